Source: an optimization exercise on an open RTL-to-GDS flow (aim: small area, a short achievable clock period and few clock cycles per item). Production flows keep margins and buffers that such runs may drop.
Only simulation tests tie the RTL to the original design; equivalence was not proved.
Order is by start time. A run may have started before the one above it ended, and the first run may already hold edits.
Not every run is shown, and edits may drop behaviour that the tests do not exercise.

==> flow/design.v <==
module amk_core (
    input  wire        clk,
    input  wire        rst,          
    input  wire        south_hist,   
    input  wire        in_valid,
    output wire        in_ready,
    input  wire [31:0] cmd,
    input  wire [31:0] opa,
    input  wire [31:0] opb,
    input  wire [31:0] opc,
    input  wire [31:0] opd,
    output reg         done,
    output reg  [31:0] res0,
    output reg  [31:0] res1,
    output reg  [31:0] res2,
    output reg  [31:0] res3,
    output reg  [11:0] pulse_a,
    output reg  [11:0] pulse_b,
    output reg  [1:0]  status,       
    output reg         pw_valid,
    output reg  [3:0]  pw_ch,
    output reg  [11:0] pw_off
);
    localparam signed [31:0] ONE  = 32'sh0001_0000;
    localparam signed [31:0] MONE = -32'sh0001_0000;
    localparam [2:0] S_IDLE   = 3'd0,
                     S_EXEC   = 3'd1,
                     S_SCALE  = 3'd2,
                     S_MSETUP = 3'd3,
                     S_DIV    = 3'd4,
                     S_EMIT2  = 3'd5;
    reg [2:0] state;
    assign in_ready = (state == S_IDLE);
    reg [31:0] cmd_r, opa_r, opb_r, opc_r, opd_r;
    reg [31:0] pv [0:3];
    reg        pv_r;
    reg [11:0] cal_maxb [0:15];
    reg [11:0] cal_minb [0:15];
    reg [11:0] cal_stop [0:15];
    reg [11:0] cal_minf [0:15];
    reg [11:0] cal_maxf [0:15];
    wire is_nop      = (cmd_r == 32'h0000_0000);
    wire is_pvnew    = ((cmd_r & 32'hFFFF_FFFE) == 32'h0100_0000);
    wire is_pvset    = (cmd_r == 32'h0200_0000);
    wire is_pvscale  = (cmd_r == 32'h0300_0000);
    wire is_pvvalues = (cmd_r == 32'h0400_0000);
    wire is_move     = ((cmd_r & 32'hFFFF_FFC0) == 32'h1000_0000) && (cmd_r[5:4] != 2'b11);
    wire is_mecanum  = ((cmd_r & 32'hFFFF_FFFE) == 32'h1100_0000);
    wire is_encdc    = ((cmd_r & 32'hFFFF_F000) == 32'h2000_0000);
    wire is_encang   = ((cmd_r & 32'hFFFF_E0F0) == 32'h2100_0000);
    wire is_enccrs   = ((cmd_r & 32'hFFF0_F0F0) == 32'h2200_0000);
    wire is_calwr    = ((cmd_r & 32'hFFF0_FFFF) == 32'h3000_0000);
    wire is_calrd    = ((cmd_r & 32'hFFF0_FFFF) == 32'h3100_0000);
    wire [3:0] f_move = cmd_r[3:0];
    wire [1:0] f_lay  = cmd_r[5:4];
    wire       f_emit = cmd_r[11];
    wire       f_src  = cmd_r[10];
    wire [1:0] f_lane = cmd_r[9:8];
    wire [3:0] f_cha  = cmd_r[3:0];
    wire [3:0] f_chb  = cmd_r[7:4];
    wire       f_angl = cmd_r[12];
    wire [3:0] f_slot = cmd_r[19:16];
    function [31:0] clamp32;
        input signed [31:0] x;
        input signed [31:0] lo;
        input signed [31:0] hi;
        begin
            if (x < lo)      clamp32 = lo;
            else if (x > hi) clamp32 = hi;
            else             clamp32 = x;
        end
    endfunction
    wire signed [31:0] lo_cur = pv_r ? 32'sd0 : MONE;
    wire signed [31:0] srcval = f_src ? pv[f_lane] : opa_r;
    wire signed [31:0] src_c = clamp32(srcval, MONE, ONE);
    wire               src_neg = src_c[31];
    wire signed [31:0] src_mag = src_neg ? -src_c : src_c;    
    reg [7:0] mv_vec;    
    reg       mv_unsup;
    always @(*) begin
        mv_vec   = 8'b00_00_00_00;
        mv_unsup = 1'b0;
        if (f_lay == 2'd2) begin
            case (f_move)
                4'd0:  mv_vec = {2'b00, 2'b00, 2'b00, 2'b00};
                4'd1:  mv_vec = {2'b01, 2'b01, 2'b01, 2'b01};
                4'd2:  mv_vec = {2'b01, 2'b00, 2'b01, 2'b00};
                4'd3:  mv_vec = {2'b01, 2'b11, 2'b01, 2'b11};
                4'd4:  mv_vec = {2'b00, 2'b11, 2'b00, 2'b11};
                4'd5:  mv_vec = south_hist ? {2'b00, 2'b11, 2'b11, 2'b00}
                                           : {2'b11, 2'b11, 2'b11, 2'b11};
                4'd6:  mv_vec = {2'b00, 2'b11, 2'b11, 2'b00};
                4'd7:  mv_vec = {2'b11, 2'b01, 2'b11, 2'b01};
                4'd8:  mv_vec = {2'b00, 2'b01, 2'b00, 2'b01};
                4'd9:  mv_vec = {2'b11, 2'b11, 2'b01, 2'b01};
                4'd10: mv_vec = {2'b01, 2'b01, 2'b11, 2'b11};
                default: mv_unsup = 1'b1;
            endcase
        end else begin
            case (f_move)
                4'd0:  mv_vec[3:0] = {2'b00, 2'b00};
                4'd1:  mv_vec[3:0] = {2'b01, 2'b01};
                4'd5:  mv_vec[3:0] = {2'b11, 2'b11};
                4'd9:  mv_vec[3:0] = {2'b01, 2'b11};
                4'd10: mv_vec[3:0] = {2'b11, 2'b01};
                default: mv_unsup = 1'b1;
            endcase
            if (f_lay == 2'd1)
                mv_vec[7:4] = mv_vec[3:0];
        end
    end
    function [31:0] unit_word;
        input [1:0] code;
        begin
            case (code)
                2'b01:   unit_word = 32'h0001_0000;
                2'b11:   unit_word = 32'hFFFF_0000;
                default: unit_word = 32'h0000_0000;
            endcase
        end
    endfunction
    reg  signed [31:0] mul_a;
    reg  signed [17:0] mul_b;
    wire signed [49:0] mul_p = mul_a * mul_b;
    reg [1:0] lane;
    wire [11:0] c_maxb = cal_maxb[f_slot];
    wire [11:0] c_minb = cal_minb[f_slot];
    wire [11:0] c_stop = cal_stop[f_slot];
    wire [11:0] c_minf = cal_minf[f_slot];
    wire [11:0] c_maxf = cal_maxf[f_slot];
    always @(*) begin
        mul_a = 32'sd0;
        mul_b = 18'sd0;
        if (state == S_SCALE) begin
            mul_a = opa_r;
            mul_b = pv[lane][17:0];
        end else if (is_encdc) begin
            mul_a = 32'sd4095;
            mul_b = src_mag[17:0];
        end else if (is_enccrs) begin
            mul_a = src_neg ? ($signed({20'd0, c_maxb}) - $signed({20'd0, c_minb}))
                            : ($signed({20'd0, c_maxf}) - $signed({20'd0, c_minf}));
            mul_b = src_mag[17:0];
        end
    end
    wire signed [49:0] scl_rnd = (mul_p + 50'sd32768) >>> 16;
    wire signed [31:0] scl_res = (scl_rnd < $signed({{18{lo_cur[31]}}, lo_cur})) ? lo_cur :
                                 (scl_rnd > 50'sd65536) ? ONE : scl_rnd[31:0];
    wire [11:0] dc_mag = mul_p[27:0] + 28'd32768 >> 16;
    wire signed [49:0] crs_off = (mul_p + 50'sd32768) >>> 16;
    wire [11:0] crs_base = src_neg ? c_minb : c_minf;
    wire [11:0] crs_cnt  = (src_c == 32'sd0) ? c_stop : (crs_base + crs_off[11:0]);
    wire signed [31:0] ang_lim = f_angl ? 32'sd8847360 : 32'sd5898240;
    wire signed [31:0] ang_d   = clamp32(srcval, -ang_lim, ang_lim);
    wire signed [31:0] ang_num = ang_d + 32'sd3948160;
    wire signed [31:0] mk_lim = cmd_r[0] ? 32'sd6553600 : 32'sd65536;
    wire signed [31:0] mk_a_w = clamp32(opa_r, -mk_lim, mk_lim);
    wire signed [31:0] mk_b_w = clamp32(opb_r, -mk_lim, mk_lim);
    wire signed [31:0] mk_c_w = clamp32(opc_r, -mk_lim, mk_lim);
    reg signed [24:0] mk_a, mk_b, mk_c;
    reg        [25:0] mk_r;
    wire [31:0] abs_a = mk_a_w[31] ? -mk_a_w : mk_a_w;
    wire [31:0] abs_b = mk_b_w[31] ? -mk_b_w : mk_b_w;
    wire [31:0] abs_c = mk_c_w[31] ? -mk_c_w : mk_c_w;
    wire [31:0] mk_r_w = abs_a + abs_b + abs_c;
    reg signed [26:0] mk_n;
    always @(*) begin
        case (lane)
            2'd0: mk_n = mk_a + mk_b + mk_c;
            2'd1: mk_n = mk_a - mk_b - mk_c;
            2'd2: mk_n = mk_a - mk_b + mk_c;
            default: mk_n = mk_a + mk_b - mk_c;
        endcase
    end
    wire [26:0] mk_np = mk_n + $signed({1'b0, mk_r});
    wire [43:0] mk_x  = {mk_np[25:0], 17'd0} + {18'd0, mk_r};
    wire [26:0] mk_y  = {mk_r, 1'b0};
    reg [43:0] dv_rem;
    reg [43:0] dv_den;      
    reg [17:0] dv_q;
    reg [4:0]  dv_cnt;
    wire        dv_ge   = (dv_rem >= dv_den);
    wire [17:0] dv_qn   = {dv_q[16:0], dv_ge};
    wire [17:0] mk_lane = dv_qn - 18'd65536;    
    integer i;
    always @(posedge clk) begin
        if (rst) begin
            state    <= S_IDLE;
            done     <= 1'b0;
            pw_valid <= 1'b0;
            pw_ch    <= 4'd0;
            pw_off   <= 12'd0;
            res0     <= 32'd0;
            res1     <= 32'd0;
            res2     <= 32'd0;
            res3     <= 32'd0;
            pulse_a  <= 12'd0;
            pulse_b  <= 12'd0;
            status   <= 2'b00;
            pv_r     <= 1'b0;
            lane     <= 2'd0;
            cmd_r    <= 32'd0;
            opa_r    <= 32'd0;
            opb_r    <= 32'd0;
            opc_r    <= 32'd0;
            opd_r    <= 32'd0;
            mk_a     <= 25'sd0;
            mk_b     <= 25'sd0;
            mk_c     <= 25'sd0;
            mk_r     <= 26'd0;
            dv_rem   <= 44'd0;
            dv_den   <= 44'd0;
            dv_q     <= 18'd0;
            dv_cnt   <= 5'd0;
            for (i = 0; i < 4; i = i + 1)
                pv[i] <= 32'd0;
            for (i = 0; i < 16; i = i + 1) begin
                cal_maxb[i] <= 12'd85;
                cal_minb[i] <= 12'd285;
                cal_stop[i] <= 12'd310;
                cal_minf[i] <= 12'd335;
                cal_maxf[i] <= 12'd535;
            end
        end else begin
            done     <= 1'b0;
            pw_valid <= 1'b0;
            case (state)
            S_IDLE: begin
                if (in_valid) begin
                    cmd_r <= cmd;
                    opa_r <= opa;
                    opb_r <= opb;
                    opc_r <= opc;
                    opd_r <= opd;
                    state <= S_EXEC;
                end
            end
            S_EXEC: begin
                state  <= S_IDLE;
                done   <= 1'b1;
                status <= 2'b00;
                if (is_pvscale || (is_mecanum && mk_r_w != 32'd0) ||
                    (is_encang && !ang_num[31]) || (is_encdc && f_emit))
                    status <= status;
                if (is_nop) begin
                end else if (is_pvnew) begin
                    pv[0] <= clamp32(opa_r, cmd_r[0] ? 32'sd0 : MONE, ONE);
                    pv[1] <= clamp32(opb_r, cmd_r[0] ? 32'sd0 : MONE, ONE);
                    pv[2] <= clamp32(opc_r, cmd_r[0] ? 32'sd0 : MONE, ONE);
                    pv[3] <= clamp32(opd_r, cmd_r[0] ? 32'sd0 : MONE, ONE);
                    pv_r  <= cmd_r[0];
                end else if (is_pvset) begin
                    pv[0] <= clamp32(opa_r, lo_cur, ONE);
                    pv[1] <= clamp32(opb_r, lo_cur, ONE);
                    pv[2] <= clamp32(opc_r, lo_cur, ONE);
                    pv[3] <= clamp32(opd_r, lo_cur, ONE);
                end else if (is_pvscale) begin
                    lane  <= 2'd0;
                    state <= S_SCALE;
                    done  <= 1'b0;
                end else if (is_pvvalues) begin
                    res0 <= pv[0];
                    res1 <= pv[1];
                    res2 <= pv[2];
                    res3 <= pv[3];
                end else if (is_move) begin
                    pv[0]  <= unit_word(mv_vec[1:0]);
                    pv[1]  <= unit_word(mv_vec[3:2]);
                    pv[2]  <= unit_word(mv_vec[5:4]);
                    pv[3]  <= unit_word(mv_vec[7:6]);
                    pv_r   <= 1'b0;
                    status <= {1'b0, mv_unsup};
                end else if (is_mecanum) begin
                    mk_a <= mk_a_w[24:0];
                    mk_b <= mk_b_w[24:0];
                    mk_c <= mk_c_w[24:0];
                    mk_r <= mk_r_w[25:0];
                    pv_r <= 1'b0;
                    if (mk_r_w == 32'd0) begin
                        for (i = 0; i < 4; i = i + 1)
                            pv[i] <= 32'd0;
                    end else begin
                        lane  <= 2'd0;
                        state <= S_MSETUP;
                        done  <= 1'b0;
                    end
                end else if (is_encdc) begin
                    if (f_emit) begin
                        pw_valid <= 1'b1;
                        pw_ch    <= f_cha;
                        pw_off   <= (src_c > 32'sd0) ? dc_mag : 12'd0;
                        state    <= S_EMIT2;
                        done     <= 1'b0;
                    end else begin
                        pulse_a <= (src_c > 32'sd0) ? dc_mag : 12'd0;
                        pulse_b <= src_neg ? dc_mag : 12'd0;
                    end
                end else if (is_encang) begin
                    if (ang_num[31]) begin
                        pulse_a <= 12'd0;
                        pulse_b <= 12'd0;
                        if (f_emit) begin
                            pw_valid <= 1'b1;
                            pw_ch    <= f_cha;
                            pw_off   <= 12'd0;
                        end
                    end else begin
                        dv_rem <= {12'd0, ang_num};
                        dv_den <= {27'd32000, 17'd0};
                        dv_q   <= 18'd0;
                        dv_cnt <= 5'd0;
                        state  <= S_DIV;
                        done   <= 1'b0;
                    end
                end else if (is_enccrs) begin
                    pulse_a <= crs_cnt;
                    pulse_b <= 12'd0;
                    if (f_emit) begin
                        pw_valid <= 1'b1;
                        pw_ch    <= f_cha;
                        pw_off   <= crs_cnt;
                    end
                end else if (is_calwr) begin
                    cal_maxb[f_slot] <= opa_r[11:0];
                    cal_minb[f_slot] <= opa_r[27:16];
                    cal_stop[f_slot] <= opb_r[11:0];
                    cal_minf[f_slot] <= opb_r[27:16];
                    cal_maxf[f_slot] <= opc_r[11:0];
                end else if (is_calrd) begin
                    res0 <= {4'd0, c_minb, 4'd0, c_maxb};
                    res1 <= {4'd0, c_minf, 4'd0, c_stop};
                    res2 <= {20'd0, c_maxf};
                    res3 <= 32'd0;
                end else begin
                    status <= 2'b10;
                end
            end
            S_SCALE: begin
                pv[lane] <= scl_res;
                lane     <= lane + 2'd1;
                if (lane == 2'd3) begin
                    status <= 2'b00;
                    done   <= 1'b1;
                    state  <= S_IDLE;
                end
            end
            S_MSETUP: begin
                dv_rem <= mk_x;
                dv_den <= {mk_y, 17'd0};
                dv_q   <= 18'd0;
                dv_cnt <= 5'd0;
                state  <= S_DIV;
            end
            S_DIV: begin
                if (dv_ge)
                    dv_rem <= dv_rem - dv_den;
                dv_den <= dv_den >> 1;
                dv_q   <= dv_qn;
                dv_cnt <= dv_cnt + 5'd1;
                if (dv_cnt == 5'd17) begin
                    if (is_encang) begin
                        pulse_a <= dv_qn[11:0];
                        pulse_b <= 12'd0;
                        status  <= 2'b00;
                        if (f_emit) begin
                            pw_valid <= 1'b1;
                            pw_ch    <= f_cha;
                            pw_off   <= dv_qn[11:0];
                        end
                        done  <= 1'b1;
                        state <= S_IDLE;
                    end else begin
                        pv[lane] <= {{14{mk_lane[17]}}, mk_lane};
                        lane     <= lane + 2'd1;
                        if (lane == 2'd3) begin
                            status <= 2'b00;
                            done   <= 1'b1;
                            state  <= S_IDLE;
                        end else begin
                            state <= S_MSETUP;
                        end
                    end
                end
            end
            S_EMIT2: begin
                pulse_a  <= (src_c > 32'sd0) ? dc_mag : 12'd0;
                pulse_b  <= src_neg ? dc_mag : 12'd0;
                status   <= 2'b00;
                pw_valid <= 1'b1;
                pw_ch    <= f_chb;
                pw_off   <= src_neg ? dc_mag : 12'd0;
                done     <= 1'b1;
                state    <= S_IDLE;
            end
            default: state <= S_IDLE;
            endcase
        end
    end
endmodule
==> flow/run.sh <==
#!/bin/bash
# synth_recipe.tcl (not shown) runs the flow's synth.tcl, then flattens the netlist and writes it again
# the make line also repeats each setting of config.mk as NAME=value (left out here)
make -C /OpenROAD-flow-scripts/flow DESIGN_CONFIG=/design/flow/config.mk WORK_HOME=/design/flow/orfs CLKGATE_MAP_FILE= SYNTH_SCRIPT=/design/flow/synth_recipe.tcl finish
==> flow/config.mk <==
export PLATFORM = sky130hd
export DESIGN_NAME = amk_core
export DESIGN_NICKNAME = amk_core
export VERILOG_FILES = /design/flow/design.v
export SDC_FILE = /design/flow/constraint.sdc
export NUM_CORES = 4
export LEC_CHECK = 0
export CAP_MARGIN = 20
export CORE_MARGIN = 2
export CORE_UTILIZATION = 40
export PLACE_DENSITY = 0.6
export SLEW_MARGIN = 20
==> flow/constraint.sdc <==
create_clock -name core_clock -period 18.0 [get_ports {clk}]
set_input_delay 3.6000 -clock core_clock [delete_from_list [all_inputs] [get_ports {clk}]]
set_output_delay 3.6000 -clock core_clock [all_outputs]
set_load 0.01 [all_outputs]
==> out/metrics.yaml, run 1 <==
sta:
  rsz0062_at_grt: "false"
  whs_ns: 0.455
  setup_violations: 0
  fin_setup_tns_ns: 0
  post-route-min-period_ns: 16.83
  setup_slack_ns: 1.17
  min_period_over_period: 0.935
  slew_violations: 0
  timing.fmax_mhz: 59.4
  tightest_slew_ns: 1.24
  fin_skew_ns: 0.102
  slew_headroom: 0.173
  finalHoldViolCount: 0
synth:
  synth_flop_cell: "edfxtp_1"
  async_reset_ff_frac: 0
  yosys_register_bits: 1645
  yosysTopAreaCell: "edfxtp_1"
  avgSynthCellArea_sq_um: 9.99
  synth_cell_type_count: 100
  synth_area_sq_um: 114000
  synth_most_common_cell: "nand2_1"
  syn-instance-count: 11500
  synth_warnings: 1
  netlist.area_leader.share: 0.286
  synth_edf_count: 1088
  netlist_top_cells_count: "nand2_1 (1443), edfxtp_1 (1088), inv_1 (814), nor2_1 (778), clkbuf_1 (751)"
  yosys-top-cells-area: "edfxtp_1 (29%), fa_1 (10%), dfxtp_1 (9.7%), mux4_2 (6.7%), ha_1 (5.9%)"
  ys_seq_area_frac: 0.383
routing:
  vias_per_cell: 6.14
  num_vias: 94800
  ant_nets: 0
  wl_met2_microns: 202000
  wl_microns: 472000
  drt_pass1_iterations: 10
  top_layer_used: "met5"
  wl_met3_microns: 53200
  routedWlPerCell_microns: 30.6
  drt-met1-wl_microns: 181000
  drc: 0
  drtIter0Drc: 12800
worst_setup_path:
  crit_type: "reg2reg"
  crit_arrival_ns: 17.47
  max_stage_delay_ns: 0.82
  worst_setup_path_end_kind: "register"
  startpoint_type: "register"
  crit_family: "compound AO/OA/AOI/OAI gates"
  crit_path_top_delay_cell: "a2111oi_0"
  required_ns: 18.64
  critPathMaxFanout: 26
  critPathBufInv: 7
floorplan:
  row_count: 196
  core-area_sq_um: 285000
  io_pins: 337
  die_h_microns: 539
  die_x_microns: 539
  die_area_sq_um: 290000
  start_util: 0.402
clock_tree:
  htreeDepth: 4
  numClockSinks: 1645
  cts_tree: "built"
  clock_latency_ns: 0.95
  ctsResizeCount: 0
  clkSlewWorstSetupHoldPaths_ns: 0.07
  cts_buffers: 189
  cts_max_path_buffers: 4
  post_cts_buffers: 0
  hold_buffers: 0
  root_buffer: "clkbuf_16"
finish:
  areaGrowthSynthToFinish_pct: 12.6
  drive_gt1_frac: 0.0998
  layout.nets: 12800
  final_util: 0.452
job:
  maxCapViolCount: 0
placement:
  place_congestion: 1.04
  place_hpwl_microns: 342000
  place.port_buffers: 336
  post-place-ws_ns: 1.45
min_path:
  min_path_type: "reg2reg"
global_routing:
  grt_pass1_vias: 92300
  grt.total_usage: 0.318
  grt_pass1_wl_microns: 671000
  grt_max_degree: 170
  overflow: 0
  antenna_found_initial: 24
run_status:
  run_status: "timing/DRC/antenna clean"
[per-layer routing]
metal | global-route usage | vias to the layer above
met3 | 0.0736 | 1144
li1 | - | 40300
met4 | 0.203 | 6
met2 | 0.473 | 5707
met1 | 0.417 | 47700
met5 | 0 | -
[worst min-delay path: stages, from the launching register on]
cell     delay [ns]
dfxtp_1        0.31
nand2_1        0.05
a21oi_1        0.05
[cells by family (layout without fill, tap and decap cells)]
kind of cell               Yosys count  count (layout)  synth area share
and+or+nand+nor                   4037            4037             0.170
muxes                              506             506            0.0816
xor gates and xnor gates           341             341            0.0261
adders and majority gates         1129            1129             0.162
other                                1              32         0.0000328
buffers and inverters             1649            1837            0.0544
AOI/OAI and AO/OA                 2146            2146             0.123
DFF                               1645            1645             0.383
[cell usage in the layout, fill, tap and decap left out, drive strengths merged, types with 81 or more instances in the layout]
cell / n
o21a: 140
a211oi: 145
clkbuf: 245
fa: 594
nand2b: 158
edfxtp: 1088
and2: 548
or3: 283
nand3: 170
nor2: 778
mux4: 339
xor2: 99
inv: 826
buf: 334
ha: 535
a21o: 139
a22oi: 117
nor2b: 114
mux2i: 147
o21ai: 325
clkdlybuf4s50: 335
xnor2: 242
a21oi: 712
dfxtp: 557
nand2: 1443
nor3: 239
nor4: 81
[cell type report]
class	instances	area, sq um
multi-input combinational	8180	64800
clock buffer	245	5230
sequential	1645	43900
timing repair buffer	669	5950
antenna	11	27.5
fill	26500	156000
inverter	830	3120
tap	3762	4710
clock inverter	93	1110
[state kept, by name (all words and copies together) (netlist names), 32 cells and up, named ones only]
register,flops
cal_maxb,192
cal_maxf,192
cal_minb,192
cal_minf,192
cal_stop,192
pv,128
dv_den,44
dv_rem,44
cmd_r,32
opa_r,32
opb_r,32
opc_r,32
opd_r,32
res0,32
res1,32
res2,32
res3,32
[per-stage QoR]
stage,area [sq um],instances
CTS,129000,15400
global route,129000,15400
finish,129000,15400
floorplan,114000,11500
detailed placement,122000,15100
global placement,122000,15100
[worst paths after layout]
path / start / end / slack (ns) / depth (start not counted)
worst min register to register: opa_r[26] / opa_r[26] / 0.46 / 2
worst max-delay path: register / pv[1][3] / 1.17 / 61
worst min-delay path: opa_r[26] / opa_r[26] / 0.46 / 2
worst max register to register: register / pv[1][3] / 1.17 / 61
Testbench counts, summed over its fixed seeds: cycles 30,594, cmds 2,560.
Power of run 1 is not shown: the default activity estimate is doubtful for this run.
==> inputs of run 2 (changes only) <==
==> flow/design.v (replaced) <==
module amk_core (
    input  wire        clk,
    input  wire        rst,          
    input  wire        south_hist,   
    input  wire        in_valid,
    output wire        in_ready,
    input  wire [31:0] cmd,
    input  wire [31:0] opa,
    input  wire [31:0] opb,
    input  wire [31:0] opc,
    input  wire [31:0] opd,
    output reg         done,
    output reg  [31:0] res0,
    output reg  [31:0] res1,
    output wire [31:0] res2,
    output wire [31:0] res3,
    output reg  [11:0] pulse_a,
    output reg  [11:0] pulse_b,
    output reg  [1:0]  status,       
    output reg         pw_valid,
    output reg  [3:0]  pw_ch,
    output reg  [11:0] pw_off
);
    localparam signed [31:0] ONE  = 32'sh0001_0000;
    localparam signed [31:0] MONE = -32'sh0001_0000;
    localparam [2:0] LAST_SCALE = 3'd4;    
    localparam [2:0] LAST_MECA  = 3'd6;    
    function [31:0] clamp32;
        input signed [31:0] x;
        input signed [31:0] lo;
        input signed [31:0] hi;
        begin
            if (x < lo)      clamp32 = lo;
            else if (x > hi) clamp32 = hi;
            else             clamp32 = x;
        end
    endfunction
    wire        i_mecanum = ((cmd & 32'hFFFF_FFFE) == 32'h1100_0000);
    wire signed [31:0] i_lim = cmd[0] ? 32'sd6553600 : 32'sd65536;
    wire [31:0] i_opa = i_mecanum ? clamp32(opa, -i_lim, i_lim) : opa;
    wire [31:0] i_opb = i_mecanum ? clamp32(opb, -i_lim, i_lim) : opb;
    wire [31:0] i_opc = i_mecanum ? clamp32(opc, -i_lim, i_lim) : opc;
    reg        in_ready_r;
    assign in_ready = in_ready_r;
    wire       adv;              
    reg        c_v;
    reg [31:0] c_cmd, c_opa, c_opb, c_opc, c_opd;
    wire c_nop      = (c_cmd == 32'h0000_0000);
    wire c_pvnew    = ((c_cmd & 32'hFFFF_FFFE) == 32'h0100_0000);
    wire c_pvset    = (c_cmd == 32'h0200_0000);
    wire c_pvscale  = (c_cmd == 32'h0300_0000);
    wire c_pvvalues = (c_cmd == 32'h0400_0000);
    wire c_move     = ((c_cmd & 32'hFFFF_FFC0) == 32'h1000_0000) && (c_cmd[5:4] != 2'b11);
    wire c_mecanum  = ((c_cmd & 32'hFFFF_FFFE) == 32'h1100_0000);
    wire c_encdc    = ((c_cmd & 32'hFFFF_F000) == 32'h2000_0000);
    wire c_encang   = ((c_cmd & 32'hFFFF_E0F0) == 32'h2100_0000);
    wire c_enccrs   = ((c_cmd & 32'hFFF0_F0F0) == 32'h2200_0000);
    wire c_calwr    = ((c_cmd & 32'hFFF0_FFFF) == 32'h3000_0000);
    wire c_calrd    = ((c_cmd & 32'hFFF0_FFFF) == 32'h3100_0000);
    wire c_ill      = !(c_nop | c_pvnew | c_pvset | c_pvscale | c_pvvalues | c_move |
                        c_mecanum | c_encdc | c_encang | c_enccrs | c_calwr | c_calrd);
    wire [31:0] cl0 = clamp32(c_opa, MONE, ONE);
    wire [31:0] cl1 = clamp32(c_opb, MONE, ONE);
    wire [31:0] cl2 = clamp32(c_opc, MONE, ONE);
    wire [31:0] cl3 = clamp32(c_opd, MONE, ONE);
    wire [71:0] c_pay = (c_pvnew | c_pvset) ? {cl3[17:0], cl2[17:0], cl1[17:0], cl0[17:0]} :
                        c_calwr ? {12'd0, c_opc[11:0], c_opb[27:16], c_opb[11:0],
                                   c_opa[27:16], c_opa[11:0]} :
                                  {40'd0, c_opa};
    wire [31:0] mka = c_opa;
    wire [31:0] mkb = c_opb;
    wire [31:0] mkc = c_opc;
    wire        sa = mka[31], sb = mkb[31], sc = mkc[31];
    wire [22:0] ap = sa ? 23'd0 : mka[22:0];
    wire [22:0] bp = sb ? 23'd0 : mkb[22:0];
    wire [22:0] cp = sc ? 23'd0 : mkc[22:0];
    wire [22:0] an = sa ? ~mka[22:0] : 23'd0;      
    wire [22:0] bn = sb ? ~mkb[22:0] : 23'd0;
    wire [22:0] cn = sc ? ~mkc[22:0] : 23'd0;
    wire [24:0] ax = ap | an, bx = bp | bn, cx = cp | cn;
    wire [24:0] mk_r  = ax + bx + cx + sa + sb + sc;
    wire [26:0] mk_r3 = ax + bx + cx + {ax, 1'b0} + {bx, 1'b0} + {cx, 1'b0} +
                        {sa, 1'b0} + {sb, 1'b0} + {sc, 1'b0} + sa + sb + sc;
    wire [24:0] mk_s0 = ap + bp + cp;
    wire [24:0] mk_s1 = ap + bn + cn + sb + sc;
    wire [24:0] mk_s2 = ap + bn + cp + sb;
    wire [24:0] mk_s3 = ap + bp + cn + sc;
    reg        e1_v;
    reg [6:0]  e1_oh;            
    reg [19:0] e1_cmd;
    reg [71:0] e1_pay;
    reg [3:0]  e1_ridx;
    reg e1_pvnew, e1_pvset, e1_pvscale, e1_pvvalues, e1_move, e1_mecanum,
        e1_encdc, e1_encang, e1_enccrs, e1_calwr, e1_calrd, e1_ill;
    wire [3:0] f_move = e1_cmd[3:0];
    wire [1:0] f_lay  = e1_cmd[5:4];
    wire       f_emit = e1_cmd[11];
    wire       f_src  = e1_cmd[10];
    wire [1:0] f_lane = e1_cmd[9:8];
    wire [3:0] f_cha  = e1_cmd[3:0];
    wire [3:0] f_chb  = e1_cmd[7:4];
    wire       f_angl = e1_cmd[12];
    wire [3:0] f_slot = e1_cmd[19:16];
    reg [17:0] pv0, pv1, pv2, pv3;
    reg        pv_r;
    wire [31:0] pv0w = {{14{pv0[17]}}, pv0};
    wire [31:0] pv1w = {{14{pv1[17]}}, pv1};
    wire [31:0] pv2w = {{14{pv2[17]}}, pv2};
    wire [31:0] pv3w = {{14{pv3[17]}}, pv3};
    reg [17:0] res2_r, res3_r;
    assign res2 = {{14{res2_r[17]}}, res2_r};
    assign res3 = {{14{res3_r[17]}}, res3_r};
    reg [959:0] ring;            
    reg [15:0]  cvalid;
    reg [3:0]   rot;
    reg         wb_v;
    reg [3:0]   wb_s;
    reg [59:0]  wb_d;
    reg        e2_v;
    reg        e2_pvvalues, e2_calrd, e2_encdc, e2_encang, e2_enccrs, e2_emit;
    reg [1:0]  e2_st;
    reg [7:0]  e2_ch;
    reg [67:0] e2_pay;
    localparam [59:0] CAL_DEF = {12'd535, 12'd335, 12'd310, 12'd285, 12'd85};
    wire [59:0] ring_rd = ring[60*e1_ridx +: 60];
    wire        wb_hit  = wb_v && (wb_s == f_slot);
    wire [59:0] cal_rd  = wb_hit ? wb_d : (cvalid[f_slot] ? ring_rd : CAL_DEF);
    wire [11:0] c_maxb = cal_rd[11:0];
    wire [11:0] c_minb = cal_rd[23:12];
    wire [11:0] c_stop = cal_rd[35:24];
    wire [11:0] c_minf = cal_rd[47:36];
    wire [11:0] c_maxf = cal_rd[59:48];
    reg  [31:0] pv_lane;
    always @(*) begin
        case (f_lane)
            2'd0: pv_lane = pv0w;
            2'd1: pv_lane = pv1w;
            2'd2: pv_lane = pv2w;
            default: pv_lane = pv3w;
        endcase
    end
    wire [31:0] srcval   = f_src ? pv_lane : e1_pay[31:0];
    wire        src_neg  = srcval[31];
    wire        src_zero = (srcval == 32'd0);
    wire [31:0] src_abs  = src_neg ? (~srcval + 32'd1) : srcval;
    wire        src_sat  = |src_abs[31:16];          
    wire [15:0] src_frac = src_abs[15:0];
    wire [28:0] e1_dcp  = {1'b0, src_frac, 12'd0} - {13'd0, src_frac} + 29'd32768;
    wire [11:0] e1_dcm  = src_sat ? 12'd4095 : e1_dcp[27:16];
    wire [11:0] e1_fwd  = (!src_neg && !src_zero) ? e1_dcm : 12'd0;
    wire [11:0] crs_base  = src_neg ? c_minb : c_minf;
    wire [11:0] crs_other = src_neg ? c_maxb : c_maxf;
    wire [12:0] crs_diff  = {1'b0, crs_other} - {1'b0, crs_base};
    wire signed [31:0] ang_lim = f_angl ? 32'sd8847360 : 32'sd5898240;
    wire signed [31:0] ang_d   = clamp32(srcval, -ang_lim, ang_lim);
    wire signed [31:0] ang_num = ang_d + 32'sd3948160;
    wire [67:0] e1_pay2 = e1_calrd  ? {8'd0, cal_rd} :
                          e1_encang ? {49'd0, ang_num[31], 2'b00, ang_num[23:8]} :
                                      {c_stop, crs_other, crs_base, crs_diff,
                                       src_neg, src_zero, src_sat, src_frac};
    reg [7:0] mv_vec;    
    reg       mv_unsup;
    always @(*) begin
        mv_vec   = 8'b00_00_00_00;
        mv_unsup = 1'b0;
        if (f_lay == 2'd2) begin
            case (f_move)
                4'd0:  mv_vec = {2'b00, 2'b00, 2'b00, 2'b00};
                4'd1:  mv_vec = {2'b01, 2'b01, 2'b01, 2'b01};
                4'd2:  mv_vec = {2'b01, 2'b00, 2'b01, 2'b00};
                4'd3:  mv_vec = {2'b01, 2'b11, 2'b01, 2'b11};
                4'd4:  mv_vec = {2'b00, 2'b11, 2'b00, 2'b11};
                4'd5:  mv_vec = south_hist ? {2'b00, 2'b11, 2'b11, 2'b00}
                                           : {2'b11, 2'b11, 2'b11, 2'b11};
                4'd6:  mv_vec = {2'b00, 2'b11, 2'b11, 2'b00};
                4'd7:  mv_vec = {2'b11, 2'b01, 2'b11, 2'b01};
                4'd8:  mv_vec = {2'b00, 2'b01, 2'b00, 2'b01};
                4'd9:  mv_vec = {2'b11, 2'b11, 2'b01, 2'b01};
                4'd10: mv_vec = {2'b01, 2'b01, 2'b11, 2'b11};
                default: mv_unsup = 1'b1;
            endcase
        end else begin
            case (f_move)
                4'd0:  mv_vec[3:0] = {2'b00, 2'b00};
                4'd1:  mv_vec[3:0] = {2'b01, 2'b01};
                4'd5:  mv_vec[3:0] = {2'b11, 2'b11};
                4'd9:  mv_vec[3:0] = {2'b01, 2'b11};
                4'd10: mv_vec[3:0] = {2'b11, 2'b01};
                default: mv_unsup = 1'b1;
            endcase
            if (f_lay == 2'd1)
                mv_vec[7:4] = mv_vec[3:0];
        end
    end
    function [17:0] unit_word;
        input [1:0] code;
        begin
            case (code)
                2'b01:   unit_word = 18'h1_0000;
                2'b11:   unit_word = 18'h3_0000;
                default: unit_word = 18'h0_0000;
            endcase
        end
    endfunction
    wire nr_r = e1_pvnew ? e1_cmd[0] : pv_r;
    function [17:0] set_lane;
        input [17:0] c;
        input        r;
        begin
            set_lane = (r && c[17]) ? 18'd0 : c;
        end
    endfunction
    reg [17:0] sc_v;             
    wire signed [33:0] sc_ph_n = $signed(sc_v[17:0]) * $signed(e1_pay[31:16]);
    wire signed [34:0] sc_pl_n = $signed(sc_v[17:0]) * $signed({1'b0, e1_pay[15:0]});
    reg  signed [33:0] sc_ph;
    reg  signed [34:0] sc_pl;
    wire signed [18:0] sc_plr = (sc_pl + 35'sd32768) >>> 16;
    wire signed [33:0] sc_rn  = sc_ph + sc_plr;
    wire signed [31:0] lo_cur = pv_r ? 32'sd0 : MONE;
    wire [31:0] sc_res = (sc_rn < $signed({{2{lo_cur[31]}}, lo_cur})) ? lo_cur :
                         (sc_rn > 34'sd65536) ? ONE : sc_rn[31:0];
    reg  [24:0] dv_r;
    reg  [26:0] dv_r3;
    reg  [17:0] dv_lo;           
    reg         dv_rz;
    wire [27:0] dD1 = {2'b0, dv_r, 1'b0};
    wire [27:0] dD2 = {1'b0, dv_r, 2'b0};
    wire [27:0] dD3 = {dv_r3, 1'b0};
    wire        dv_first = e1_oh[0];
    wire [127:0] mk_lanes;
    genvar gl;
    generate
        for (gl = 0; gl < 4; gl = gl + 1) begin : g_div
            reg  [25:0] rem;
            reg  [15:0] q;
            wire [24:0] s = (gl == 0) ? mk_s0 : (gl == 1) ? mk_s1 : (gl == 2) ? mk_s2 : mk_s3;
            wire [27:0] ra  = {rem, dv_lo[17:16]};
            wire [28:0] ta1 = {1'b0, ra} - {1'b0, dD1};
            wire [28:0] ta2 = {1'b0, ra} - {1'b0, dD2};
            wire [28:0] ta3 = {1'b0, ra} - {1'b0, dD3};
            wire [1:0]  qa  = !ta3[28] ? 2'd3 : !ta2[28] ? 2'd2 : !ta1[28] ? 2'd1 : 2'd0;
            wire [25:0] r1  = !ta3[28] ? ta3[25:0] : !ta2[28] ? ta2[25:0] :
                              !ta1[28] ? ta1[25:0] : ra[25:0];
            wire [25:0] rbi = dv_first ? (rem + dv_r[24:18]) : r1;
            wire [26:0] rb  = {rbi, dv_first ? dv_lo[17] : dv_lo[15]};
            wire [27:0] tb  = {1'b0, rb} - {1'b0, dD1[26:0]};
            wire        qb  = !tb[27];
            wire [25:0] r2  = qb ? tb[25:0] : rb[25:0];
            always @(posedge clk) begin
                if (adv && c_mecanum) begin
                    rem <= {1'b0, s};
                end else if (dv_first) begin
                    rem <= r2;
                    q   <= {15'd0, qb};
                end else begin
                    rem <= r2;
                    q   <= {q[12:0], qa, qb};
                end
            end
            wire [17:0] qf = {q[15:0], qa};
            wire [1:0]  qh = qf[17:16] - 2'd1;
            assign mk_lanes[32*gl +: 32] = dv_rz ? 32'd0 : {{15{qh[1]}}, qh[0], qf[15:0]};
        end
    endgenerate
    wire e2_emits = e2_v && e2_emit;      
    wire drain  = wb_v && (wb_s == rot);
    wire cw_ok  = !wb_v || drain || (wb_s == f_slot);
    wire e1_dcemit = e1_encdc && f_emit;
    wire e1_last = (e1_pvscale && e1_oh[LAST_SCALE]) ||
                   (e1_mecanum && e1_oh[LAST_MECA]) ||
                   (e1_dcemit && (!e1_oh[0] || !e2_emits)) ||
                   (e1_calwr && cw_ok) ||
                   !(e1_pvscale || e1_mecanum || e1_dcemit || e1_calwr);
    wire e1_fin  = e1_v && e1_last;
    wire e1_free = !e1_v || e1_last;
    assign adv   = c_v && e1_free;
    wire       wb_load = e1_v && e1_calwr && cw_ok;
    wire       wb_v_n  = wb_load || (wb_v && !drain);
    wire [3:0] wb_s_n  = wb_load ? f_slot : wb_s;
    wire [3:0] rot_n   = rot + 4'd1;
    wire       e2_emits_n = e1_fin && ((e1_encdc || e1_encang || e1_enccrs) && f_emit);
    wire       nx_new_fin = !c_pvscale && !c_mecanum &&
                            !(c_encdc && c_cmd[11] && e2_emits_n) &&
                            !(c_calwr && !(!wb_v_n || (wb_s_n == rot_n) || (wb_s_n == c_cmd[19:16])));
    wire       nx_old_fin = (e1_pvscale && e1_oh[LAST_SCALE - 1]) ||
                            (e1_mecanum && e1_oh[LAST_MECA - 1]) ||
                            e1_dcemit ||
                            (e1_calwr && (!wb_v_n || (wb_s_n == rot_n) || (wb_s_n == f_slot)));
    wire       e1_free_n = adv ? nx_new_fin : ((e1_v && !e1_last) ? nx_old_fin : 1'b1);
    wire       c_v_n     = in_ready_r ? in_valid : (c_v && !adv);
    wire       ready_n   = !c_v_n || e1_free_n;
    wire [15:0] e2_frac = e2_pay[15:0];
    wire        e2_sat  = e2_pay[16];
    wire        e2_zero = e2_pay[17];
    wire        e2_neg  = e2_pay[18];
    wire signed [12:0] e2_diff = e2_pay[31:19];
    wire [11:0] e2_base  = e2_pay[43:32];
    wire [11:0] e2_other = e2_pay[55:44];
    wire [11:0] e2_stop  = e2_pay[67:56];
    wire [28:0] e2_dcp  = {1'b0, e2_frac, 12'd0} - {13'd0, e2_frac} + 29'd32768;
    wire [11:0] e2_dcm  = e2_sat ? 12'd4095 : e2_dcp[27:16];
    wire [11:0] e2_fwd  = (!e2_neg && !e2_zero) ? e2_dcm : 12'd0;
    wire [11:0] e2_rev  = e2_neg ? e2_dcm : 12'd0;
    wire signed [29:0] e2_crsp = $signed({1'b0, e2_base, 16'h8000}) +
                                 $signed({1'b0, e2_frac}) * e2_diff;
    wire [11:0] e2_crs = e2_zero ? e2_stop : e2_sat ? e2_other : e2_crsp[27:16];
    wire [31:0] e2_angq = {16'd0, e2_frac} * 32'd33555;
    wire [11:0] e2_ang  = e2_neg ? 12'd0 : {3'd0, e2_angq[30:22]};
    wire [11:0] e2_cnt  = e2_encang ? e2_ang : e2_crs;
    reg [17:0] pv0_n, pv1_n, pv2_n, pv3_n;
    reg        pv_r_n;
    always @(*) begin
        pv0_n  = pv0;
        pv1_n  = pv1;
        pv2_n  = pv2;
        pv3_n  = pv3;
        pv_r_n = pv_r;
        if (e1_v) begin
            if (e1_pvnew || e1_pvset) begin
                pv0_n  = set_lane(e1_pay[17:0],  nr_r);
                pv1_n  = set_lane(e1_pay[35:18], nr_r);
                pv2_n  = set_lane(e1_pay[53:36], nr_r);
                pv3_n  = set_lane(e1_pay[71:54], nr_r);
                pv_r_n = nr_r;
            end
            if (e1_move) begin
                pv0_n  = unit_word(mv_vec[1:0]);
                pv1_n  = unit_word(mv_vec[3:2]);
                pv2_n  = unit_word(mv_vec[5:4]);
                pv3_n  = unit_word(mv_vec[7:6]);
                pv_r_n = 1'b0;
            end
            if (e1_pvscale) begin
                if (e1_oh[1]) pv0_n = sc_res;
                if (e1_oh[2]) pv1_n = sc_res;
                if (e1_oh[3]) pv2_n = sc_res;
                if (e1_oh[4]) pv3_n = sc_res;
            end
            if (e1_mecanum && e1_oh[LAST_MECA]) begin
                pv0_n  = mk_lanes[17:0];
                pv1_n  = mk_lanes[49:32];
                pv2_n  = mk_lanes[81:64];
                pv3_n  = mk_lanes[113:96];
                pv_r_n = 1'b0;
            end
        end
    end
    always @(posedge clk) begin
        if (in_ready_r) begin
            c_cmd <= cmd;
            c_opa <= i_opa;
            c_opb <= i_opb;
            c_opc <= i_opc;
            c_opd <= opd;
        end
        if (adv) begin
            e1_oh       <= 7'd1;
            e1_cmd      <= c_cmd[19:0];
            e1_pay      <= c_pay;
            e1_ridx     <= c_cmd[19:16] - rot_n;
            e1_pvnew    <= c_pvnew;
            e1_pvset    <= c_pvset;
            e1_pvscale  <= c_pvscale;
            e1_pvvalues <= c_pvvalues;
            e1_move     <= c_move;
            e1_mecanum  <= c_mecanum;
            e1_encdc    <= c_encdc;
            e1_encang   <= c_encang;
            e1_enccrs   <= c_enccrs;
            e1_calwr    <= c_calwr;
            e1_calrd    <= c_calrd;
            e1_ill      <= c_ill;
        end else begin
            e1_oh       <= {e1_oh[5:0], 1'b0};
        end
        if (adv && c_mecanum) begin
            dv_r  <= mk_r;
            dv_r3 <= mk_r3;
            dv_lo <= mk_r[17:0];
            dv_rz <= (mk_r == 25'd0);
        end else begin
            dv_lo <= dv_first ? {dv_lo[16:0], 1'b0} : {dv_lo[14:0], 3'b000};
        end
        sc_ph <= sc_ph_n;
        sc_pl <= sc_pl_n;
        sc_v  <= adv ? pv0_n : e1_oh[0] ? pv1 : e1_oh[1] ? pv2 : pv3;
        e2_pvvalues <= e1_pvvalues;
        e2_calrd    <= e1_calrd;
        e2_encdc    <= e1_encdc;
        e2_encang   <= e1_encang;
        e2_enccrs   <= e1_enccrs;
        e2_emit     <= (e1_encdc || e1_encang || e1_enccrs) && f_emit;
        e2_st       <= {e1_ill, e1_move && mv_unsup};
        e2_ch       <= {f_chb, f_cha};
        e2_pay      <= e1_pay2;
        ring <= {drain ? wb_d : ring[59:0], ring[959:60]};
        if (wb_load)
            wb_d <= e1_pay[59:0];
        if (rst) begin
            in_ready_r <= 1'b1;
            c_v      <= 1'b0;
            e1_v     <= 1'b0;
            e2_v     <= 1'b0;
            done     <= 1'b0;
            pw_valid <= 1'b0;
            res0     <= 32'd0;
            res1     <= 32'd0;
            res2_r   <= 18'd0;
            res3_r   <= 18'd0;
            pulse_a  <= 12'd0;
            pulse_b  <= 12'd0;
            status   <= 2'b00;
            pv0      <= 18'd0;
            pv1      <= 18'd0;
            pv2      <= 18'd0;
            pv3      <= 18'd0;
            pv_r     <= 1'b0;
            cvalid   <= 16'd0;
            rot      <= 4'd0;
            wb_v     <= 1'b0;
            wb_s     <= 4'd0;
        end else begin
            in_ready_r <= ready_n;
            c_v        <= c_v_n;
            rot        <= rot_n;
            wb_v       <= wb_v_n;
            wb_s       <= wb_s_n;
            if (drain)
                cvalid[wb_s] <= 1'b1;
            if (adv)
                e1_v <= 1'b1;
            else if (e1_fin)
                e1_v <= 1'b0;
            e2_v <= e1_fin;
            pv0  <= pv0_n;
            pv1  <= pv1_n;
            pv2  <= pv2_n;
            pv3  <= pv3_n;
            pv_r <= pv_r_n;
            done     <= e2_v;
            pw_valid <= 1'b0;
            if (e2_v) begin
                status <= e2_st;
                if (e2_pvvalues) begin
                    res0   <= pv0w;
                    res1   <= pv1w;
                    res2_r <= pv2;
                    res3_r <= pv3;
                end
                if (e2_calrd) begin
                    res0 <= {4'd0, e2_pay[23:12], 4'd0, e2_pay[11:0]};
                    res1 <= {4'd0, e2_pay[47:36], 4'd0, e2_pay[35:24]};
                    res2_r <= {6'd0, e2_pay[59:48]};
                    res3_r <= 18'd0;
                end
                if (e2_encdc) begin
                    pulse_a <= e2_fwd;
                    pulse_b <= e2_rev;
                end
                if (e2_encang || e2_enccrs) begin
                    pulse_a <= e2_cnt;
                    pulse_b <= 12'd0;
                end
                if (e2_emit) begin
                    pw_valid <= 1'b1;
                    pw_ch    <= e2_encdc ? e2_ch[7:4] : e2_ch[3:0];
                    pw_off   <= e2_encdc ? e2_rev : e2_cnt;
                end
            end
            if (e1_fin && e1_dcemit) begin
                pw_valid <= 1'b1;
                pw_ch    <= f_cha;
                pw_off   <= e1_fwd;
            end
        end
    end
endmodule
--- a/flow/config.mk
+++ b/flow/config.mk
@@ -8,5 +8,5 @@
 export CAP_MARGIN = 20
 export CORE_MARGIN = 2
-export CORE_UTILIZATION = 40
-export PLACE_DENSITY = 0.6
+export CORE_UTILIZATION = 55
+export PLACE_DENSITY = 0.7
 export SLEW_MARGIN = 20
==> out/metrics.yaml, run 2 <==
placement:
  place.port_buffers: 336
  place_congestion: 1.01
  place_hpwl_microns: 356000
synth:
  synth_compound_area_frac: 0.136
  ys_seq_area_frac: 0.303
  yosys_register_bits: 1927
  synth_most_common_cell: "inv_1"
  synth_area_sq_um: 143000
  synthSimpleGateAreaFrac: 0.135
  yosysTopAreaCell: "dfxtp_1"
  yosys-top-cells-area: "dfxtp_1 (21%), fa_1 (13%), ha_1 (12%), edfxtp_1 (9.6%), mux4_2 (5.1%)"
  netlist.area_leader.share: 0.206
  netlist_top_cells_count: "inv_1 (1541), dfxtp_1 (1469), ha_1 (1342), nand2_1 (1268), fa_1 (935)"
  synth_xor_xnor_area_share: 0.0463
  synth_fa_ha_area_frac: 0.249
  avgSynthCellArea_sq_um: 9.67
  synth_warnings: 1
  synth_edf_count: 458
  synth_comb_area_leader: "adder cells"
  synth_flop_cell: "dfxtp_1"
  synth_cell_type_count: 97
  syn-instance-count: 14700
  muxShareOfSynthArea: 0.0731
  async_reset_ff_frac: 0
global_routing:
  grt_pass1_wl_microns: 694000
  antenna_found_initial: 23
  grt.total_usage: 0.349
  grt_max_degree: 121
  grt_pass1_vias: 109000
  overflow: 0
worst_setup_path:
  crit_type: "reg2reg"
  crit_path_top_delay_cell: "edfxtp_1"
  startpoint_type: "register"
  max_stage_delay_ns: 0.71
  crit_arrival_ns: 9.50
  critPathBufInv: 3
  critPathMaxFanout: 29
  crit_family: "compound AO/OA/AOI/OAI gates"
  required_ns: 18.77
  reg2reg_depth: 29
  worst_setup_path_end_kind: "register"
  cpMostUsedCell: "o21ai_0"
  worstSetupPathDepth: 29
run_status:
  run_status: "timing/DRC/antenna clean"
job:
  maxCapViolCount: 0
clock_tree:
  htreeDepth: 4
  clkSlewWorstSetupHoldPaths_ns: 0.06
  numClockSinks: 1927
  post_cts_buffers: 0
  cts_tree: "built"
  cts_buffers: 193
  cts_max_path_buffers: 3
  ctsResizeCount: 0
  clock_latency_ns: 0.88
  root_buffer: "clkbuf_16"
  hold_buffers: 0
routing:
  drt_pass1_iterations: 9
  drc: 0
  wl_microns: 465000
  num_vias: 113000
  routedWlPerCell_microns: 25.2
  vias_per_cell: 6.12
  drtIter0Drc: 11300
  ant_nets: 0
finish:
  largest_reg_flops: 960
  final_common_cell: "inv_1"
  areaGrowthSynthToFinish_pct: 9.48
  final_cell_mix: "inv_1 (1538), dfxtp_1 (1460), ha_1 (1342)"
  top_regs: "ring (960), g_div.rem (104), e1_pay (72)"
  layout.nets: 17300
  regMostFlops: "ring"
  nFillCells: 21800
  drive_gt1_frac: 0.0706
min_path:
  min_path_type: "reg2reg"
  min_path_cells: 0
sta:
  post-route-min-period_ns: 8.73
  fin_skew_ns: 0.0687
  timing.fmax_mhz: 115
  tightest_slew_ns: 1.26
  slew_violations: 0
  min_period_over_period: 0.485
  slew_headroom: 0.162
  setup_violations: 0
  rsz0062_at_grt: "false"
  finalHoldViolCount: 0
  fin_setup_tns_ns: 0
floorplan:
  start_util: 0.554
  row_count: 186
  die_area_sq_um: 263000
  die_x_microns: 513
  core-area_sq_um: 257000
  die_h_microns: 513
  io_pins: 337
run 2: cell types whose count changed after synthesis, sizes merged, moves of 189 or more:
| cell | before | now |
|---|---|---|
| clkbuf | 751 | 524 |
| dfxtp | 557 | 1469 |
| edfxtp | 1088 | 458 |
| fa | 594 | 935 |
| ha | 535 | 1342 |
| inv | 816 | 1543 |
| o21ai | 325 | 622 |
| or3 | 283 | 94 |
| xnor2 | 242 | 502 |
run 2: kinds of logic (layout without fill, tap and decap cells):
| logic type | Yosys count | after routing |
|---|---|---|
| simple gates | 3961 | 3961 |
| xor+xnor | 754 | 754 |
| fa+ha+maj | 2277 | 2277 |
| flops | 1927 | 1927 |
| other cells | 0 | 18 |
| mux | 632 | 632 |
| buf+inv | 2186 | 2462 |
| compound gates | 3009 | 3009 |
run 2: area by class of cell:
cell class / instances / area, sq um / share of cell area
clock buffer: 290 / 5660 / 0.0363
inverter: 1547 / 5810 / 0.0372
tap: 3384 / 4230 / 0.0271
antenna: 18 / 45.0 / 0.000289
sequential: 1927 / 43200 / 0.277
multi-input combinational: 10600 / 91300 / 0.585
clock inverter: 71 / 846 / 0.00542
timing repair buffer: 554 / 5050 / 0.0324
run 2: per-layer routing:
layer  up-vias  GRT usage  share of wire
met5         -          0        0.00017
li1      51600          -              -
met4        12      0.234          0.079
met2      5130      0.535           0.44
met1     55000      0.452           0.39
met3      1102     0.0644          0.090
run 2: final timing paths:
kind | slack [ns] | start | end
worst max-delay path | 9.27 | dv_r[0] | g_div[2].rem[1]
worst min-delay path | 0.29 | ring[703] | ring[643]
worst min register to register | 0.29 | ring[703] | ring[643]
worst max register to register | 9.27 | dv_r[0] | g_div[2].rem[1]
run 2: through the flow:
| stage | hold slack (ns) | cell area, sq um | worst slack [ns] | std cells | util |
|---|---|---|---|---|---|
| after floorplan | 0.323 | 143000 | 10.53 | 14700 | - |
| after global placement | 0.326 | 150000 | 9.63 | 18000 | 0.581 |
| after detailed placement | 0.331 | 150000 | 9.54 | 18000 | 0.581 |
| after CTS | 0.295 | 156000 | 9.50 | 18400 | 0.606 |
| after global routing | 0.306 | 156000 | 8.65 | 18400 | 0.606 |
| final | 0.292 | 156000 | 9.27 | 18400 | 0.607 |
Testbench counts for the RTL of run 2, summed over its fixed seeds: cycles 5,458, cmds 2,560.
Power of run 2 is not shown: the default activity estimate is doubtful for this run.
==> inputs of run 3 (changes only) <==
--- a/flow/design.v
+++ b/flow/design.v
@@ -24,6 +24,6 @@
     localparam signed [31:0] ONE  = 32'sh0001_0000;
     localparam signed [31:0] MONE = -32'sh0001_0000;
-    localparam [2:0] LAST_SCALE = 3'd4;    
-    localparam [2:0] LAST_MECA  = 3'd6;    
+    localparam [2:0] LAST_SCALE = 3'd1;    
+    localparam [2:0] LAST_MECA  = 3'd5;    
     function [31:0] clamp32;
         input signed [31:0] x;
@@ -37,4 +37,8 @@
     endfunction
     wire        i_mecanum = ((cmd & 32'hFFFF_FFFE) == 32'h1100_0000);
+    wire        i_pvuse   = i_mecanum || (cmd == 32'h0300_0000) || (cmd[10] && (
+                            ((cmd & 32'hFFFF_F000) == 32'h2000_0000) ||
+                            ((cmd & 32'hFFFF_E0F0) == 32'h2100_0000) ||
+                            ((cmd & 32'hFFF0_F0F0) == 32'h2200_0000)));
     wire signed [31:0] i_lim = cmd[0] ? 32'sd6553600 : 32'sd65536;
     wire [31:0] i_opa = i_mecanum ? clamp32(opa, -i_lim, i_lim) : opa;
@@ -82,8 +86,8 @@
     wire [26:0] mk_r3 = ax + bx + cx + {ax, 1'b0} + {bx, 1'b0} + {cx, 1'b0} +
                         {sa, 1'b0} + {sb, 1'b0} + {sc, 1'b0} + sa + sb + sc;
-    wire [24:0] mk_s0 = ap + bp + cp;
-    wire [24:0] mk_s1 = ap + bn + cn + sb + sc;
-    wire [24:0] mk_s2 = ap + bn + cp + sb;
-    wire [24:0] mk_s3 = ap + bp + cn + sc;
+    wire [24:0] mk_n0 = an + bn + cn + sa + sb + sc;
+    wire [24:0] mk_n1 = an + bp + cp + sa;
+    wire [24:0] mk_n2 = an + bp + cn + sa + sc;
+    wire [24:0] mk_n3 = an + bn + cp + sa + sb;
     reg        e1_v;
     reg [6:0]  e1_oh;            
@@ -211,30 +215,77 @@
         end
     endfunction
-    reg [17:0] sc_v;             
-    wire signed [33:0] sc_ph_n = $signed(sc_v[17:0]) * $signed(e1_pay[31:16]);
-    wire signed [34:0] sc_pl_n = $signed(sc_v[17:0]) * $signed({1'b0, e1_pay[15:0]});
-    reg  signed [33:0] sc_ph;
-    reg  signed [34:0] sc_pl;
-    wire signed [18:0] sc_plr = (sc_pl + 35'sd32768) >>> 16;
-    wire signed [33:0] sc_rn  = sc_ph + sc_plr;
+    reg  [35:0] sc_v;            
+    wire [67:0] sc_rn_n;
+    localparam [49:0] BTH_K = 50'h8000 - (50'h2_0000_0000 * 50'h15555);
+    genvar gm, gb;
+    generate
+        for (gm = 0; gm < 2; gm = gm + 1) begin : g_mul
+            wire [18:0] bth_y = {sc_v[18*gm +: 18], 1'b0};
+            wire [49:0] bth_row [0:8];
+            wire [16:0] bth_neg;
+            for (gb = 0; gb < 9; gb = gb + 1) begin : g_booth
+                wire b2 = bth_y[2*gb+2], b1 = bth_y[2*gb+1], b0 = bth_y[2*gb];
+                wire neg = b2 & ~(b1 & b0);
+                wire one = b1 ^ b0;
+                wire two = (b2 & ~b1 & ~b0) | (~b2 & b1 & b0);
+                wire [33:0] xe  = {{2{e1_pay[31]}}, e1_pay[31:0]};
+                wire [33:0] x2  = {e1_pay[31], e1_pay[31:0], 1'b0};
+                wire [33:0] sel = ({34{one}} & xe) | ({34{two}} & x2);
+                wire [33:0] pp  = sel ^ {34{neg}};
+                assign bth_row[gb] = {16'd0, ~pp[33], pp[32:0]} << (2*gb);
+                assign bth_neg[2*gb] = neg;
+                if (gb < 8) begin : g_z
+                    assign bth_neg[2*gb+1] = 1'b0;
+                end
+            end
+            wire [49:0] p = bth_row[0] + bth_row[1] + bth_row[2] + bth_row[3] + bth_row[4] +
+                            bth_row[5] + bth_row[6] + bth_row[7] + bth_row[8] +
+                            {33'd0, bth_neg} + BTH_K;
+            assign sc_rn_n[34*gm +: 34] = p[49:16];
+        end
+    endgenerate
+    reg  [67:0] sc_rn;           
+    reg         sc_wr3;          
     wire signed [31:0] lo_cur = pv_r ? 32'sd0 : MONE;
-    wire [31:0] sc_res = (sc_rn < $signed({{2{lo_cur[31]}}, lo_cur})) ? lo_cur :
-                         (sc_rn > 34'sd65536) ? ONE : sc_rn[31:0];
+    function [17:0] sc_clamp;
+        input signed [33:0] rn;
+        input               r;
+        begin
+            if (r ? rn[33] : (rn < -34'sd65536))
+                sc_clamp = r ? 18'd0 : 18'h3_0000;
+            else if (rn > 34'sd65536)
+                sc_clamp = 18'h1_0000;
+            else
+                sc_clamp = rn[17:0];
+        end
+    endfunction
+    wire [17:0] sc_res0 = sc_clamp(sc_rn[33:0],  pv_r);
+    wire [17:0] sc_res1 = sc_clamp(sc_rn[67:34], pv_r);
     reg  [24:0] dv_r;
     reg  [26:0] dv_r3;
-    reg  [17:0] dv_lo;           
+    reg  [16:0] dv_lo;           
     reg         dv_rz;
     wire [27:0] dD1 = {2'b0, dv_r, 1'b0};
     wire [27:0] dD2 = {1'b0, dv_r, 2'b0};
     wire [27:0] dD3 = {dv_r3, 1'b0};
-    wire        dv_first = e1_oh[0];
+    wire [27:0] dvU = {2'b0, dv_r, 1'b0} + {20'd0, dv_r[24:17]};    
+    reg         dv_first;        
+    reg         mk_wr;           
     wire [127:0] mk_lanes;
     genvar gl;
     generate
         for (gl = 0; gl < 4; gl = gl + 1) begin : g_div
-            reg  [25:0] rem;
-            reg  [15:0] q;
-            wire [24:0] s = (gl == 0) ? mk_s0 : (gl == 1) ? mk_s1 : (gl == 2) ? mk_s2 : mk_s3;
-            wire [27:0] ra  = {rem, dv_lo[17:16]};
+            reg  [25:0] rem;         
+            reg  [14:0] q;
+            wire [24:0] nb = (gl == 0) ? mk_n0 : (gl == 1) ? mk_n1 : (gl == 2) ? mk_n2 : mk_n3;
+            wire [27:0] t0  = {20'd0, dv_r[24:17]} - {1'b0, rem, 1'b0};
+            wire [27:0] u0  = dvU - {1'b0, rem, 1'b0};
+            wire        q0  = !t0[27];
+            wire [25:0] rr0 = q0 ? t0[25:0] : u0[25:0];
+            wire [26:0] rb  = {rem, dv_lo[16]};
+            wire [27:0] tb  = {1'b0, rb} - {1'b0, dD1[26:0]};
+            wire        qb  = !tb[27];
+            wire [25:0] r2  = qb ? tb[25:0] : rb[25:0];
+            wire [27:0] ra  = dv_first ? {rr0, dv_lo[16:15]} : {r2, dv_lo[15:14]};
             wire [28:0] ta1 = {1'b0, ra} - {1'b0, dD1};
             wire [28:0] ta2 = {1'b0, ra} - {1'b0, dD2};
@@ -243,21 +294,13 @@
             wire [25:0] r1  = !ta3[28] ? ta3[25:0] : !ta2[28] ? ta2[25:0] :
                               !ta1[28] ? ta1[25:0] : ra[25:0];
-            wire [25:0] rbi = dv_first ? (rem + dv_r[24:18]) : r1;
-            wire [26:0] rb  = {rbi, dv_first ? dv_lo[17] : dv_lo[15]};
-            wire [27:0] tb  = {1'b0, rb} - {1'b0, dD1[26:0]};
-            wire        qb  = !tb[27];
-            wire [25:0] r2  = qb ? tb[25:0] : rb[25:0];
             always @(posedge clk) begin
                 if (adv && c_mecanum) begin
-                    rem <= {1'b0, s};
-                end else if (dv_first) begin
-                    rem <= r2;
-                    q   <= {15'd0, qb};
+                    rem <= {1'b0, nb};
                 end else begin
-                    rem <= r2;
-                    q   <= {q[12:0], qa, qb};
+                    rem <= r1;
+                    q   <= dv_first ? {12'd0, q0, qa} : {q[11:0], qb, qa};
                 end
             end
-            wire [17:0] qf = {q[15:0], qa};
+            wire [17:0] qf = {q, qb, qa};
             wire [1:0]  qh = qf[17:16] - 2'd1;
             assign mk_lanes[32*gl +: 32] = dv_rz ? 32'd0 : {{15{qh[1]}}, qh[0], qf[15:0]};
@@ -268,6 +311,10 @@
     wire cw_ok  = !wb_v || drain || (wb_s == f_slot);
     wire e1_dcemit = e1_encdc && f_emit;
-    wire e1_last = (e1_pvscale && e1_oh[LAST_SCALE]) ||
-                   (e1_mecanum && e1_oh[LAST_MECA]) ||
+    wire e1_haz  = sc_wr3 && (e1_encdc || e1_encang || e1_enccrs) && f_src && f_lane[1];
+    wire c_pvuse = c_mecanum || c_pvscale || ((c_encdc || c_encang || c_enccrs) && c_cmd[10]);
+    wire mk_early = !(c_v && c_pvuse);
+    wire e1_last = e1_haz ? 1'b0 :
+                   (e1_pvscale && e1_oh[LAST_SCALE]) ||
+                   (e1_mecanum && (e1_oh[LAST_MECA] || (e1_oh[LAST_MECA - 1] && mk_early))) ||
                    (e1_dcemit && (!e1_oh[0] || !e2_emits)) ||
                    (e1_calwr && cw_ok) ||
@@ -281,9 +328,15 @@
     wire [3:0] rot_n   = rot + 4'd1;
     wire       e2_emits_n = e1_fin && ((e1_encdc || e1_encang || e1_enccrs) && f_emit);
+    wire       sc_wr3_n   = e1_fin && e1_pvscale;
     wire       nx_new_fin = !c_pvscale && !c_mecanum &&
+                            !(sc_wr3_n && (c_encdc || c_encang || c_enccrs) &&
+                              c_cmd[10] && c_cmd[9]) &&
                             !(c_encdc && c_cmd[11] && e2_emits_n) &&
                             !(c_calwr && !(!wb_v_n || (wb_s_n == rot_n) || (wb_s_n == c_cmd[19:16])));
-    wire       nx_old_fin = (e1_pvscale && e1_oh[LAST_SCALE - 1]) ||
+    wire       nx_old_fin = e1_haz ||
+                            (e1_pvscale && e1_oh[LAST_SCALE - 1]) ||
                             (e1_mecanum && e1_oh[LAST_MECA - 1]) ||
+                            (e1_mecanum && e1_oh[LAST_MECA - 2] &&
+                             (in_ready_r ? !(in_valid && i_pvuse) : mk_early)) ||
                             e1_dcemit ||
                             (e1_calwr && (!wb_v_n || (wb_s_n == rot_n) || (wb_s_n == f_slot)));
@@ -317,4 +370,14 @@
         pv3_n  = pv3;
         pv_r_n = pv_r;
+        if (sc_wr3) begin
+            pv2_n = sc_res0;
+            pv3_n = sc_res1;
+        end
+        if (mk_wr) begin
+            pv0_n  = mk_lanes[17:0];
+            pv1_n  = mk_lanes[49:32];
+            pv2_n  = mk_lanes[81:64];
+            pv3_n  = mk_lanes[113:96];
+        end
         if (e1_v) begin
             if (e1_pvnew || e1_pvset) begin
@@ -333,9 +396,11 @@
             end
             if (e1_pvscale) begin
-                if (e1_oh[1]) pv0_n = sc_res;
-                if (e1_oh[2]) pv1_n = sc_res;
-                if (e1_oh[3]) pv2_n = sc_res;
-                if (e1_oh[4]) pv3_n = sc_res;
+                if (e1_oh[1]) begin
+                    pv0_n = sc_res0;
+                    pv1_n = sc_res1;
+                end
             end
+            if (e1_mecanum && e1_oh[LAST_MECA - 1])
+                pv_r_n = 1'b0;
             if (e1_mecanum && e1_oh[LAST_MECA]) begin
                 pv0_n  = mk_lanes[17:0];
@@ -374,16 +439,18 @@
         end else begin
             e1_oh       <= {e1_oh[5:0], 1'b0};
+            e1_ridx     <= e1_ridx - 4'd1;   
         end
         if (adv && c_mecanum) begin
             dv_r  <= mk_r;
             dv_r3 <= mk_r3;
-            dv_lo <= mk_r[17:0];
+            dv_lo <= mk_r[16:0];
             dv_rz <= (mk_r == 25'd0);
+            dv_first <= 1'b1;
         end else begin
-            dv_lo <= dv_first ? {dv_lo[16:0], 1'b0} : {dv_lo[14:0], 3'b000};
+            dv_lo <= dv_first ? {dv_lo[14:0], 2'b00} : {dv_lo[13:0], 3'b000};
+            dv_first <= 1'b0;
         end
-        sc_ph <= sc_ph_n;
-        sc_pl <= sc_pl_n;
-        sc_v  <= adv ? pv0_n : e1_oh[0] ? pv1 : e1_oh[1] ? pv2 : pv3;
+        sc_rn <= sc_rn_n;
+        sc_v  <= adv ? {pv1_n, pv0_n} : {pv3_n, pv2_n};
         e2_pvvalues <= e1_pvvalues;
         e2_calrd    <= e1_calrd;
@@ -417,4 +484,6 @@
             pv3      <= 18'd0;
             pv_r     <= 1'b0;
+            sc_wr3   <= 1'b0;
+            mk_wr    <= 1'b0;
             cvalid   <= 16'd0;
             rot      <= 4'd0;
@@ -439,4 +508,6 @@
             pv3  <= pv3_n;
             pv_r <= pv_r_n;
+            sc_wr3 <= sc_wr3_n;
+            mk_wr  <= e1_fin && e1_mecanum && e1_oh[LAST_MECA - 1];
             done     <= e2_v;
             pw_valid <= 1'b0;
==> flow/flow/run.sh (new file) <==
#!/bin/bash
# The standard ORFS layout (standard.sh), with repair_timing asked for
# setup slack margin so that it sizes and buffers the longest paths; the clock
# period and constraints are the design's own. All of make's output goes to
# flow_make.log; ORFS keeps each step's log under orfs/logs/.
set -euo pipefail
bash standard.sh SETUP_SLACK_MARGIN=10.5 TNS_END_PERCENT=5 finish > flow_make.log 2>&1
==> flow/standard.sh (new file) <==
#!/bin/bash
# synth_recipe.tcl (not shown) runs the flow's synth.tcl, then flattens the netlist and writes it again
# the make line also repeats each setting of config.mk as NAME=value (left out here)
make -C /OpenROAD-flow-scripts/flow DESIGN_CONFIG=/design/flow/config.mk WORK_HOME=/design/flow/orfs CLKGATE_MAP_FILE= SYNTH_SCRIPT=/design/flow/synth_recipe.tcl "${@:-finish}"
removed: flow/run.sh
==> out/metrics.yaml, run 3 <==
min_path:
  min_path_type: "reg2reg"
synth:
  synth_fa_ha_area_frac: 0.231
  netlist.area_leader.share: 0.199
  synth_area_sq_um: 151000
  synth_xor_xnor_area_share: 0.0733
  syn-instance-count: 15800
  avgSynthCellArea_sq_um: 9.56
  yosys_register_bits: 1956
  async_reset_ff_frac: 0
  muxShareOfSynthArea: 0.0711
  synth_warnings: 1
  synthSimpleGateAreaFrac: 0.117
  synth_flop_cell: "dfxtp_1"
  yosys-top-cells-area: "dfxtp_1 (20%), ha_1 (13%), fa_1 (10%), edfxtp_1 (8.9%), mux4_2 (4.6%)"
  synth_cell_type_count: 107
  netlist_top_cells_count: "ha_1 (1540), dfxtp_1 (1506), inv_1 (1252), nand2_1 (1029), a21oi_1 (957)"
  synth_compound_area_frac: 0.165
  synth_comb_area_leader: "adder cells"
  synth_edf_count: 450
  synth_most_common_cell: "ha_1"
  ys_seq_area_frac: 0.288
  yosysTopAreaCell: "dfxtp_1"
global_routing:
  antenna_found_initial: 65
  grt.total_usage: 0.391
  overflow: 0
  grt_max_degree: 91
  grt_pass1_wl_microns: 811000
  grt_pass1_vias: 122000
sta:
  fin_skew_ns: 0.0928
  slew_violations: 0
  finalHoldViolCount: 0
  timing.fmax_mhz: 132
  setup_violations: 0
  min_period_over_period: 0.422
  post-route-min-period_ns: 7.60
  rsz0062_at_grt: "true"
  tightest_slew_ns: 1.29
  slew_headroom: 0.133
  fin_setup_tns_ns: 0
routing:
  routedWlPerCell_microns: 28.5
  top_layer_used: "met5"
  wl_met3_microns: 67800
  ant_nets: 0
  drt_pass1_iterations: 9
  drt-met1-wl_microns: 213000
  wl_microns: 563000
  drc: 0
  num_vias: 128000
  drtIter0Drc: 15400
  vias_per_cell: 6.48
  wl_met2_microns: 235000
placement:
  place.port_buffers: 336
  place_hpwl_microns: 419000
  place_congestion: 1.05
worst_setup_path:
  startpoint_type: "register"
  r2r_slack_ns: 10.40
  worst_setup_path_end_kind: "register"
  required_ns: 18.76
  crit_arrival_ns: 8.36
  crit_type: "reg2reg"
  critPathMaxFanout: 4
clock_tree:
  clock_latency_ns: 0.92
  cts_buffers: 205
  numClockSinks: 1956
  htreeDepth: 4
  root_buffer: "clkbuf_16"
  hold_buffers: 0
  cts_max_path_buffers: 4
  clkSlewWorstSetupHoldPaths_ns: 0.07
  cts_tree: "built"
floorplan:
  die_area_sq_um: 279000
  start_util: 0.553
  core-area_sq_um: 274000
  io_pins: 337
  row_count: 192
  die_x_microns: 529
  die_h_microns: 529
finish:
  nFillCells: 22800
  layout.nets: 18400
  regArea_sq_um: 43700
  multiInputGateArea_sq_um: 102000
  top_regs: "ring (960), g_div.rem (104), e1_pay (72)"
  final_common_cell: "ha_1"
  regMostFlops: "ring"
  final_cell_mix: "ha_1 (1515), dfxtp_1 (1478), inv_1 (1242)"
  areaGrowthSynthToFinish_pct: 11.8
  largest_reg_flops: 960
  drive_gt1_frac: 0.102
run_status:
  run_status: "timing/DRC/antenna clean"
job:
  maxCapViolCount: 0
run 3: cells by family (layout without fill, tap and decap cells):
logic type      after synthesis  after routing
compound gates             3827           3827
simple gates               3668           3669
fa+ha+maj                  2326           2326
buf+inv                    2125           2411
flops                      1956           1956
xor+xnor                   1264           1264
mux                         672            672
other cells                   0             60
run 3: path summary, 6_finish.rpt:
kind | startpoint | to | depth (start not counted)
worst min-delay path | ring[297] | ring[237] | 0
worst min register to register | ring[297] | ring[237] | 0
worst max register to register | c_opa[0] | g_div[0].rem[23] | 26
worst max-delay path | c_opa[0] | g_div[0].rem[23] | 26
run 3: routing by layer:
layer  vias to the layer above  global-route usage
li1                      56700                   -
met1                     61700               0.498
met2                      7851               0.572
met3                      1926               0.111
met4                        54               0.272
met5                         -                   0
run 3: area by class of cell:
cell class                      instances  area share
Clock inverter                        112     0.00802
Tap cell                             3589      0.0265
Inverter                             1261      0.0283
Antenna cell                           60    0.000887
Clock buffer                          269      0.0345
Multi-Input combinational cell      11800       0.601
Sequential cell                      1956       0.258
Timing Repair Buffer                  769      0.0424
run 3: timing repair:
action                                  in CTS  in global routing
endpoints found under the setup margin     160                146
resized for setup                          197                275
gates cloned                                 1                  5
pin swaps                                   25                 76
setup buffers                               48                 90
endpoints found under the hold margin        0                  0
run 3: critical path, cell delays in order (launching register included):
cell and delay (ns):
edfxtp_1 0.58, inv_1 0.28, ha_1 0.31, ha_1 0.24, fa_1 0.45, a21o_1 0.20
a21oi_1 0.24, nor2b_1 0.08, o21a_1 0.21, o311a_1 0.33, a2111oi_0 0.51, nor3_1 0.27
a41o_1 0.33, o211a_1 0.26, o21a_1 0.21, nor2_1 0.51, ha_1 0.35, ha_1 0.22
or3_1 0.37, o21ai_0 0.09, a21oi_1 0.09, nand3_1 0.10, nand2_1 0.08, a21o_1 0.19
a21oi_1 0.18, xor2_1 0.61, a221oi_1 0.15
run 3: per-stage QoR:
stage	instances	setup WS [ns]	utilization	hold WS (ns)	instance area [sq um]
global route	19700	10.24	0.618	0.284	169000
global placement	19200	8.49	0.579	0.326	158000
finish	19800	10.40	0.618	0.291	169000
CTS	19600	10.44	0.610	0.275	167000
floorplan	15800	10.52	-	0.323	151000
detailed placement	19200	8.53	0.579	0.327	158000
Testbench counts for the RTL of run 3, summed over its fixed seeds: cycles 4,174, cmds 2,560.
Power of run 3 is not shown: the default activity estimate is doubtful for this run.
==> inputs of run 4 (changes only) <==
--- a/flow/design.v
+++ b/flow/design.v
@@ -24,5 +24,5 @@
     localparam signed [31:0] ONE  = 32'sh0001_0000;
     localparam signed [31:0] MONE = -32'sh0001_0000;
-    localparam [2:0] LAST_SCALE = 3'd1;    
+    localparam [2:0] LAST_SCALE = 3'd3;    
     localparam [2:0] LAST_MECA  = 3'd5;    
     function [31:0] clamp32;
@@ -215,51 +215,35 @@
         end
     endfunction
-    reg  [35:0] sc_v;            
-    wire [67:0] sc_rn_n;
-    localparam [49:0] BTH_K = 50'h8000 - (50'h2_0000_0000 * 50'h15555);
-    genvar gm, gb;
+    reg [17:0] sc_v;             
+    wire [18:0] bth_y = {sc_v, 1'b0};
+    wire [49:0] bth_row [0:8];
+    wire [16:0] bth_neg;
+    genvar gb;
     generate
-        for (gm = 0; gm < 2; gm = gm + 1) begin : g_mul
-            wire [18:0] bth_y = {sc_v[18*gm +: 18], 1'b0};
-            wire [49:0] bth_row [0:8];
-            wire [16:0] bth_neg;
-            for (gb = 0; gb < 9; gb = gb + 1) begin : g_booth
-                wire b2 = bth_y[2*gb+2], b1 = bth_y[2*gb+1], b0 = bth_y[2*gb];
-                wire neg = b2 & ~(b1 & b0);
-                wire one = b1 ^ b0;
-                wire two = (b2 & ~b1 & ~b0) | (~b2 & b1 & b0);
-                wire [33:0] xe  = {{2{e1_pay[31]}}, e1_pay[31:0]};
-                wire [33:0] x2  = {e1_pay[31], e1_pay[31:0], 1'b0};
-                wire [33:0] sel = ({34{one}} & xe) | ({34{two}} & x2);
-                wire [33:0] pp  = sel ^ {34{neg}};
-                assign bth_row[gb] = {16'd0, ~pp[33], pp[32:0]} << (2*gb);
-                assign bth_neg[2*gb] = neg;
-                if (gb < 8) begin : g_z
-                    assign bth_neg[2*gb+1] = 1'b0;
-                end
+        for (gb = 0; gb < 9; gb = gb + 1) begin : g_booth
+            wire b2 = bth_y[2*gb+2], b1 = bth_y[2*gb+1], b0 = bth_y[2*gb];
+            wire neg = b2 & ~(b1 & b0);
+            wire one = b1 ^ b0;
+            wire two = (b2 & ~b1 & ~b0) | (~b2 & b1 & b0);
+            wire [33:0] xe  = {{2{e1_pay[31]}}, e1_pay[31:0]};
+            wire [33:0] x2  = {e1_pay[31], e1_pay[31:0], 1'b0};
+            wire [33:0] sel = ({34{one}} & xe) | ({34{two}} & x2);
+            wire [33:0] pp  = sel ^ {34{neg}};
+            assign bth_row[gb] = {16'd0, ~pp[33], pp[32:0]} << (2*gb);
+            assign bth_neg[2*gb] = neg;
+            if (gb < 8) begin : g_z
+                assign bth_neg[2*gb+1] = 1'b0;
             end
-            wire [49:0] p = bth_row[0] + bth_row[1] + bth_row[2] + bth_row[3] + bth_row[4] +
-                            bth_row[5] + bth_row[6] + bth_row[7] + bth_row[8] +
-                            {33'd0, bth_neg} + BTH_K;
-            assign sc_rn_n[34*gm +: 34] = p[49:16];
         end
     endgenerate
-    reg  [67:0] sc_rn;           
-    reg         sc_wr3;          
+    localparam [49:0] BTH_K = 50'h8000 - (50'h2_0000_0000 * 50'h15555);
+    wire [49:0] sc_p_n = bth_row[0] + bth_row[1] + bth_row[2] + bth_row[3] + bth_row[4] +
+                         bth_row[5] + bth_row[6] + bth_row[7] + bth_row[8] +
+                         {33'd0, bth_neg} + BTH_K;
+    reg  signed [33:0] sc_rn;    
+    reg                sc_wr3;   
     wire signed [31:0] lo_cur = pv_r ? 32'sd0 : MONE;
-    function [17:0] sc_clamp;
-        input signed [33:0] rn;
-        input               r;
-        begin
-            if (r ? rn[33] : (rn < -34'sd65536))
-                sc_clamp = r ? 18'd0 : 18'h3_0000;
-            else if (rn > 34'sd65536)
-                sc_clamp = 18'h1_0000;
-            else
-                sc_clamp = rn[17:0];
-        end
-    endfunction
-    wire [17:0] sc_res0 = sc_clamp(sc_rn[33:0],  pv_r);
-    wire [17:0] sc_res1 = sc_clamp(sc_rn[67:34], pv_r);
+    wire [31:0] sc_res = (sc_rn < $signed({{2{lo_cur[31]}}, lo_cur})) ? lo_cur :
+                         (sc_rn > 34'sd65536) ? ONE : sc_rn[31:0];
     reg  [24:0] dv_r;
     reg  [26:0] dv_r3;
@@ -311,5 +295,5 @@
     wire cw_ok  = !wb_v || drain || (wb_s == f_slot);
     wire e1_dcemit = e1_encdc && f_emit;
-    wire e1_haz  = sc_wr3 && (e1_encdc || e1_encang || e1_enccrs) && f_src && f_lane[1];
+    wire e1_haz  = sc_wr3 && (e1_encdc || e1_encang || e1_enccrs) && f_src && (f_lane == 2'd3);
     wire c_pvuse = c_mecanum || c_pvscale || ((c_encdc || c_encang || c_enccrs) && c_cmd[10]);
     wire mk_early = !(c_v && c_pvuse);
@@ -331,5 +315,5 @@
     wire       nx_new_fin = !c_pvscale && !c_mecanum &&
                             !(sc_wr3_n && (c_encdc || c_encang || c_enccrs) &&
-                              c_cmd[10] && c_cmd[9]) &&
+                              c_cmd[10] && (c_cmd[9:8] == 2'd3)) &&
                             !(c_encdc && c_cmd[11] && e2_emits_n) &&
                             !(c_calwr && !(!wb_v_n || (wb_s_n == rot_n) || (wb_s_n == c_cmd[19:16])));
@@ -370,8 +354,6 @@
         pv3_n  = pv3;
         pv_r_n = pv_r;
-        if (sc_wr3) begin
-            pv2_n = sc_res0;
-            pv3_n = sc_res1;
-        end
+        if (sc_wr3)
+            pv3_n = sc_res;
         if (mk_wr) begin
             pv0_n  = mk_lanes[17:0];
@@ -396,8 +378,7 @@
             end
             if (e1_pvscale) begin
-                if (e1_oh[1]) begin
-                    pv0_n = sc_res0;
-                    pv1_n = sc_res1;
-                end
+                if (e1_oh[1]) pv0_n = sc_res;
+                if (e1_oh[2]) pv1_n = sc_res;
+                if (e1_oh[3]) pv2_n = sc_res;
             end
             if (e1_mecanum && e1_oh[LAST_MECA - 1])
@@ -451,6 +432,6 @@
             dv_first <= 1'b0;
         end
-        sc_rn <= sc_rn_n;
-        sc_v  <= adv ? {pv1_n, pv0_n} : {pv3_n, pv2_n};
+        sc_rn <= sc_p_n[49:16];
+        sc_v  <= adv ? pv0_n : e1_oh[0] ? pv1 : e1_oh[1] ? pv2 : pv3;
         e2_pvvalues <= e1_pvvalues;
         e2_calrd    <= e1_calrd;
==> out/metrics.yaml, run 4 <==
placement:
  dp.cells: 17600
  post-place-ws_ns: 8.70
  place_area_sq_um: 145000
  place_congestion: 1.04
  place.port_buffers: 336
  place_hpwl_microns: 375000
worst_setup_path:
  crit_type: "reg2reg"
  startpoint_type: "register"
  crit_arrival_ns: 8.09
  crit_path_top_delay_cell: "xnor2_2"
  reg2reg_depth: 29
  max_stage_delay_ns: 0.77
  required_ns: 18.69
  critPathMaxFanout: 15
  worst_setup_path_end_kind: "register"
finish:
  areaGrowthSynthToFinish_pct: 11.9
  top_regs: "ring (960), g_div.rem (104), e1_pay (72)"
  final_cell_mix: "dfxtp_1 (1427), ha_1 (1409), inv_1 (1120)"
  regMostFlops: "ring"
  layout.cells.non_filler: 18200
  final_common_cell: "dfxtp_1"
  layout.nets: 16800
  drive_gt1_frac: 0.103
  nFillCells: 21100
  final_area_sq_um: 155000
  largest_reg_flops: 960
synth:
  synth_compound_area_frac: 0.167
  ys_seq_area_frac: 0.308
  netlist.area_leader.share: 0.210
  yosysTopAreaCell: "dfxtp_1"
  synth_fa_ha_area_frac: 0.211
  synth_edf_count: 450
  avgSynthCellArea_sq_um: 9.58
  async_reset_ff_frac: 0
  synth_flop_cell: "dfxtp_1"
  synth_area_sq_um: 138000
  yosys_register_bits: 1904
  synthSimpleGateAreaFrac: 0.125
  synth_warnings: 1
  synth_cell_type_count: 120
  synth_comb_area_leader: "adder cells"
  synth_most_common_cell: "dfxtp_1"
  yosys-top-cells-area: "dfxtp_1 (21%), ha_1 (13%), edfxtp_1 (9.8%), fa_1 (8.2%), mux4_2 (5.2%)"
  muxShareOfSynthArea: 0.0779
  synth_xor_xnor_area_share: 0.0593
  syn-instance-count: 14400
  netlist_top_cells_count: "dfxtp_1 (1454), ha_1 (1417), inv_1 (1126), nand2_1 (1014), nor2_1 (932)"
routing:
  drt_pass1_iterations: 6
  routedWlPerCell_microns: 27.6
  wl_microns: 502000
  drtIter0Drc: 12600
  ant_nets: 0
  drc: 0
  num_vias: 116000
  vias_per_cell: 6.37
sta:
  timing.fmax_mhz: 135
  tightest_slew_ns: 1.25
  post-route-min-period_ns: 7.39
  fin_setup_tns_ns: 0
  setup_violations: 0
  finalHoldViolCount: 0
  rsz0062_at_grt: "true"
  fin_skew_ns: 0.139
  slew_violations: 0
  min_period_over_period: 0.411
  setup_slack_ns: 10.61
  slew_headroom: 0.164
clock_tree:
  numClockSinks: 1904
  cts_buffers: 196
  clkSlewWorstSetupHoldPaths_ns: 0.06
  cts_tree: "built"
  root_buffer: "clkbuf_16"
  clock_latency_ns: 0.94
  htreeDepth: 4
  cts_max_path_buffers: 3
global_routing:
  antenna_found_initial: 28
  grt_pass1_wl_microns: 727000
  grt_max_degree: 114
  overflow: 0
  grt_pass1_vias: 110000
  grt.total_usage: 0.380
min_path:
  min_path_cells: 0
  min_path_type: "reg2reg"
job:
  maxCapViolCount: 0
floorplan:
  io_pins: 337
  die_area_sq_um: 256000
  row_count: 184
  core-area_sq_um: 251000
  die_h_microns: 506
  die_x_microns: 506
  start_util: 0.552
run_status:
  run_status: "timing/DRC/antenna clean"
run 4: cell types whose count changed after synthesis, moves of 33 or more:
cell	previous run	this run
a21oi_1	957	845
a22oi_1	559	305
buf_1	126	88
clkbuf_1	686	562
dfxtp_1	1506	1454
fa_1	786	570
ha_1	1540	1417
inv_1	1252	1126
nor2b_1	304	243
o21ai_0	679	739
o21ai_1	73	23
or3_1	88	121
xnor2_1	580	521
xor2_1	682	410
run 4: layer usage:
layer | wire length (microns) | GRT usage
met5 | 276 | 0
met4 | 45700 | 0.284
met3 | 49000 | 0.0776
met2 | 213000 | 0.571
met1 | 194000 | 0.483
run 4: logic make-up (layout without fill, tap and decap cells):
logic type,after synthesis,in the layout
multiplexers,663,663
flip-flops,1904,1904
AND/OR/NAND/NOR,3579,3581
XOR/XNOR,933,933
AO/OA/AOI/OAI,3521,3523
adder cells (fa/ha/maj),1987,1987
other,0,24
buffers and inverters,1850,2188
run 4: final timing paths:
check / startpoint / to / slack, ns
setup reg to reg: dv_r[1] / g_div[1].rem[19] / 10.61
hold reg to reg: ring[562] / ring[502] / 0.32
hold / removal: ring[562] / ring[502] / 0.32
setup / recovery: dv_r[1] / g_div[1].rem[19] / 10.61
run 4: what timing repair did:
action                     4_1_cts  5_1_grt
setup buffers                   24       73
resized for setup              133      263
cloned                           2        9
pin swaps                       13       53
hold buffers                     0        0
setup endpoints to repair      135      147
run 4: stage by stage:
stage                util  hold WS (ns)
CTS                 0.610         0.315
global route        0.617         0.322
floorplan               -         0.323
finish              0.617         0.321
detailed placement  0.580         0.331
global placement    0.580         0.327
run 4: layout make-up:
type / count / area, sq um / area share
inverter: 1132 / 4260 / 0.0275
multi-input combinational: 10700 / 90400 / 0.584
timing repair buffer: 685 / 6380 / 0.0412
clock buffer: 279 / 5630 / 0.0364
clock inverter: 92 / 1230 / 0.00794
antenna: 24 / 60.1 / 0.000388
tap: 3348 / 4190 / 0.0271
sequential: 1904 / 42700 / 0.276
run 4: critical path, delay by kind of cell (launching register included):
kind	cells	cell delay [ns]
AOI/OAI and AO/OA	12	2.19
xor gates and xnor gates	1	0.77
and+or+nand+nor	9	1.84
buffers and inverters	3	0.60
adders and majority gates	3	1.13
muxes	1	0.20
DFF	1	0.43
Testbench counts for the RTL of run 4, summed over its fixed seeds: cycles 4,809, cmds 2,560.
Power of run 4 is not shown: the default activity estimate is doubtful for this run.
==> inputs of run 5 (changes only) <==
==> flow/design.v: back to that of run 3 <==
--- a/flow/flow/run.sh
+++ b/flow/flow/run.sh
@@ -5,3 +5,3 @@
 # flow_make.log; ORFS keeps each step's log under orfs/logs/.
 set -euo pipefail
-bash standard.sh SETUP_SLACK_MARGIN=10.5 TNS_END_PERCENT=5 finish > flow_make.log 2>&1
+bash standard.sh SETUP_SLACK_MARGIN=11 TNS_END_PERCENT=10 finish > flow_make.log 2>&1
--- a/flow/config.mk
+++ b/flow/config.mk
@@ -8,5 +8,5 @@
 export CAP_MARGIN = 20
 export CORE_MARGIN = 2
-export CORE_UTILIZATION = 55
-export PLACE_DENSITY = 0.7
+export CORE_UTILIZATION = 62
+export PLACE_DENSITY = 0.75
 export SLEW_MARGIN = 20
==> out/metrics.yaml, run 5 <==
synth:
  synth_xor_xnor_area_share: 0.0733
  synth_edf_count: 450
  synth_area_sq_um: 151000
  yosysTopAreaCell: "dfxtp_1"
  synth_warnings: 1
  avgSynthCellArea_sq_um: 9.56
  synth_fa_ha_area_frac: 0.231
  synth_compound_area_frac: 0.165
  synth_cell_type_count: 107
  netlist_top_cells_count: "ha_1 (1540), dfxtp_1 (1506), inv_1 (1252), nand2_1 (1029), a21oi_1 (957)"
  synth_most_common_cell: "ha_1"
  syn-instance-count: 15800
  muxShareOfSynthArea: 0.0711
  yosys_register_bits: 1956
  netlist.area_leader.share: 0.199
  ys_seq_area_frac: 0.288
  synthSimpleGateAreaFrac: 0.117
  synth_flop_cell: "dfxtp_1"
  yosys-top-cells-area: "dfxtp_1 (20%), ha_1 (13%), fa_1 (10%), edfxtp_1 (8.9%), mux4_2 (4.6%)"
  async_reset_ff_frac: 0
  synth_comb_area_leader: "adder cells"
sta:
  fin_setup_tns_ns: 0
  tightest_slew_ns: 1.23
  timing.fmax_mhz: 137
  post-route-min-period_ns: 7.29
  rsz0062_at_grt: "true"
  slew_violations: 0
  setup_violations: 0
  finalHoldViolCount: 0
  min_period_over_period: 0.405
  slew_headroom: 0.171
  fin_skew_ns: 0.129
min_path:
  worstHoldStart: "ring[237]"
  holdPathEnd: "ring[177]"
  min_path_cells: 0
  min_path_type: "reg2reg"
routing:
  wl_microns: 582000
  drtIter0Drc: 16500
  ant_nets: 0
  num_vias: 131000
  drc: 0
  vias_per_cell: 6.69
  drt_pass1_iterations: 9
  routedWlPerCell_microns: 29.7
finish:
  final_cell_mix: "dfxtp_1 (1467), ha_1 (1459), inv_1 (1243)"
  nFillCells: 18300
  final_common_cell: "dfxtp_1"
  layout.nets: 18600
  regMostFlops: "ring"
  top_regs: "ring (960), g_div.rem (104), e1_pay (72)"
  areaGrowthSynthToFinish_pct: 14.0
  largest_reg_flops: 960
  drive_gt1_frac: 0.125
  multiInputGateArea_sq_um: 103000
  regArea_sq_um: 43800
global_routing:
  grt_pass1_wl_microns: 835000
  antenna_found_initial: 46
  grt.total_usage: 0.453
  overflow: 0
  grt_pass1_vias: 126000
  grt_max_degree: 169
floorplan:
  io_pins: 337
  die_x_microns: 498
  core-area_sq_um: 243000
  die_area_sq_um: 248000
  start_util: 0.623
  die_h_microns: 498
  row_count: 181
clock_tree:
  hold_buffers: 0
  clock_latency_ns: 0.96
  cts_tree: "built"
  cts_max_path_buffers: 3
  root_buffer: "clkbuf_16"
  cts_buffers: 201
  numClockSinks: 1956
  htreeDepth: 4
  clkSlewWorstSetupHoldPaths_ns: 0.06
worst_setup_path:
  startpoint_type: "register"
  worst_setup_path_end_kind: "register"
  cpMostUsedCell: "buf_4"
  crit_path_top_delay_cell: "or4b_4"
  r2r_slack_ns: 10.71
  rr_endpoint: "sc_v[0]"
  reg2reg_depth: 34
  required_ns: 18.84
  crit_type: "reg2reg"
  critPathMaxFanout: 5
  crit_arrival_ns: 8.13
  max_stage_delay_ns: 0.52
  r2r_start: "dv_r[1]"
run_status:
  run_status: "timing/DRC/antenna clean"
placement:
  place_hpwl_microns: 419000
  place_congestion: 1.06
  place.port_buffers: 336
job:
  maxCapViolCount: 0
## run 5: worst max-delay path by stage
stage,startpoint,endpoint,slack [ns],depth (start not counted)
finish,dv_r[1],sc_v[0],10.71,34
global route,dv_r[1],g_div[2].rem[5],10.52,38
CTS,dv_r[1],sc_v[18],10.95,34
detailed placement,dv_r[1],sc_v[1],8.51,30
global placement,dv_r[1],sc_v[1],8.54,30
floorplan,dv_r[1],g_div[0].rem[2],10.71,27
## run 5: cell families after synthesis
logic type / after synthesis
buffers and inverters: 2125
muxes: 672
and+or+nand+nor: 3668
AOI/OAI and AO/OA: 3827
xor gates and xnor gates: 1264
adders and majority gates: 2326
DFF: 1956
## run 5: routing by layer
layer / GRT usage / wire [microns] / vias to the layer above
met3: 0.136 / 73800 / 2219
met1: 0.567 / 212000 / 63100
met5: 0 / 185 / -
met2: 0.660 / 243000 / 8545
li1: - / - / 57100
met4: 0.339 / 53300 / 26
## run 5: layout make-up
| type | instances | share of cell area |
|---|---|---|
| diodes | 43 | 0.000623 |
| well taps | 3202 | 0.0232 |
| flip-flops and latches | 1956 | 0.254 |
| clock buffers | 279 | 0.0340 |
| multi-input cells | 11800 | 0.598 |
| repair buffers | 970 | 0.0554 |
| clock inverters | 101 | 0.00786 |
| inverters | 1261 | 0.0276 |
## run 5: worst max-delay path, delay by kind of cell, from the launching register on
kind,cells,cell delay [ns]
AO/OA/AOI/OAI,11,2.41
AND/OR/NAND/NOR,9,1.88
buffers and inverters,8,1.18
adder cells (fa/ha/maj),3,0.79
flip-flops,1,0.41
XOR/XNOR,2,0.39
multiplexers,1,0.17
## run 5: repair_timing
action | in CTS | in global routing
setup buffers | 183 | 122
cloned | 18 | 7
resized for setup | 569 | 323
pin swaps | 130 | 119
endpoints found under the setup margin | 200 | 194
## run 5: stage by stage
step	std cells	utilization	hold slack [ns]	instance area, sq um	worst slack [ns]
after CTS	19400	0.699	0.284	170000	10.95
final	19600	0.710	0.295	173000	10.71
after floorplan	15800	-	0.323	151000	10.71
after global placement	18800	0.651	0.324	158000	8.54
after detailed placement	18800	0.651	0.329	158000	8.51
after global routing	19500	0.710	0.295	173000	10.52
Testbench counts for the RTL of run 5, summed over its fixed seeds: cycles 4,174, cmds 2,560.
Power of run 5 is not shown: the default activity estimate is doubtful for this run.
==> inputs of run 6 (changes only) <==
--- a/flow/flow/run.sh
+++ b/flow/flow/run.sh
@@ -5,3 +5,3 @@
 # flow_make.log; ORFS keeps each step's log under orfs/logs/.
 set -euo pipefail
-bash standard.sh SETUP_SLACK_MARGIN=11 TNS_END_PERCENT=10 finish > flow_make.log 2>&1
+bash standard.sh SETUP_SLACK_MARGIN=11.5 TNS_END_PERCENT=10 finish > flow_make.log 2>&1
--- a/flow/config.mk
+++ b/flow/config.mk
@@ -8,5 +8,5 @@
 export CAP_MARGIN = 20
 export CORE_MARGIN = 2
-export CORE_UTILIZATION = 62
-export PLACE_DENSITY = 0.75
+export CORE_UTILIZATION = 55
+export PLACE_DENSITY = 0.7
 export SLEW_MARGIN = 20
==> out/metrics.yaml, run 6 <==
run_status:
  run_status: "timing/DRC/antenna clean"
global_routing:
  grt.total_usage: 0.403
  overflow: 0
  grt_max_degree: 104
  grt_pass1_wl_microns: 834000
  grt_pass1_vias: 124000
  antenna_found_initial: 54
finish:
  final_common_cell: "dfxtp_1"
  multiInputGateArea_sq_um: 104000
  regMostFlops: "ring"
  largest_reg_flops: 960
  layout.nets: 18700
  final_cell_mix: "dfxtp_1 (1466), ha_1 (1457), inv_1 (1242)"
  regArea_sq_um: 43800
  top_regs: "ring (960), g_div.rem (104), e1_pay (72)"
  final_util: 0.636
  areaGrowthSynthToFinish_pct: 15.0
  nFillCells: 22400
  drive_gt1_frac: 0.131
  final_area_sq_um: 174000
synth:
  muxShareOfSynthArea: 0.0711
  synth_most_common_cell: "ha_1"
  synth_area_sq_um: 151000
  avgSynthCellArea_sq_um: 9.56
  syn-instance-count: 15800
  async_reset_ff_frac: 0
  synth_xor_xnor_area_share: 0.0733
  synth_fa_ha_area_frac: 0.231
  netlist.area_leader.share: 0.199
  ys_seq_area_frac: 0.288
  yosys-top-cells-area: "dfxtp_1 (20%), ha_1 (13%), fa_1 (10%), edfxtp_1 (8.9%), mux4_2 (4.6%)"
  synth_compound_area_frac: 0.165
  synth_comb_area_leader: "adder cells"
  synth_cell_type_count: 107
  netlist_top_cells_count: "ha_1 (1540), dfxtp_1 (1506), inv_1 (1252), nand2_1 (1029), a21oi_1 (957)"
  synth_edf_count: 450
  yosysTopAreaCell: "dfxtp_1"
  synthSimpleGateAreaFrac: 0.117
  synth_flop_cell: "dfxtp_1"
  yosys_register_bits: 1956
  synth_warnings: 1
floorplan:
  die_h_microns: 529
  die_area_sq_um: 279000
  core-area_sq_um: 274000
  row_count: 192
  io_pins: 337
  start_util: 0.553
  die_x_microns: 529
routing:
  ant_nets: 0
  drc: 0
  drt_pass1_iterations: 9
  routedWlPerCell_microns: 29.0
  num_vias: 130000
  drtIter0Drc: 16200
  vias_per_cell: 6.49
  drt-met1-wl_microns: 220000
  top_layer_used: "met5"
  wl_met3_microns: 69000
  wl_met2_microns: 241000
  wl_microns: 579000
worst_setup_path:
  required_ns: 18.76
  r2r_start: "dv_r[24]"
  critPathMaxFanout: 25
  startpoint_type: "register"
  worstSetupPathDepth: 27
  critPathBufInv: 5
  crit_type: "reg2reg"
  r2r_slack_ns: 10.85
  reg2reg_depth: 27
  crit_path_end: "g_div[2].rem[16]"
  crit_path_top_delay_cell: "edfxtp_1"
  crit_arrival_ns: 7.92
  worst_setup_path_end_kind: "register"
  crit_start: "dv_r[24]"
  cpMostUsedCell: "buf_4"
  crit_family: "compound AO/OA/AOI/OAI gates"
  max_stage_delay_ns: 0.53
  rr_endpoint: "g_div[2].rem[16]"
placement:
  place.port_buffers: 336
  place_hpwl_microns: 422000
  place_area_sq_um: 159000
  place_congestion: 1.04
clock_tree:
  cts_buffers: 206
  cts_max_path_buffers: 4
  numClockSinks: 1956
  htreeDepth: 4
  clkSlewWorstSetupHoldPaths_ns: 0.07
  root_buffer: "clkbuf_16"
  clock_latency_ns: 0.96
  cts_tree: "built"
sta:
  timing.fmax_mhz: 140
  fin_skew_ns: 0.0984
  min_period_over_period: 0.397
  post-route-min-period_ns: 7.15
  tightest_slew_ns: 1.31
  slew_violations: 0
  fin_setup_tns_ns: 0
  finalHoldViolCount: 0
  slew_headroom: 0.117
  rsz0062_at_grt: "true"
  setup_violations: 0
job:
  maxCapViolCount: 0
min_path:
  min_path_type: "reg2reg"
[run 6: changes by cell type in the layout (fill, tap and decap cells not counted), moves of 7 or more]
cell / previous run / this run
clkbuf_8: 39 / 31
clkbuf_16: 210 / 217
clkinv_2: 34 / 25
inv_4: 3 / 10
a22oi_1: 555 / 540
o21ai_0: 628 / 614
a22oi_2: 4 / 19
a221oi_2: 11 / 3
buf_12: 47 / 59
diode_2: 43 / 30
clkinv_16: 15 / 5
buf_6: 73 / 88
clkbuf_1: 33 / 42
a221oi_1: 47 / 55
[run 6: kinds of logic after synthesis]
family                   after synthesis
AO/OA/AOI/OAI                       3827
multiplexers                         672
buffers and inverters               2125
flip-flops                          1956
XOR/XNOR                            1264
AND/OR/NAND/NOR                     3668
adder cells (fa/ha/maj)             2326
[run 6: layout make-up]
type / instances / area share
Clock buffer: 284 / 0.0338
Multi-Input combinational cell: 11800 / 0.595
Sequential cell: 1956 / 0.251
Timing Repair Buffer: 1006 / 0.0589
Tap cell: 3589 / 0.0258
Inverter: 1261 / 0.0273
Clock inverter: 100 / 0.00724
Antenna cell: 30 / 0.000431
[run 6: worst min path at each step]
stage,startpoint,to,cells after the start
floorplan,e1_cmd[6],e2_ch[6],0
global placement,e1_cmd[6],e2_ch[6],0
detailed placement,e1_ill,e2_st[1],0
CTS,ring[596],ring[536],0
global route,ring[896],ring[836],0
finish,ring[596],ring[536],0
[run 6: timing repair]
item	CTS	global route
gates cloned	26	6
pin swaps	163	219
resized for setup	637	354
endpoints found under the setup margin	301	252
setup buffers	235	112
hold buffers	0	0
[run 6: metrics by stage]
step | setup WS [ns] | cells | hold slack (ns)
final | 10.85 | 20000 | 0.261
after global routing | 10.68 | 20000 | 0.259
after CTS | 11.07 | 19800 | 0.251
after detailed placement | 8.54 | 19200 | 0.330
after global placement | 8.64 | 19200 | 0.324
after floorplan | 10.71 | 15800 | 0.323
[run 6: routing by layer]
layer	track usage	up-vias
met4	0.289	32
li1	-	57200
met2	0.584	7818
met3	0.105	1936
met5	0	-
met1	0.520	62700
Power of run 6 is not shown: the default activity estimate is doubtful for this run.

port drivers added, routing unchanged:
The flow's constraints put no driver on any port. The routed layouts listed below were extracted and timed again, unchanged, in two steps.
Step 1 assumes that a clkbuf_16 drives the clock port and a buf_2 every other input.
Step 2, shift: input delay + t, output delay - t, t = (earliest + latest rising clock arrival at the registers) / 2. This alone moves slack from input paths to output paths.
Slacks: no drivers / after step 1 / after step 2; pairs: no drivers / after step 1.
run	t (ns)	slack for setup (ns)	hold WS [ns]
run 1	0.997	1.167 / 1.167 / 1.167	0.455 / 0.455 / 0.455
run 2	0.942	9.270 / 9.270 / 9.270	0.292 / 0.292 / 0.292
run 3	0.984	10.397 / 10.397 / 9.932	0.291 / 0.291 / 0.291
run 4	0.981	10.607 / 10.607 / 10.355	0.321 / 0.321 / 0.321
run 5	0.995	10.709 / 10.709 / 9.774	0.295 / 0.295 / 0.295
run 6	1.003	10.849 / 10.849 / 10.008	0.261 / 0.261 / 0.261
After both steps every run listed still meets setup and hold. For run 5, which loses most, drivers alone change the setup slack by 0.000 ns; drivers and shift together by -0.935 ns.
